Background: an optimization exercise with open tools, aiming at small area. Do not read the settings as production practice.
RTL that was checked went through simulation tests only; none was proved equivalent to the original.
The runs stand in the order in which they began. Some may have run side by side, so a run need not build on the results above it, and the first need not be the original design.
Some runs may be left out. An edit can pass the tests and still lose a function that they never use.
Function not checked in run 1: the RTL went through the layout flow alone.
No driver is modelled on the clock port, so clocking that relies on it looks cheaper here than on a real chip.
Power figures rest on the tool's default switching activity, not on a simulated workload.

<file path="design/flow/config.mk">
export PLATFORM = sky130hd
export DESIGN_NAME = ttt_core
export DESIGN_NICKNAME = ttt_core
export VERILOG_FILES = /design/flow/design.v
export SDC_FILE = /design/flow/constraint.sdc
export NUM_CORES = 4
export LEC_CHECK = 0
export CAP_MARGIN = 20
export CORE_MARGIN = 2
export CORE_UTILIZATION = 30
export SLEW_MARGIN = 20
</file>
<file path="design/flow/constraint.sdc">
create_clock -name core_clock -period 15.0 [get_ports {clk}]
set_input_delay 3.0000 -clock core_clock [delete_from_list [all_inputs] [get_ports {clk}]]
set_output_delay 3.0000 -clock core_clock [all_outputs]
set_load 0.01 [all_outputs]
</file>
<file path="design/flow/design.v">
module ttt_core (
    input  wire        clk,
    input  wire        rst,
    input  wire        cmd_valid,
    input  wire [23:0] cmd,
    input  wire [8:0]  pos_bus,
    input  wire        pos_ovr,
    output reg         DATA,
    output reg         CLOCK,
    output reg         CS,
    output wire        turn_p1,
    output wire        turn_p2,
    output wire        cmd_ready,
    output wire [1:0]  st_outcome,
    output wire        st_next,
    output wire [3:0]  st_moves,
    output wire [17:0] st_board,
    output wire [63:0] st_rows
);
    localparam [1:0] CELL_EMPTY = 2'b00;
    localparam [1:0] CELL_P1    = 2'b01;
    localparam [1:0] CELL_P2    = 2'b10;
    localparam [1:0] OUT_PROG   = 2'b00;
    localparam [1:0] OUT_P1WIN  = 2'b01;
    localparam [1:0] OUT_P2WIN  = 2'b10;
    localparam [1:0] OUT_DRAW   = 2'b11;
    localparam [3:0] OP_NOP       = 4'h0;
    localparam [3:0] OP_WRITE_REG = 4'h1;
    localparam [3:0] OP_DEV_INIT  = 4'h2;
    localparam [3:0] OP_SET_PIXEL = 4'h3;
    localparam [3:0] OP_SET_ROW   = 4'h4;
    localparam [3:0] OP_CLEAR     = 4'h5;
    localparam [3:0] OP_GAME_INIT = 4'h6;
    localparam [3:0] OP_PLAY_AT   = 4'h7;
    localparam [3:0] OP_EVALUATE  = 4'h8;
    localparam [3:0] OP_AWAIT     = 4'h9;
    localparam integer QMAX = 13;            
    localparam [1:0] PH_START = 2'd0;        
    localparam [1:0] PH_BITS  = 2'd1;        
    localparam [1:0] PH_CSLO  = 2'd2;        
    localparam [1:0] PH_CSHI  = 2'd3;        
    reg [63:0] rows;                         
    reg [17:0] cells;                        
    reg [3:0]  moves;
    reg        next_p;                       
    reg [1:0]  outcome;
    reg        waiting;
    reg [16*QMAX-1:0] fq;                    
    reg [3:0]  fq_len;                       
    reg [3:0]  fq_idx;                       
    reg        busy;                         
    reg [1:0]  phase;
    reg [3:0]  bitn;                         
    reg [1:0]  sub;                          
    assign cmd_ready  = !busy && !waiting;
    assign st_outcome = outcome;
    assign st_next    = next_p;
    assign st_moves   = moves;
    assign st_board   = cells;
    assign st_rows    = rows;
    assign turn_p1    = (outcome == OUT_PROG) && !next_p;
    assign turn_p2    = (outcome == OUT_PROG) &&  next_p;
    reg [3:0] pos;
    integer   pk;
    always @(*) begin
        pos = 4'd0;
        for (pk = 0; pk < 9; pk = pk + 1)
            if (pos_bus[pk]) pos = pk[3:0] + 4'd1;
        if (pos_ovr) pos = 4'd9;
    end
    wire [3:0] pos_m1  = pos - 4'd1;
    wire [7:0] pos_row = {4'd0, pos_m1 / 4'd3};
    wire [7:0] pos_col = {4'd0, pos_m1 % 4'd3};
    wire       do_move = waiting && (pos != 4'd0);
    wire       do_cmd  = !waiting && cmd_valid;
    wire [3:0] op      = do_move ? OP_PLAY_AT : cmd[23:20];
    wire [7:0] arg_a   = do_move ? pos_row : cmd[15:8];
    wire [7:0] arg_b   = do_move ? pos_col : cmd[7:0];
    wire       arg_on  = cmd[16];
    reg [63:0]        n_rows;
    reg [17:0]        n_cells;
    reg [3:0]         n_moves;
    reg               n_next;
    reg [1:0]         n_outcome;
    reg [16*QMAX-1:0] n_fq;
    reg [3:0]         n_len;
    reg [7:0]  row_v;
    reg [3:0]  cidx;
    reg [1:0]  mark;
    reg [2:0]  dr, dc;
    reg        won;
    integer    r;
    function [11:0] line_cells;
        input [2:0] l;
        case (l)
            3'd0: line_cells = {4'd0, 4'd1, 4'd2};
            3'd1: line_cells = {4'd3, 4'd4, 4'd5};
            3'd2: line_cells = {4'd6, 4'd7, 4'd8};
            3'd3: line_cells = {4'd0, 4'd3, 4'd6};
            3'd4: line_cells = {4'd1, 4'd4, 4'd7};
            3'd5: line_cells = {4'd2, 4'd5, 4'd8};
            3'd6: line_cells = {4'd0, 4'd4, 4'd8};
            default: line_cells = {4'd6, 4'd4, 4'd2};
        endcase
    endfunction
    reg [11:0] lc;
    reg [1:0]  cx, cy, cz;
    integer    l;
    always @(*) begin
        n_rows    = rows;
        n_cells   = cells;
        n_moves   = moves;
        n_next    = next_p;
        n_outcome = outcome;
        n_fq      = {16*QMAX{1'b0}};
        n_len     = 4'd0;
        row_v     = 8'h00;
        cidx      = 4'd0;
        mark      = CELL_EMPTY;
        dr        = 3'd0;
        dc        = 3'd0;
        won       = 1'b0;
        lc        = 12'd0;
        cx        = 2'd0;
        cy        = 2'd0;
        cz        = 2'd0;
        case (op)
            OP_WRITE_REG: begin
                n_fq[15:0] = {arg_a, arg_b};
                n_len      = 4'd1;
            end
            OP_DEV_INIT: begin
                n_fq[16*0 +: 16] = 16'h0900;
                n_fq[16*1 +: 16] = 16'h0B07;
                n_fq[16*2 +: 16] = 16'h0C01;
                n_fq[16*3 +: 16] = 16'h0F00;
                for (r = 0; r < 8; r = r + 1)
                    n_fq[16*(4+r) +: 16] = {8'h01 + r[7:0], 8'h00};
                n_fq[16*12 +: 16] = {8'h0A, 4'h0, arg_b[3:0]};
                n_rows = 64'd0;
                n_len  = 4'd13;
            end
            OP_SET_PIXEL: begin
                if (arg_a < 8'd8 && arg_b < 8'd8) begin
                    row_v = rows[8*arg_a[2:0] +: 8];
                    row_v[7 - arg_b[2:0]] = arg_on;
                    n_rows[8*arg_a[2:0] +: 8] = row_v;
                    n_fq[15:0] = {8'h01 + {5'd0, arg_a[2:0]}, row_v};
                    n_len      = 4'd1;
                end
            end
            OP_SET_ROW: begin
                if (arg_a < 8'd8) begin
                    n_rows[8*arg_a[2:0] +: 8] = arg_b;
                    n_fq[15:0] = {8'h01 + {5'd0, arg_a[2:0]}, arg_b};
                    n_len      = 4'd1;
                end
            end
            OP_CLEAR: begin
                for (r = 0; r < 8; r = r + 1)
                    n_fq[16*r +: 16] = {8'h01 + r[7:0], 8'h00};
                n_rows = 64'd0;
                n_len  = 4'd8;
            end
            OP_GAME_INIT: begin
                n_cells   = 18'd0;
                n_moves   = 4'd0;
                n_next    = 1'b0;
                n_outcome = OUT_PROG;
            end
            OP_PLAY_AT, OP_EVALUATE: begin
                if (op == OP_PLAY_AT && arg_a < 8'd3 && arg_b < 8'd3 &&
                    outcome == OUT_PROG) begin
                    cidx = arg_a[3:0] * 4'd3 + arg_b[3:0];
                    if (cells[2*cidx +: 2] == CELL_EMPTY) begin
                        mark = next_p ? CELL_P2 : CELL_P1;
                        n_cells[2*cidx +: 2] = mark;
                        n_moves = moves + 4'd1;
                        n_next  = !next_p;
                        dr = arg_a[2:0] * 3'd3;
                        dc = arg_b[2:0] * 3'd3;
                        row_v = n_rows[8*dr +: 8];
                        row_v[7 - dc] = 1'b1;
                        n_rows[8*dr +: 8] = row_v;
                        n_fq[16*0 +: 16] = {8'h01 + {5'd0, dr}, row_v};
                        if (mark == CELL_P1) begin
                            row_v[6 - dc] = 1'b1;
                            n_rows[8*dr +: 8] = row_v;
                            n_fq[16*1 +: 16] = {8'h01 + {5'd0, dr}, row_v};
                            row_v = n_rows[8*(dr+3'd1) +: 8];
                            row_v[7 - dc] = 1'b1;
                            n_rows[8*(dr+3'd1) +: 8] = row_v;
                            n_fq[16*2 +: 16] = {8'h02 + {5'd0, dr}, row_v};
                            row_v[6 - dc] = 1'b1;
                            n_rows[8*(dr+3'd1) +: 8] = row_v;
                            n_fq[16*3 +: 16] = {8'h02 + {5'd0, dr}, row_v};
                            n_len = 4'd4;
                        end else begin
                            row_v = n_rows[8*(dr+3'd1) +: 8];
                            row_v[6 - dc] = 1'b1;
                            n_rows[8*(dr+3'd1) +: 8] = row_v;
                            n_fq[16*1 +: 16] = {8'h02 + {5'd0, dr}, row_v};
                            n_len = 4'd2;
                        end
                    end
                end
                if (op == OP_EVALUATE || n_len != 4'd0) begin
                    if (n_moves >= 4'd5) begin
                        for (l = 0; l < 8; l = l + 1) begin
                            lc = line_cells(l[2:0]);
                            cx = n_cells[2*lc[11:8] +: 2];
                            cy = n_cells[2*lc[7:4]  +: 2];
                            cz = n_cells[2*lc[3:0]  +: 2];
                            if (!won && cx != CELL_EMPTY && cx == cy && cy == cz) begin
                                won       = 1'b1;
                                n_outcome = (cx == CELL_P1) ? OUT_P1WIN : OUT_P2WIN;
                            end
                        end
                        if (!won && n_moves == 4'd9)
                            n_outcome = OUT_DRAW;
                    end
                end
            end
            default: ;                       
        endcase
    end
    wire [15:0] cur_frame = fq[16*fq_idx +: 16];
    wire        cur_bit   = cur_frame[4'd15 - bitn];
    always @(posedge clk) begin
        if (rst) begin
            rows    <= 64'd0;
            cells   <= 18'd0;
            moves   <= 4'd0;
            next_p  <= 1'b0;
            outcome <= OUT_PROG;
            waiting <= 1'b0;
            DATA    <= 1'b0;
            CLOCK   <= 1'b0;
            CS      <= 1'b1;
            fq      <= {16*QMAX{1'b0}};
            fq_len  <= 4'd0;
            fq_idx  <= 4'd0;
            busy    <= 1'b0;
            phase   <= PH_START;
            bitn    <= 4'd0;
            sub     <= 2'd0;
        end else if (busy) begin
            case (phase)
                PH_START: begin
                    CS    <= 1'b1;
                    phase <= PH_BITS;
                    bitn  <= 4'd0;
                    sub   <= 2'd0;
                end
                PH_BITS: begin
                    case (sub)
                        2'd0: begin
                            DATA <= cur_bit;
                            sub  <= 2'd1;
                        end
                        2'd1: begin
                            CLOCK <= 1'b0;
                            sub   <= 2'd2;
                        end
                        default: begin
                            CLOCK <= 1'b1;
                            sub   <= 2'd0;
                            if (bitn == 4'd15)
                                phase <= PH_CSLO;
                            else
                                bitn <= bitn + 4'd1;
                        end
                    endcase
                end
                PH_CSLO: begin
                    CS    <= 1'b0;
                    phase <= PH_CSHI;
                end
                default: begin
                    CS    <= 1'b1;
                    phase <= PH_START;
                    if (fq_idx + 4'd1 == fq_len)
                        busy <= 1'b0;
                    else
                        fq_idx <= fq_idx + 4'd1;
                end
            endcase
        end else if (do_move || do_cmd) begin
            if (do_move)
                waiting <= 1'b0;
            else if (op == OP_AWAIT)
                waiting <= 1'b1;
            rows    <= n_rows;
            cells   <= n_cells;
            moves   <= n_moves;
            next_p  <= n_next;
            outcome <= n_outcome;
            fq      <= n_fq;
            fq_len  <= n_len;
            fq_idx  <= 4'd0;
            phase   <= PH_START;
            busy    <= (n_len != 4'd0);
        end
    end
endmodule
</file>
<file path="design/flow/run.sh">
#!/bin/bash
# synth_recipe.tcl (not shown) runs the flow's synth.tcl, then flattens the netlist and writes it again
# the make line also repeats each setting of config.mk as NAME=value (left out here)
make -C /OpenROAD-flow-scripts/flow DESIGN_CONFIG=/design/flow/config.mk WORK_HOME=/design/flow/orfs CLKGATE_MAP_FILE= SYNTH_SCRIPT=/design/flow/synth_recipe.tcl finish
</file>
==> flow_summary.yaml, run 1 <==
logic_synthesis:
  yosys_warnings: 1
  seq_area_frac_synth_pct: 19.9
  synth_top_area_share_pct: 19.9
  synth-edff-count: 0
  synth.area.top_cells: "dfxtp_1 20%, mux4_2 7.3%, nor2_1 6.7%, o21ai_0 6.2%, a21oi_1 6.0%"
  syn_inst: 2363
  avgSynthCellArea_um2: 7.19
  ys_ff_latch: 169
  synthesis.area_um2: 17000
  synthFlopType: "dfxtp_1"
  synth_nets: 2459
  async_flop_share_pct: 0
  yosysTopAreaCell: "dfxtp_1"
  ys_types: 95
clock_tree:
  numCtsBuffers: 17
  ctsHoldBuffers: 0
  clk_latency_ns: 0.52
  cts_setup_buffers: 0
  clock-sinks: 169
  cts.path.max_buffers: 2
  cts-root-buf: "clkbuf_16"
  cts_max_level: 4
  path_clk_slew_ns: 0.08
  cts_tree: "built"
  cts_resized: 0
die:
  die_area_um2: 58500
  die_w_um: 242
  die_y_um: 242
  io-pin-count: 132
  core_um2: 56200
  start_util_pct: 30.2
  rows: 87
detailed_routing:
  vias_per_cell: 6.71
  wl_mm: 90.2
  first_iter_violations: 3137
  wl_per_cell_um: 28.6
  vias: 21200
  ant_nets: 0
  drc: 0
  dr.pass1.iters: 6
run:
  drv_cap: 0
final_layout:
  n_antenna_cell: 0
  syn2layout_area_growth_pct: 15.3
  n_fill_cell: 6010
  drive_gt1_share_pct: 8.09
  finalNetCount: 2482
power:
  p_leak_nw: 6.55
  power_density_nw_per_um2: 82.3
  power_mw: 1.61
  irDropWorstVdd_v: 0.000115
sta:
  min_period_ns: 13.65
  finalHoldViolations: 0
  fin_worst_skew_ns: 0.0162
  min_period_over_period_pct: 91.0
  rsz0062_at_grt: "no"
  final_max_slew_viol_count: 0
  holdWs_ns: 0.454
  clock.fmax_mhz: 73.3
  fin_tns_setup_ns: 0
  relSlewSlack_pct: 16.2
  worstMarginPinSlew_ns: 1.25
  setup_viol_count_final: 0
critical_path:
  cp_data_required_time_ns: 15.39
  cp-start-kind: "input port"
  path_class: "in -> reg"
  critical_path_arrival_ns: 14.04
  cpPeakStageDelay_ns: 0.82
  r2r_start: "waiting$_SDFFE_PP0P_"
  startpoint: "pos_bus[8]"
  slowest_stage: "a2111oi_0"
  crit_fanout: 9
  path_common_cell: "ha_1"
  crit_path_end_kind: "flop"
global_routing:
  grt_max_degree: 76
  grt_pass1_vias: 19700
  overflow: 0
  grt_antenna_before_repair: 3
  grt_pass1_wl_mm: 131
  track_usage_pct: 29.6
run_status:
  outcome: "complete, no violations"
placed_design:
  hpwl_mm: 64.9
  port_buffers: 128
  gp_congestion: 1.05
min_path:
  hold_start: "fq[14]$_SDFFE_PP0P_"
  hold_path_class: "reg -> reg"
-- cells in the final DEF, fill, tap and decap left out, types with 19 or more instances in the layout --
master and count:
a211oi_1 37, a21oi_1 201, a221oi_1 66, a22oi_1 93, a31oi_1 27, and2_1 26, buf_4 56, clkdlybuf4s50_1 127
dfxtp_1 168, ha_1 56, inv_1 62, mux2i_1 29, mux4_2 55, nand2_1 243, nand2b_1 21, nand3_1 83
nor2_1 299, nor3_1 89, o211ai_1 32, o21ai_0 211, o221ai_1 19, o22ai_1 22
-- final timing paths --
path	to	slack, ns	cells past startpoint
max	outcome[1]$_SDFFE_PP0P_	1.35	40
min	fq[14]$_SDFFE_PP0P_	0.45	2
max reg2reg	outcome[1]$_SDFFE_PP0P_	6.98	25
min reg2reg	fq[14]$_SDFFE_PP0P_	0.45	2
-- Yosys cell counts (all sizes together), types with 20 or more instances --
cell and count:
nand2b 21, o21ai 214, nand2 244, inv 64, buf 29, clkbuf 150
dfxtp 169, a211oi 38, o211ai 33, a221oi 66, mux2i 29, ha 56
nor2 303, mux4 55, a31oi 28, a22oi 93, nand3 83, o22ai 22
o221ai 20, a21oi 203, nor3 91, and2 27
-- flip-flops by register name, summed over array words and instances, names as in the netlist, 4 cells and up --
| register | count |
|---|---|
| bitn | 4 |
| rows | 64 |
| fq | 59 |
| fq_idx | 4 |
| moves | 4 |
| cells | 18 |
| fq_len | 4 |
-- per-layer routing --
metal / part of all wire (%) / track usage [%] / vias up
li1: - / - / 9086
met1: 39 / 37.9 / 10100
met4: 7.0 / 19.5 / 4
met2: 43 / 44.4 / 1569
met3: 11 / 6.79 / 385
met5: 0.027 / 0 / -
-- cells by family after synthesis --
family / count (synthesis) / share of synthesized area, %
AND/OR/NAND/NOR: 883 / 24.0
XOR/XNOR: 20 / 1.03
adder cells (fa/ha/maj): 59 / 4.48
AO/OA/AOI/OAI: 897 / 35.7
flip-flops: 169 / 19.9
buffers and inverters: 246 / 5.55
multiplexers: 89 / 9.36
-- critical path, delay by kind of cell --
kind / cells / cell delay [ns]
mux: 1 / 0.22
buf+inv: 6 / 1.09
xor+xnor: 1 / 0.54
compound gates: 11 / 3.05
simple gates: 13 / 3.71
fa+ha+maj: 8 / 2.41
-- per-stage QoR --
| step | area [µm²] | cells | util, % | setup slack, ns |
|---|---|---|---|---|
| 2_1_floorplan | 17000 | 2363 | - | 2.18 |
| 3_3_place_gp | 19000 | 3123 | 33.8 | 1.28 |
| 3_5_place_dp | 19000 | 3123 | 33.8 | 1.10 |
| 4_1_cts | 19600 | 3155 | 34.9 | 1.63 |
| 5_1_grt | 19600 | 3155 | 34.9 | 0.715 |
| 6_report | 19600 | 3155 | 34.9 | 1.35 |
-- cell type report --
type                       count  area [µm²]  area share, %
tap                          756         946           4.83
multi-input combinational   1948       12700           65.0
clock buffer                  18         429           2.19
clock inverter                14         155          0.793
inverter                      67         251           1.28
sequential                   169        3390           17.3
timing repair buffer         183        1690           8.64
-- report_power, final --
group,switching (mW),internal [mW],leakage [nW]
registers,0.0269,0.459,1.37
clock network,0.247,0.222,0.279
logic,0.476,0.180,4.90
==> run 2, diff against run 1 <==
==> design/flow/design.v (replaced) <==
module ttt_core (
    input  wire        clk,
    input  wire        rst,
    input  wire        cmd_valid,
    input  wire [23:0] cmd,
    input  wire [8:0]  pos_bus,
    input  wire        pos_ovr,
    output reg         DATA,
    output reg         CLOCK,
    output reg         CS,
    output wire        turn_p1,
    output wire        turn_p2,
    output wire        cmd_ready,
    output wire [1:0]  st_outcome,
    output wire        st_next,
    output wire [3:0]  st_moves,
    output wire [17:0] st_board,
    output wire [63:0] st_rows
);
    localparam [2:0] M_IDLE = 3'd0;          
    localparam [2:0] M_WAIT = 3'd1;          
    localparam [2:0] M_WR   = 3'd2;          
    localparam [2:0] M_ROW  = 3'd3;          
    localparam [2:0] M_CLR  = 3'd4;          
    localparam [2:0] M_INIT = 3'd5;          
    localparam [2:0] M_PLAY = 3'd6;          
    reg [63:0] rows;                         
    reg [17:0] cells;                        
    reg [2:0]  mode;
    reg [15:0] opw;                          
    reg [3:0]  fr;                           
    reg [4:0]  kb;                           
    reg [1:0]  sb;                           
    wire busy = mode[2] | mode[1];
    wire [8:0] c1, c2, occ;
    genvar g;
    generate
        for (g = 0; g < 9; g = g + 1) begin : g_cell
            assign c1[g] = cells[2*g];
            assign c2[g] = cells[2*g+1];
        end
    endgenerate
    assign occ = c1 | c2;
    wire [3:0] moves = occ[0] + occ[1] + occ[2] + occ[3] + occ[4] +
                       occ[5] + occ[6] + occ[7] + occ[8];
    wire par = moves[0];
    function automatic lines;
        input [8:0] c;
        lines = (c[0] & c[1] & c[2]) | (c[3] & c[4] & c[5]) |
                (c[6] & c[7] & c[8]) | (c[0] & c[3] & c[6]) |
                (c[1] & c[4] & c[7]) | (c[2] & c[5] & c[8]) |
                (c[0] & c[4] & c[8]) | (c[6] & c[4] & c[2]);
    endfunction
    wire p1win  = lines(c1);
    wire p2win  = lines(c2);
    wire full   = &occ;
    wire inprog = !(p1win | p2win | full);
    assign cmd_ready  = (mode == M_IDLE);
    assign st_outcome = {p2win | (full & !p1win), p1win | (full & !p2win)};
    assign st_next    = par;
    assign st_moves   = moves;
    assign st_board   = cells;
    assign st_rows    = rows;
    assign turn_p1    = inprog & !par;
    assign turn_p2    = inprog &  par;
    wire [3:0] op  = cmd[23:20];
    wire [7:0] ca  = cmd[15:8];
    wire [7:0] cb  = cmd[7:0];
    wire       acc = (mode == M_IDLE) & cmd_valid;
    wire       mvs = (mode == M_WAIT) & (pos_ovr | (|pos_bus));
    wire a_lt3 = (ca[7:2] == 6'd0) & (ca[1:0] != 2'd3);
    wire b_lt3 = (cb[7:2] == 6'd0) & (cb[1:0] != 2'd3);
    wire a_lt8 = (ca[7:3] == 5'd0);
    wire b_lt8 = (cb[7:3] == 5'd0);
    wire [8:0] selc, sel;
    generate
        for (g = 0; g < 9; g = g + 1) begin : g_sel
            assign selc[g] = a_lt3 & b_lt3 & (ca[1:0] == g / 3) & (cb[1:0] == g % 3);
        end
    endgenerate
    assign sel = (mode == M_WAIT) ? (pos_ovr ? 9'h100 : pos_bus) : selc;
    wire play = mvs | (acc & (op == 4'h7));
    wire mv   = play & inprog & (|(sel & ~occ));
    wire [2:0] bi = {sel[6] | sel[7] | sel[8], sel[3] | sel[4] | sel[5], sel[0] | sel[1] | sel[2]};
    wire [2:0] bj = {sel[2] | sel[5] | sel[8], sel[1] | sel[4] | sel[7], sel[0] | sel[3] | sel[6]};
    wire orig_a = (bi[0] & ((bj[0] & rows[8*0+6]) | (bj[1] & rows[8*0+3]) | (bj[2] & rows[8*0+0]))) |
                  (bi[1] & ((bj[0] & rows[8*3+6]) | (bj[1] & rows[8*3+3]) | (bj[2] & rows[8*3+0]))) |
                  (bi[2] & ((bj[0] & rows[8*6+6]) | (bj[1] & rows[8*6+3]) | (bj[2] & rows[8*6+0])));
    wire orig_b = (bi[0] & ((bj[0] & rows[8*1+6]) | (bj[1] & rows[8*1+3]) | (bj[2] & rows[8*1+0]))) |
                  (bi[1] & ((bj[0] & rows[8*4+6]) | (bj[1] & rows[8*4+3]) | (bj[2] & rows[8*4+0]))) |
                  (bi[2] & ((bj[0] & rows[8*7+6]) | (bj[1] & rows[8*7+3]) | (bj[2] & rows[8*7+0])));
    wire row_clr = acc & ((op == 4'h2) | (op == 4'h5));
    wire row_set = acc & (op == 4'h4) & a_lt8;
    wire row_pix = acc & (op == 4'h3) & a_lt8 & b_lt8;
    wire [7:0] rsel = 8'd1 << ca[2:0];
    wire [7:0] psel = 8'h80 >> cb[2:0];      
    reg [63:0] n_rows;
    integer r, m, k;
    always @(*) begin
        for (r = 0; r < 8; r = r + 1)
            for (m = 0; m < 8; m = m + 1) begin
                n_rows[8*r+m] = rows[8*r+m];
                if (row_set & rsel[r])
                    n_rows[8*r+m] = cb[m];
                if (row_pix & rsel[r] & psel[m])
                    n_rows[8*r+m] = cmd[16];
                if (mv && (r % 3) != 2 && (m % 3) != 2 && bi[r/3] && bj[(7-m)/3]) begin
                    if (!par || ((r % 3) == 0 && (m % 3) == 1) || ((r % 3) == 1 && (m % 3) == 0))
                        n_rows[8*r+m] = 1'b1;
                end
                if (row_clr)
                    n_rows[8*r+m] = 1'b0;
            end
    end
    wire [3:0] kk   = kb[3:0];
    wire [2:0] kc   = kk[2:0];               
    wire       spec = (mode == M_INIT) & fr[3];
    reg  [2:0] rr;                           
    always @(*) begin
        case (mode)
            M_ROW:   rr = opw[10:8];
            M_PLAY:  rr = {opw[9], opw[8], 1'b0} + {1'b0, opw[9:8]} + {2'b00, fr[1]};
            default: rr = fr[2:0];
        endcase
    end
    wire [3:0] raddr = {1'b0, rr} + 4'd1;
    reg [15:0] sword;                        
    always @(*) begin
        case (fr[2:0])
            3'd4:    sword = 16'h0900;
            3'd5:    sword = 16'h0B07;
            3'd6:    sword = 16'h0C01;
            3'd7:    sword = 16'h0F00;
            default: sword = {8'h0A, 4'h0, opw[3:0]};
        endcase
    end
    wire [5:0] rbit_i  = {rr, ~kc};
    wire       rbit    = rows[rbit_i];
    wire [1:0] pj      = opw[1:0];
    wire       ovr     = (mode == M_PLAY) & !fr[0] &
                         (kc == ({pj, 1'b0} + {1'b0, pj} + 3'd1));
    wire       ovr_bit = fr[1] ? opw[3] : opw[2];
    wire [15:0] rword  = {4'h0, raddr, 8'h00};
    wire wbit = (mode == M_WR) ? opw[4'd15 - kk] :
                spec           ? sword[4'd15 - kk] :
                kk[3]          ? (ovr ? ovr_bit : rbit) :
                                 rword[4'd15 - kk];
    wire fend = (kb[4] & sb[1]);
    wire last = (mode == M_WR) | (mode == M_ROW) |
                ((mode == M_CLR)  & (fr == 4'd7)) |
                ((mode == M_INIT) & (fr == 4'd8)) |
                ((mode == M_PLAY) & (fr[1:0] == 2'd3));
    wire [3:0] fr_nx = ((mode == M_PLAY) & !par) ? {fr[3:2], 2'b11} : fr + 4'd1;
    reg [2:0] n_mode;
    always @(*) begin
        n_mode = mode;
        if (busy) begin
            if (fend & last) n_mode = M_IDLE;
        end else if (mode == M_WAIT) begin
            if (mvs) n_mode = mv ? M_PLAY : M_IDLE;
        end else if (cmd_valid) begin
            case (op)
                4'h1: n_mode = M_WR;
                4'h2: n_mode = M_INIT;
                4'h3: n_mode = (a_lt8 & b_lt8) ? M_ROW : M_IDLE;
                4'h4: n_mode = a_lt8 ? M_ROW : M_IDLE;
                4'h5: n_mode = M_CLR;
                4'h7: n_mode = mv ? M_PLAY : M_IDLE;
                4'h9: n_mode = M_WAIT;
                default: n_mode = M_IDLE;
            endcase
        end
    end
    always @(posedge clk) begin
        if (rst) begin
            rows  <= 64'd0;
            cells <= 18'd0;
            mode  <= M_IDLE;
            DATA  <= 1'b0;
            CLOCK <= 1'b0;
            CS    <= 1'b1;
        end else begin
            mode <= n_mode;
            rows <= n_rows;
            if (acc & (op == 4'h6))
                cells <= 18'd0;
            else if (mv)
                for (k = 0; k < 9; k = k + 1)
                    if (sel[k]) cells[2*k +: 2] <= par ? 2'b10 : 2'b01;
            if (busy) begin
                case (sb)
                    2'd0: begin
                        if (kb == 5'd0) CS <= 1'b1;
                        else CLOCK <= 1'b1;
                    end
                    2'd1: begin
                        if (kb[4]) CS <= 1'b0;
                        else DATA <= wbit;
                    end
                    default: begin
                        if (kb[4]) CS <= 1'b1;
                        else CLOCK <= 1'b0;
                    end
                endcase
            end
        end
    end
    always @(posedge clk) begin
        if (busy) begin
            if (fend) begin
                kb <= 5'd0;
                sb <= 2'd0;
                fr <= fr_nx;
            end else if (sb[1]) begin
                kb <= kb + 5'd1;
                sb <= 2'd0;
            end else begin
                sb <= sb + 2'd1;
            end
        end else begin
            kb <= 5'd0;
            sb <= 2'd0;
            fr <= {{2{op == 4'h2 && mode != M_WAIT}}, 1'b0,
                   par & (mode == M_WAIT || op == 4'h7)};
            opw <= {cmd[15:10],
                    (mode == M_WAIT) ? bi[2:1] : cmd[9:8],
                    cmd[7:4],
                    play ? {orig_b, orig_a} : cmd[3:2],
                    (mode == M_WAIT) ? bj[2:1] : cmd[1:0]};
        end
    end
endmodule
==> run 2 against run 1 <==
Net effect: still clean; combinational power shrank 89%; fmax increased by 92%; synthesized cell count down 60%; total power fell by 49%; global-route usage down 7.6 points; routed wire length shrank 65%; sequential power is 33% lower; non-clock buffer count shrank 34; sequential share of layout area is 7.1 points higher; clock power decreased by 9.8%; largest cell class unchanged; largest power group is now clock.
==> flow_summary.yaml, run 2 <==
clock_tree:
  ctsHoldBuffers: 0
  cts-root-buf: "clkbuf_16"
  cts_tree: "built"
  cts.path.max_buffers: 2
  cts_max_level: 4
  clock-sinks: 115
  cts_resized: 0
  path_clk_slew_ns: 0.06
  cts_setup_buffers: 0
  clk_latency_ns: 0.43
  numCtsBuffers: 17
placed_design:
  hpwl_mm: 22.4
  port_buffers: 128
  dp.cells: 1342
  gp_congestion: 0.939
global_routing:
  track_usage_pct: 22.0
  grt_antenna_before_repair: 0
  grt_pass1_vias: 7723
  overflow: 0
  grt_pass1_wl_mm: 47.7
  grt_max_degree: 51
power:
  p_leak_nw: 3.73
  power_density_nw_per_um2: 80.2
  irDropWorstVdd_v: 0.0000524
logic_synthesis:
  synth_most_common_cell: "dfxtp_1"
  ys_types: 76
  async_flop_share_pct: 0
  synth_nets: 997
  synth.area.top_cells: "dfxtp_1 24%, mux2i_1 8.5%, edfxtp_1 7.1%, mux4_2 5.9%, a21oi_1 5.2%"
  synth_common_cells: "96 x dfxtp_1, 83 x a21oi_1, 83 x nand2_1, 68 x mux2i_1, 64 x clkbuf_1"
  ys_ff_latch: 115
  yosys_warnings: 1
  synth-edff-count: 19
  yosysTopAreaCell: "dfxtp_1"
  syn_inst: 940
  seq_area_frac_synth_pct: 31.0
  synthFlopType: "dfxtp_1"
  synthesis.area_um2: 8040
  synth_top_area_share_pct: 23.9
  avgSynthCellArea_um2: 8.56
sta:
  setup_viol_count_final: 0
  fin_worst_skew_ns: 0.0137
  min_period_ns: 7.11
  finalHoldViolations: 0
  final_max_slew_viol_count: 0
  relSlewSlack_pct: 25.0
  clock.fmax_mhz: 141
  worstMarginPinSlew_ns: 1.12
  min_period_over_period_pct: 47.4
  fin_tns_setup_ns: 0
  rsz0062_at_grt: "no"
die:
  rows: 59
  io-pin-count: 132
  die_w_um: 168
  die_area_um2: 28100
  core_um2: 26200
  start_util_pct: 30.7
  die_y_um: 168
critical_path:
  path_class: "reg -> out"
  crit_fanout: 7
  cp_data_required_time_ns: 12.00
  cp-start-kind: "flop"
  crit_path_end_kind: "output pin"
  critical_path_arrival_ns: 4.11
final_layout:
  n_fill_cell: 2618
  top_regs: "rows (64), cells (18), opw (16)"
  n_antenna_cell: 0
  multi_input_area_um2: 5160
  layout_common_cells: "128 x clkdlybuf4s50_1, 96 x dfxtp_1, 83 x nand2_1"
  syn2layout_area_growth_pct: 27.1
  largest-register: "rows"
  register_area_um2: 2490
  final_cells: 1372
  drive_gt1_share_pct: 9.74
  final_common_cell: "clkdlybuf4s50_1"
  largest_reg_flops: 64
  finalNetCount: 1083
detailed_routing:
  ant_nets: 0
  drc: 0
  wl_mm: 31.3
  wl_per_cell_um: 22.8
  vias: 8260
  dr.pass1.iters: 8
  first_iter_violations: 1049
  vias_per_cell: 6.02
run_status:
  outcome: "complete, no violations"
run:
  drv_cap: 0
min_path:
  hold_path_class: "reg -> reg"
run 2: metrics by stage:
| stage | hold WS, ns | utilization (%) | setup slack, ns | area [µm²] | total power, mW |
|---|---|---|---|---|---|
| floorplan | 0.427 | - | 8.81 | 8040 | 0.370 |
| global placement | 0.449 | 36.6 | 7.84 | 9600 | 0.401 |
| detailed placement | 0.457 | 36.6 | 7.85 | 9600 | 0.401 |
| CTS | 0.463 | 38.9 | 7.87 | 10200 | 0.823 |
| global route | 0.499 | 39.0 | 7.76 | 10200 | 0.841 |
| finish | 0.455 | 39.0 | 7.89 | 10200 | 0.820 |
run 2: where the power goes:
group          internal (mW)  leakage [nW]  total [mW]  switching [mW]
Combinational         0.0248          2.45      0.0726          0.0479
Sequential             0.319         0.977       0.325         0.00538
Clock                  0.271         0.299       0.423           0.152
Total                  0.614          3.73       0.820           0.205
run 2: worst max-delay path: stages (launching register included):
cell and delay (ns):
dfxtp_1 0.41, or2_2 0.37, fa_1 0.55, fa_1 0.43, fa_1 0.46, fa_1 0.41
inv_1 0.08, fa_1 0.40, inv_1 0.06, clkdlybuf4s50_1 0.52
run 2: routing by layer:
metal | GRT usage [%] | vias to the layer above | part of all wire (%)
met5 | 0 | - | 0
met4 | 7.52 | 0 | 2.6
met3 | 4.80 | 57 | 9.0
met2 | 34.9 | 421 | 46
met1 | 29.5 | 4009 | 42
li1 | - | 3773 | -
run 2: cell families after synthesis:
logic type	Yosys count	share of synthesized area [%]
AO/OA/AOI/OAI	308	25.0
buffers and inverters	111	5.51
adder cells (fa/ha/maj)	20	3.67
multiplexers	91	14.6
flip-flops	115	31.0
XOR/XNOR	7	0.762
AND/OR/NAND/NOR	288	19.4
run 2: final timing paths:
check	from	endpoint	slack, ns	depth (start not counted)
hold / removal	sb[0]$_SDFF_PP0_	sb[0]$_SDFF_PP0_	0.46	1
setup reg to reg	cells[1]$_SDFFE_PP0P_	rows[15]$_SDFF_PP0_	11.01	9
hold reg to reg	sb[0]$_SDFF_PP0_	sb[0]$_SDFF_PP0_	0.46	1
setup / recovery	cells[1]$_SDFFE_PP0P_	st_moves[1]	7.89	9
run 2: area by class of cell:
type	instances	area share (%)
timing repair buffer	149	14.1
clock inverter	8	0.930
sequential	115	24.4
multi-input combinational	714	50.5
tap	335	4.10
inverter	29	1.06
clock buffer	22	4.96
==> run 3, diff against run 2 <==
--- a/design/flow/design.v
+++ b/design/flow/design.v
@@ -7,7 +7,7 @@
     input  wire        pos_ovr,
     output reg         DATA,
     output reg         CLOCK,
-    output reg         CS,
+    output wire        CS,
     output wire        turn_p1,
     output wire        turn_p2,
     output wire        cmd_ready,
@@ -55,6 +55,7 @@
     wire p2win  = lines(c2);
     wire full   = &occ;
     wire inprog = !(p1win | p2win | full);
+    assign CS         = !(busy & kb[4] & sb[1]);
     assign cmd_ready  = (mode == M_IDLE);
     assign st_outcome = {p2win | (full & !p1win), p1win | (full & !p2win)};
     assign st_next    = par;
@@ -94,23 +95,36 @@
     wire row_pix = acc & (op == 4'h3) & a_lt8 & b_lt8;
     wire [7:0] rsel = 8'd1 << ca[2:0];
     wire [7:0] psel = 8'h80 >> cb[2:0];      
-    reg [63:0] n_rows;
+    wire       clrall = rst | row_clr;
+    wire       wr_set = row_set | row_pix;
+    wire [7:0] d_col  = {8{~clrall}} & (row_set ? cb : row_pix ? {8{cmd[16]}} : 8'hFF);
+    wire [7:0] c_set  = {8{row_set}} | ({8{row_pix}} & psel);
+    wire [7:0] c_mv0, c_mv1;
+    generate
+        for (g = 0; g < 8; g = g + 1) begin : g_col
+            if (g % 3 == 2) begin : g_none
+                assign c_mv0[g] = 1'b0;
+                assign c_mv1[g] = 1'b0;
+            end else begin : g_mark
+                assign c_mv0[g] = mv & bj[(7-g)/3] & ((g % 3 == 1) | !par);
+                assign c_mv1[g] = mv & bj[(7-g)/3] & ((g % 3 == 0) | !par);
+            end
+        end
+    endgenerate
+    wire [7:0] c_all0 = {8{clrall}} | c_set | c_mv0;
+    wire [7:0] c_all1 = {8{clrall}} | c_set | c_mv1;
+    wire [7:0] c_all2 = {8{clrall}} | c_set;
+    reg  [7:0]  r_on;
+    reg  [63:0] n_rows;
     integer r, m, k;
     always @(*) begin
-        for (r = 0; r < 8; r = r + 1)
-            for (m = 0; m < 8; m = m + 1) begin
-                n_rows[8*r+m] = rows[8*r+m];
-                if (row_set & rsel[r])
-                    n_rows[8*r+m] = cb[m];
-                if (row_pix & rsel[r] & psel[m])
-                    n_rows[8*r+m] = cmd[16];
-                if (mv && (r % 3) != 2 && (m % 3) != 2 && bi[r/3] && bj[(7-m)/3]) begin
-                    if (!par || ((r % 3) == 0 && (m % 3) == 1) || ((r % 3) == 1 && (m % 3) == 0))
-                        n_rows[8*r+m] = 1'b1;
-                end
-                if (row_clr)
-                    n_rows[8*r+m] = 1'b0;
-            end
+        for (r = 0; r < 8; r = r + 1) begin
+            r_on[r] = clrall | (wr_set & rsel[r]) | ((r % 3) != 2 && mv && bi[r/3]);
+            for (m = 0; m < 8; m = m + 1)
+                n_rows[8*r+m] = (r_on[r] & ((r % 3 == 0) ? c_all0[m] :
+                                            (r % 3 == 1) ? c_all1[m] : c_all2[m]))
+                                ? d_col[m] : rows[8*r+m];
+        end
     end
     wire [3:0] kk   = kb[3:0];
     wire [2:0] kc   = kk[2:0];               
@@ -171,17 +185,16 @@
             endcase
         end
     end
+    always @(posedge clk)
+        rows <= n_rows;
     always @(posedge clk) begin
         if (rst) begin
-            rows  <= 64'd0;
             cells <= 18'd0;
             mode  <= M_IDLE;
             DATA  <= 1'b0;
             CLOCK <= 1'b0;
-            CS    <= 1'b1;
         end else begin
             mode <= n_mode;
-            rows <= n_rows;
             if (acc & (op == 4'h6))
                 cells <= 18'd0;
             else if (mv)
@@ -189,18 +202,9 @@
                     if (sel[k]) cells[2*k +: 2] <= par ? 2'b10 : 2'b01;
             if (busy) begin
                 case (sb)
-                    2'd0: begin
-                        if (kb == 5'd0) CS <= 1'b1;
-                        else CLOCK <= 1'b1;
-                    end
-                    2'd1: begin
-                        if (kb[4]) CS <= 1'b0;
-                        else DATA <= wbit;
-                    end
-                    default: begin
-                        if (kb[4]) CS <= 1'b1;
-                        else CLOCK <= 1'b0;
-                    end
+                    2'd0: if (kb != 5'd0) CLOCK <= 1'b1;
+                    2'd1: if (!kb[4]) DATA <= wbit;
+                    default: if (!kb[4]) CLOCK <= 1'b0;
                 endcase
             end
         end
==> run 3 against run 2 <==
Net effect: sequential power rose by 14%; largest power group unchanged; clock power fell by 5.7%; synthesized cell count fell by 27%.
==> flow_summary.yaml, run 3 <==
logic_synthesis:
  synth_most_common_cell: "a21oi_1"
  synth_top_area_share_pct: 36.0
  synth-edff-count: 83
  yosysTopAreaCell: "edfxtp_1"
  synthesis.area_um2: 6920
  ys_ff_latch: 114
  synthFlopType: "edfxtp_1"
  seq_area_frac_synth_pct: 45.0
  synth_common_cells: "89 x a21oi_1, 83 x edfxtp_1, 82 x nand2_1, 62 x nor2_1, 31 x dfxtp_1"
  avgSynthCellArea_um2: 10.0
  syn_inst: 690
  synth_nets: 747
  async_flop_share_pct: 0
  synth.area.top_cells: "edfxtp_1 36%, dfxtp_1 9.0%, mux4_2 7.8%, a21oi_1 6.4%, nand2_1 4.4%"
  yosys_warnings: 1
  ys_types: 68
final_layout:
  final_common_cell: "clkdlybuf4s50_1"
  finalNetCount: 860
  fin_area_um2: 9010
  top_regs: "rows (64), cells (18), opw (16)"
  layout_common_cells: "128 x clkdlybuf4s50_1, 89 x a21oi_1, 83 x edfxtp_1"
  final_cells: 1103
  drive_gt1_share_pct: 10.2
  fin_util_pct: 39.8
  syn2layout_area_growth_pct: 30.2
  largest-register: "rows"
  largest_reg_flops: 64
critical_path:
  critical_path_arrival_ns: 4.52
  path_class: "reg -> out"
  slowest_stage: "fa_1"
  cp_data_required_time_ns: 12.00
  path_cells: "nor2_1 > inv_1 > fa_1 > fa_1 > fa_1 > inv_1 > fa_1 > inv_1 > and2_1 > clkdlybuf4s50_1"
  cp-start-kind: "flop"
  ff2ff_setup_slack_ns: 10.87
  r2r_start: "cells[6]$_SDFFE_PP0P_"
  path_common_cell: "fa_1"
  cpPeakStageDelay_ns: 0.93
  r2r-end: "rows[9]$_DFFE_PP_"
  reg2reg_depth: 9
  crit_path_end_kind: "output pin"
  crit_fanout: 12
global_routing:
  grt_pass1_wl_mm: 35.0
  overflow: 0
  track_usage_pct: 19.0
  grt_max_degree: 30
  grt_pass1_vias: 5889
  grt_antenna_before_repair: 2
power:
  p_leak_nw: 3.26
  p_int_uw: 647
  power_uw: 868
  switching_share_pct: 25.5
  combPwrFrac_pct: 11.3
  pwr-share-seq_pct: 42.7
  power_switching_uw: 222
  power_density_nw_per_um2: 96.4
  p_clk_share_pct: 46.0
  irDropWorstVdd_v: 0.0000619
min_path:
  hold_depth: 1
  hold_path_class: "reg -> reg"
  hold_start: "sb[0]$_SDFF_PP0_"
  holdPathEnd: "sb[0]$_SDFF_PP0_"
die:
  rows: 55
  start_util_pct: 30.6
  die_y_um: 156
  io-pin-count: 132
  core_um2: 22600
  die_w_um: 156
  die_area_um2: 24300
detailed_routing:
  first_iter_violations: 684
  wl_mm: 22.6
  dr.pass1.iters: 5
  drc: 0
  ant_nets: 0
  vias: 6058
  vias_per_cell: 5.49
  wl_per_cell_um: 20.5
clock_tree:
  ctsHoldBuffers: 0
  cts_setup_buffers: 0
  cts_resized: 0
  cts-root-buf: "clkbuf_16"
  path_clk_slew_ns: 0.06
  numCtsBuffers: 17
  cts_max_level: 4
  cts_tree: "built"
  clk_latency_ns: 0.42
  cts.path.max_buffers: 2
  clock-sinks: 114
sta:
  relSlewSlack_pct: 41.6
  min_period_ns: 7.52
  final_max_slew_viol_count: 0
  fin_worst_skew_ns: 0.00963
  finalHoldViolations: 0
  rsz0062_at_grt: "no"
  setup_viol_count_final: 0
  holdWs_ns: 0.459
  worstMarginPinSlew_ns: 0.875
  min_period_over_period_pct: 50.1
  timing.final.ws_setup_ns: 7.48
  clock.fmax_mhz: 133
  fin_tns_setup_ns: 0
placed_design:
  gp_congestion: 0.875
  port_buffers: 128
  dp.cells: 1069
  hpwl_mm: 16.8
  pre_cts_slack_ns: 7.90
  placed_area_um2: 8420
run_status:
  outcome: "complete, no violations"
run:
  drv_cap: 0
-- run 3: critical path: cells and delay by family (launching register included) --
family | cells | cell delay, ns
adders and majority gates | 4 | 2.46
buffers and inverters | 4 | 0.80
and+or+nand+nor | 2 | 0.48
DFF | 1 | 0.36
-- run 3: layer usage --
layer,global-route usage [%],part of all wire (%),up-vias
li1,-,-,2820
met1,24.9,43,2981
met2,31.6,49,224
met3,3.69,6.0,33
met4,6.47,2.1,0
met5,0,0,-
-- run 3: cells by family (layout without fill, tap and decap cells) --
kind of cell | after synthesis | after routing | synth area share [%]
adders and majority gates | 20 | 20 | 4.27
and+or+nand+nor | 249 | 249 | 17.3
DFF | 114 | 114 | 45.0
buffers and inverters | 66 | 192 | 3.83
muxes | 42 | 42 | 10.4
AOI/OAI and AO/OA | 192 | 192 | 18.3
other | 0 | 2 | 0
xor gates and xnor gates | 7 | 7 | 0.886
-- run 3: layout make-up --
class                      count  area [µm²]
multi-input combinational    510        3540
inverter                      29         109
clock buffer                  17         425
timing repair buffer         131        1300
fill                        2213       13600
tap                          285         357
antenna                        2        5.00
clock inverter                15         155
sequential                   114        3110
-- run 3: how the worst max path moves through the flow --
stage | startpoint | endpoint | slack, ns | depth (start not counted)
final | cells[6]$_SDFFE_PP0P_ | turn_p2 | 7.48 | 10
after global routing | cells[6]$_SDFFE_PP0P_ | turn_p2 | 7.21 | 10
after CTS | cells[1]$_SDFFE_PP0P_ | turn_p2 | 7.45 | 9
after detailed placement | cells[1]$_SDFFE_PP0P_ | turn_p2 | 7.90 | 9
after global placement | cells[1]$_SDFFE_PP0P_ | turn_p2 | 7.90 | 9
after floorplan | cells[1]$_SDFFE_PP0P_ | turn_p2 | 8.57 | 9
-- run 3: power by group through the flow --
stage | Sequential (mW) | Combinational (mW) | Clock [mW]
final | 0.371 | 0.0982 | 0.399
after global routing | 0.372 | 0.107 | 0.419
after CTS | 0.370 | 0.0979 | 0.405
after detailed placement | 0.377 | 0.0973 | 0
after global placement | 0.377 | 0.0965 | 0
after floorplan | 0.375 | 0.0479 | 0
==> run 4, diff against run 3 <==
==> design/flow/flow/run.sh (new file) <==
#!/bin/bash
# Standard layout, with single-drive port buffers and a lighter clock tree.
set -euo pipefail
cd "$(dirname "$0")/.."
bash standard.sh \
  "BUFFER_PORTS_ARGS=-buffer_cell sky130_fd_sc_hd__buf_1" \
  "CTS_ARGS=-sink_clustering_enable -repair_clock_nets -buf_list sky130_fd_sc_hd__clkbuf_8" \
  finish > standard_flow.log 2>&1
==> design/flow/standard.sh (new file) <==
#!/bin/bash
# synth_recipe.tcl (not shown) runs the flow's synth.tcl, then flattens the netlist and writes it again
# the make line also repeats each setting of config.mk as NAME=value (left out here)
make -C /OpenROAD-flow-scripts/flow DESIGN_CONFIG=/design/flow/config.mk WORK_HOME=/design/flow/orfs CLKGATE_MAP_FILE= SYNTH_SCRIPT=/design/flow/synth_recipe.tcl "${@:-finish}"
removed: design/flow/run.sh
==> run 4 against run 3 <==
Net effect: total power shrank 13%; via count hardly changed; count of clock-buffer cells in the layout unchanged; highest routed layer unchanged; synthesized cell count unchanged.
==> flow_summary.yaml, run 4 <==
logic_synthesis:
  synth.area.top_cells: "edfxtp_1 36%, dfxtp_1 9.0%, mux4_2 7.8%, a21oi_1 6.4%, nand2_1 4.4%"
  async_flop_share_pct: 0
  synth-edff-count: 83
  synthFlopType: "edfxtp_1"
  seq_area_frac_synth_pct: 45.0
  ys_ff_latch: 114
  synth_common_cells: "89 x a21oi_1, 83 x edfxtp_1, 82 x nand2_1, 62 x nor2_1, 31 x dfxtp_1"
  avgSynthCellArea_um2: 10.0
  yosys_warnings: 1
  synth_nets: 747
  synth_most_common_cell: "a21oi_1"
  syn_inst: 690
  yosysTopAreaCell: "edfxtp_1"
  ys_types: 68
  synth_top_area_share_pct: 36.0
  synthesis.area_um2: 6920
global_routing:
  track_usage_pct: 18.9
  grt_max_degree: 32
  grt_pass1_vias: 5882
  grt_antenna_before_repair: 0
  overflow: 0
  grt_pass1_wl_mm: 34.8
clock_tree:
  clock-sinks: 114
  clk_latency_ns: 0.44
  numCtsBuffers: 17
  cts_resized: 0
  cts.path.max_buffers: 2
  ctsHoldBuffers: 0
  path_clk_slew_ns: 0.08
  cts_max_level: 4
  cts_setup_buffers: 0
  cts-root-buf: "clkbuf_8"
  cts_tree: "built"
final_layout:
  layout_common_cells: "128 x buf_1, 89 x a21oi_1, 83 x edfxtp_1"
  fin_area_um2: 8040
  largest_reg_flops: 64
  drive_gt1_share_pct: 10.3
  final_common_cell: "buf_1"
  final_cells: 1101
  largest-register: "rows"
  fin_util_pct: 35.5
  finalNetCount: 860
  syn2layout_area_growth_pct: 16.2
  n_antenna_cell: 0
  top_regs: "rows (64), cells (18), opw (16)"
critical_path:
  path_class: "reg -> out"
  r2r-end: "rows[12]$_DFFE_PP_"
  r2r_start: "cells[1]$_SDFFE_PP0P_"
  crit_path_end_kind: "output pin"
  ff2ff_setup_slack_ns: 10.85
  endpoint: "turn_p2"
  reg2reg_depth: 8
  cp_data_required_time_ns: 12.00
  cp-start-kind: "flop"
  startpoint: "cells[1]$_SDFFE_PP0P_"
  critical_path_arrival_ns: 4.21
  crit_fanout: 12
placed_design:
  port_buffers: 128
  dp.cells: 1069
  placed_area_um2: 7620
  gp_congestion: 0.886
  hpwl_mm: 16.9
run_status:
  outcome: "complete, no violations"
min_path:
  hold_path_class: "reg -> reg"
  hold_start: "sb[0]$_SDFF_PP0_"
  hold_depth: 1
power:
  power_density_nw_per_um2: 94.2
  irDropWorstVdd_v: 0.0000490
  p_leak_nw: 2.87
detailed_routing:
  first_iter_violations: 634
  ant_nets: 0
  drc: 0
  wl_per_cell_um: 20.7
  vias_per_cell: 5.50
  wl_mm: 22.8
  dr.pass1.iters: 5
  vias: 6052
die:
  die_area_um2: 24300
  die_y_um: 156
  io-pin-count: 132
  rows: 55
  start_util_pct: 30.6
  die_w_um: 156
  core_um2: 22600
sta:
  holdWs_ns: 0.464
  finalHoldViolations: 0
  worstMarginPinSlew_ns: 0.945
  min_period_ns: 7.21
  fin_tns_setup_ns: 0
  setup_viol_count_final: 0
  fin_worst_skew_ns: 0.0133
  relSlewSlack_pct: 36.8
  clock.fmax_mhz: 139
  min_period_over_period_pct: 48.1
  final_max_slew_viol_count: 0
  rsz0062_at_grt: "no"
run:
  drv_cap: 0
[run 4: cell families after synthesis]
logic type	count (synthesis)	synth area share [%]
fa+ha+maj	20	4.27
mux	42	10.4
simple gates	249	17.3
compound gates	192	18.3
xor+xnor	7	0.886
buf+inv	66	3.83
flops	114	45.0
[run 4: worst max-delay path: stages, from the launching register on]
cell,delay (ns)
dfxtp_1,0.36
or2_2,0.36
fa_1,0.52
fa_1,0.52
fa_1,0.55
inv_1,0.05
fa_1,0.94
inv_1,0.18
and2_1,0.18
buf_1,0.12
[run 4: power by group]
part | internal, mW | switching (mW)
registers | 0.357 | 0.0130
logic | 0.0269 | 0.0548
clock network | 0.166 | 0.140
total | 0.549 | 0.208
[run 4: metrics by stage]
stage | power (mW) | worst slack (ns)
floorplan | 0.423 | 8.57
global placement | 0.456 | 8.27
detailed placement | 0.458 | 8.24
CTS | 0.762 | 7.74
global route | 0.789 | 7.58
finish | 0.757 | 7.79
[run 4: worst min path at each step]
stage,endpoint,slack [ns]
after floorplan,sb[0]$_SDFF_PP0_,0.43
after global placement,sb[0]$_SDFF_PP0_,0.45
after detailed placement,sb[0]$_SDFF_PP0_,0.46
after CTS,sb[0]$_SDFF_PP0_,0.47
after global routing,sb[0]$_SDFF_PP0_,0.51
final,sb[0]$_SDFF_PP0_,0.46
[run 4: metal layers]
layer  wire length (µm)  global-route usage, %  vias up
li1                   -                      -     2819
met3               1550                   4.44       28
met2              11300                   32.1      274
met5                  0                      0        -
met1               9560                   24.0     2931
met4                379                   5.42        0
[run 4: cell type report]
cell class | count | area [µm²]
Clock inverter | 15 | 180
Clock buffer | 17 | 234
Timing Repair Buffer | 131 | 503
Multi-Input combinational cell | 510 | 3540
Sequential cell | 114 | 3110
Fill cell | 2304 | 14600
Tap cell | 285 | 357
Inverter | 29 | 109
==> run 5, diff against run 4 <==
==> design/flow/flow/run.sh (replaced) <==
#!/bin/bash
# Standard layout, with single-drive port buffers and a lighter clock tree.
set -euo pipefail
cd "$(dirname "$0")/.."
bash standard.sh \
  "BUFFER_PORTS_ARGS=-buffer_cell sky130_fd_sc_hd__buf_1" \
  "CTS_ARGS=-sink_clustering_enable -repair_clock_nets -buf_list sky130_fd_sc_hd__clkbuf_4 -dont_use_dummy_load" \
  finish > standard_flow.log 2>&1
==> run 5 against run 4 <==
Net effect: routed wire length fell by 0.36%; non-clock buffer count unchanged; global-route usage decreased by 0.095 points; critical endpoint unchanged.
==> flow_summary.yaml, run 5 <==
die:
  core_um2: 22600
  io-pin-count: 132
  die_w_um: 156
  rows: 55
  start_util_pct: 30.6
  die_y_um: 156
  die_area_um2: 24300
logic_synthesis:
  avgSynthCellArea_um2: 10.0
  synth_top_area_share_pct: 36.0
  synthesis.area_um2: 6920
  yosys_warnings: 1
  yosysTopAreaCell: "edfxtp_1"
  synth-edff-count: 83
  synth_most_common_cell: "a21oi_1"
  synth.area.top_cells: "edfxtp_1 36%, dfxtp_1 9.0%, mux4_2 7.8%, a21oi_1 6.4%, nand2_1 4.4%"
  ys_ff_latch: 114
  synthFlopType: "edfxtp_1"
  ys_types: 68
  synth_nets: 747
  synth_common_cells: "89 x a21oi_1, 83 x edfxtp_1, 82 x nand2_1, 62 x nor2_1, 31 x dfxtp_1"
  async_flop_share_pct: 0
  syn_inst: 690
  seq_area_frac_synth_pct: 45.0
detailed_routing:
  first_iter_violations: 623
  vias: 6029
  wl_mm: 22.7
  dr.pass1.iters: 5
  wl_per_cell_um: 20.9
  vias_per_cell: 5.55
  ant_nets: 0
  drc: 0
placed_design:
  gp_congestion: 0.886
  hpwl_mm: 16.9
  pre_cts_slack_ns: 8.24
  port_buffers: 128
sta:
  rsz0062_at_grt: "no"
  worstMarginPinSlew_ns: 0.963
  setup_viol_count_final: 0
  timing.final.ws_setup_ns: 7.71
  min_period_over_period_pct: 48.6
  fin_worst_skew_ns: 0.0452
  finalHoldViolations: 0
  min_period_ns: 7.29
  relSlewSlack_pct: 35.8
  clock.fmax_mhz: 137
  fin_tns_setup_ns: 0
  final_max_slew_viol_count: 0
final_layout:
  syn2layout_area_growth_pct: 12.1
  final_common_cell: "buf_1"
  largest-register: "rows"
  drive_gt1_share_pct: 8.74
  finalNetCount: 860
  layout_common_cells: "128 x buf_1, 89 x a21oi_1, 83 x edfxtp_1"
  multi_input_area_um2: 3540
  n_fill_cell: 2318
  register_area_um2: 3110
  largest_reg_flops: 64
  top_regs: "rows (64), cells (18), opw (16)"
run:
  drv_cap: 0
clock_tree:
  clock-sinks: 114
  cts_max_level: 4
  cts_setup_buffers: 0
  cts_tree: "built"
  clk_latency_ns: 0.53
  path_clk_slew_ns: 0.10
  cts_resized: 0
  cts-root-buf: "clkbuf_4"
  ctsHoldBuffers: 0
  cts.path.max_buffers: 2
  numCtsBuffers: 17
critical_path:
  startpoint: "cells[1]$_SDFFE_PP0P_"
  crit_fanout: 12
  reg2reg_depth: 8
  crit_path_end_kind: "output pin"
  path_class: "reg -> out"
  r2r_start: "cells[1]$_SDFFE_PP0P_"
  critical_path_arrival_ns: 4.29
  cp-start-kind: "flop"
  cp_data_required_time_ns: 12.00
global_routing:
  grt_max_degree: 32
  grt_antenna_before_repair: 1
  overflow: 0
  track_usage_pct: 18.8
  grt_pass1_vias: 5814
  grt_pass1_wl_mm: 34.4
power:
  irDropWorstVdd_v: 0.0000342
  power_density_nw_per_um2: 78.1
  p_leak_nw: 2.73
min_path:
  hold_start: "sb[0]$_SDFF_PP0_"
  hold_depth: 1
  hold_path_class: "reg -> reg"
run_status:
  outcome: "complete, no violations"
run 5: cell families after synthesis:
family,after synthesis,share of synthesized area [%]
AND/OR/NAND/NOR,249,17.3
AO/OA/AOI/OAI,192,18.3
flip-flops,114,45.0
buffers and inverters,66,3.83
multiplexers,42,10.4
adder cells (fa/ha/maj),20,4.27
XOR/XNOR,7,0.886
run 5: through the flow:
step / hold WS, ns / utilization, % / cell area [µm²] / std cells / power, mW
after floorplan: 0.427 / - / 6920 / 690 / 0.423
after global placement: 0.448 / 33.7 / 7620 / 1069 / 0.456
after detailed placement: 0.457 / 33.7 / 7620 / 1069 / 0.458
after CTS: 0.469 / 34.2 / 7750 / 1086 / 0.609
after global routing: 0.506 / 34.2 / 7750 / 1087 / 0.633
final: 0.466 / 34.2 / 7750 / 1087 / 0.605
run 5: worst paths after layout:
kind / slack [ns] / to
worst max-delay path: 7.71 / turn_p2
worst min-delay path: 0.47 / sb[0]$_SDFF_PP0_
worst max register to register: 10.84 / rows[57]$_DFFE_PP_
worst min register to register: 0.47 / sb[0]$_SDFF_PP0_
run 5: critical path, stage by stage (launching register included):
cell     delay [ns]
dfxtp_1        0.37
or2_2          0.36
fa_1           0.52
fa_1           0.52
fa_1           0.55
inv_1          0.05
fa_1           0.93
inv_1          0.18
and2_1         0.18
buf_1          0.12
run 5: metal layers:
layer | track usage (%) | vias to the layer above | share of wire (%)
met5 | 0 | - | 0
met4 | 6.03 | 0 | 2.2
met3 | 4.47 | 35 | 7.8
met2 | 31.6 | 260 | 49
met1 | 23.8 | 2915 | 41
li1 | - | 2819 | -
run 5: cell type report:
type	count	area share [%]
multi-input cells	510	45.7
flip-flops and latches	114	40.2
repair buffers	131	6.49
well taps	285	4.60
clock buffers	17	1.65
inverters	29	1.40
diodes	1	0.0323
run 5: where the power goes:
group	internal (mW)	leakage, nW	total (mW)	switching (mW)
Clock	0.0517	0.0782	0.154	0.103
Combinational	0.0270	1.60	0.0816	0.0547
Sequential	0.357	1.06	0.369	0.0130
==> run 6, diff against run 5 <==
--- a/design/flow/design.v
+++ b/design/flow/design.v
@@ -28,7 +28,8 @@
     reg [17:0] cells;                        
     reg [2:0]  mode;
     reg [15:0] opw;                          
-    reg [3:0]  fr;                           
+    reg [3:0]  ad;                           
+    reg        hf;                           
     reg [4:0]  kb;                           
     reg [1:0]  sb;                           
     wire busy = mode[2] | mode[1];
@@ -126,45 +127,43 @@
                                 ? d_col[m] : rows[8*r+m];
         end
     end
-    wire [3:0] kk   = kb[3:0];
-    wire [2:0] kc   = kk[2:0];               
-    wire       spec = (mode == M_INIT) & fr[3];
-    reg  [2:0] rr;                           
-    always @(*) begin
-        case (mode)
-            M_ROW:   rr = opw[10:8];
-            M_PLAY:  rr = {opw[9], opw[8], 1'b0} + {1'b0, opw[9:8]} + {2'b00, fr[1]};
-            default: rr = fr[2:0];
+    wire [3:0] kk = kb[3:0];
+    wire [2:0] kc = kk[2:0];                 
+    wire [63:0] rows_ad = {rows[55:0], rows[63:56]};
+    wire spec   = ad[3] & (ad[2:0] != 3'd0);     
+    wire second = (ad == 4'd2) | (ad == 4'd5) | (ad == 4'd8);
+    reg [7:0] sval;                          
+    always @(*) begin
+        case (ad[2:0])
+            3'd3:    sval = 8'h07;
+            3'd4:    sval = 8'h01;
+            3'd2:    sval = {4'h0, opw[3:0]};
+            default: sval = 8'h00;
         endcase
     end
-    wire [3:0] raddr = {1'b0, rr} + 4'd1;
-    reg [15:0] sword;                        
-    always @(*) begin
-        case (fr[2:0])
-            3'd4:    sword = 16'h0900;
-            3'd5:    sword = 16'h0B07;
-            3'd6:    sword = 16'h0C01;
-            3'd7:    sword = 16'h0F00;
-            default: sword = {8'h0A, 4'h0, opw[3:0]};
+    wire [1:0] pj      = opw[1:0];
+    wire       ovr     = hf & (kc == ((pj == 2'd0) ? 3'd1 : (pj == 2'd1) ? 3'd4 : 3'd7));
+    wire       ovr_bit = second ? opw[3] : opw[2];
+    wire       rbit    = rows_ad[{ad[2:0], ~kc}];
+    wire wbit = (mode == M_WR) ? opw[4'd15 - kk] :
+                !kk[3]         ? (kk[2] & ad[2'd3 - kk[1:0]]) :
+                spec           ? sval[3'd7 - kc] :
+                ovr            ? ovr_bit : rbit;
+    wire fend = kb[4] & sb[1];
+    wire last = (mode == M_WR) | (mode == M_ROW) | (ad == 4'd10) |
+                ((mode == M_CLR) & (ad == 4'd8)) |
+                ((mode == M_PLAY) & !hf & second);
+    reg [3:0] ad_nx;
+    always @(*) begin
+        case (ad)
+            4'd8:    ad_nx = 4'd10;
+            4'd9:    ad_nx = 4'd11;
+            4'd11:   ad_nx = 4'd12;
+            4'd12:   ad_nx = 4'd15;
+            4'd15:   ad_nx = 4'd1;
+            default: ad_nx = ad + 4'd1;
         endcase
     end
-    wire [5:0] rbit_i  = {rr, ~kc};
-    wire       rbit    = rows[rbit_i];
-    wire [1:0] pj      = opw[1:0];
-    wire       ovr     = (mode == M_PLAY) & !fr[0] &
-                         (kc == ({pj, 1'b0} + {1'b0, pj} + 3'd1));
-    wire       ovr_bit = fr[1] ? opw[3] : opw[2];
-    wire [15:0] rword  = {4'h0, raddr, 8'h00};
-    wire wbit = (mode == M_WR) ? opw[4'd15 - kk] :
-                spec           ? sword[4'd15 - kk] :
-                kk[3]          ? (ovr ? ovr_bit : rbit) :
-                                 rword[4'd15 - kk];
-    wire fend = (kb[4] & sb[1]);
-    wire last = (mode == M_WR) | (mode == M_ROW) |
-                ((mode == M_CLR)  & (fr == 4'd7)) |
-                ((mode == M_INIT) & (fr == 4'd8)) |
-                ((mode == M_PLAY) & (fr[1:0] == 2'd3));
-    wire [3:0] fr_nx = ((mode == M_PLAY) & !par) ? {fr[3:2], 2'b11} : fr + 4'd1;
     reg [2:0] n_mode;
     always @(*) begin
         n_mode = mode;
@@ -214,7 +213,12 @@
             if (fend) begin
                 kb <= 5'd0;
                 sb <= 2'd0;
-                fr <= fr_nx;
+                if (hf) begin
+                    hf <= 1'b0;
+                end else begin
+                    ad <= ad_nx;
+                    hf <= (mode == M_PLAY) & par;
+                end
             end else if (sb[1]) begin
                 kb <= kb + 5'd1;
                 sb <= 2'd0;
@@ -224,10 +228,12 @@
         end else begin
             kb <= 5'd0;
             sb <= 2'd0;
-            fr <= {{2{op == 4'h2 && mode != M_WAIT}}, 1'b0,
-                   par & (mode == M_WAIT || op == 4'h7)};
+            hf <= play & !par;
+            ad <= play ? {1'b0, bi[1] | bi[2], bi[2], bi[0] | bi[2]} :
+                  (op == 4'h2) ? 4'd9 :
+                  (op == 4'h5) ? 4'd1 : {1'b0, ca[2:0]} + 4'd1;
             opw <= {cmd[15:10],
-                    (mode == M_WAIT) ? bi[2:1] : cmd[9:8],
+                    cmd[9:8],
                     cmd[7:4],
                     play ? {orig_b, orig_a} : cmd[3:2],
                     (mode == M_WAIT) ? bj[2:1] : cmd[1:0]};
==> run 6 against run 5 <==
Net effect: still clean on timing, DRC and antenna; final area up 0.92%; non-clock buffer count up 4; synthesized cell count down 1.9%; die area up 0.76%; combinational power up 37%; core utilization up 0.21 points; sequential share of layout area up 0.13 points; worst setup slack better by 0.21 ns; clock power about the same; first-iteration DRC count up 5.5%; area after synthesis up 0.78%; via count up 2.3%; largest power group unchanged; highest routed layer unchanged.
==> flow_summary.yaml, run 6 <==
sta:
  min_period_ns: 7.08
  fin_tns_setup_ns: 0
  setup_viol_count_final: 0
  rsz0062_at_grt: "no"
  relSlewSlack_pct: 35.2
  timing.final.ws_setup_ns: 7.92
  clock.fmax_mhz: 141
  min_period_over_period_pct: 47.2
  finalHoldViolations: 0
  fin_worst_skew_ns: 0.0410
  final_max_slew_viol_count: 0
  worstMarginPinSlew_ns: 0.971
critical_path:
  critical_path_arrival_ns: 4.08
  crit_fanout: 15
  path_common_cell: "fa_1"
  cp_data_required_time_ns: 12.00
  cpPeakStageDelay_ns: 0.97
  path_delay_family: "adder cells"
  path_cells: "nor2_1 > inv_1 > fa_1 > fa_1 > fa_1 > fa_1 > and2_1 > buf_1"
  cp-start-kind: "flop"
  path_class: "reg -> out"
  timing.critical_path.buf_inv: 2
  crit_path_end_kind: "output pin"
  slowest_stage: "fa_1"
logic_synthesis:
  synth.area.top_cells: "edfxtp_1 37%, dfxtp_1 8.6%, mux4_2 7.1%, nor2_1 5.3%, a21oi_1 3.6%"
  ys_ff_latch: 115
  synthFlopType: "edfxtp_1"
  synth-edff-count: 85
  synthesis.area_um2: 6970
  synth_nets: 737
  syn_inst: 677
  ys_types: 77
  seq_area_frac_synth_pct: 45.2
  synth_common_cells: "99 x nor2_1, 85 x edfxtp_1, 50 x a21oi_1, 33 x nand2_1, 32 x o21ai_0"
  async_flop_share_pct: 0
  yosys_warnings: 1
  synth_top_area_share_pct: 36.6
  avgSynthCellArea_um2: 10.3
  yosysTopAreaCell: "edfxtp_1"
  synth_most_common_cell: "nor2_1"
final_layout:
  drive_gt1_share_pct: 9.48
  n_fill_cell: 2334
  largest_reg_flops: 64
  largest-register: "rows"
  final_common_cell: "buf_1"
  top_regs: "rows (64), cells (18), opw (16)"
  layout_common_cells: "128 x buf_1, 99 x nor2_1, 85 x edfxtp_1"
  syn2layout_area_growth_pct: 12.2
  finalNetCount: 853
global_routing:
  overflow: 0
  grt_pass1_wl_mm: 35.0
  track_usage_pct: 19.1
  grt_antenna_before_repair: 1
  grt_pass1_vias: 5868
  grt_max_degree: 32
detailed_routing:
  drc: 0
  vias: 6166
  vias_per_cell: 5.73
  wl_per_cell_um: 21.6
  ant_nets: 0
  first_iter_violations: 657
  wl_mm: 23.3
  dr.pass1.iters: 7
die:
  die_y_um: 156
  start_util_pct: 30.7
  rows: 55
  die_area_um2: 24500
  io-pin-count: 132
  die_w_um: 156
  core_um2: 22700
clock_tree:
  clock-sinks: 115
  clk_latency_ns: 0.56
  cts_resized: 0
  numCtsBuffers: 17
  cts_tree: "built"
  ctsHoldBuffers: 0
  cts-root-buf: "clkbuf_4"
  cts_setup_buffers: 0
  cts_max_level: 4
  cts.path.max_buffers: 2
  path_clk_slew_ns: 0.11
power:
  irDropWorstVdd_v: 0.0000422
  p_int_uw: 453
  switching_share_pct: 29.8
  power_switching_uw: 192
  p_leak_nw: 2.71
  combPwrFrac_pct: 17.4
  power_density_nw_per_um2: 82.5
  p_clk_share_pct: 23.9
  pwr-share-seq_pct: 58.7
placed_design:
  gp_congestion: 0.850
  hpwl_mm: 17.8
  pre_cts_slack_ns: 8.26
  port_buffers: 128
run_status:
  outcome: "complete, no violations"
min_path:
  hold_path_class: "reg -> reg"
run:
  drv_cap: 0
run 6: power groups by stage:
stage / logic (mW) / registers (mW) / clock network, mW
CTS: 0.111 / 0.379 / 0.159
floorplan: 0.0717 / 0.380 / 0
detailed placement: 0.111 / 0.386 / 0
global placement: 0.110 / 0.386 / 0
finish: 0.112 / 0.379 / 0.154
global route: 0.123 / 0.381 / 0.170
run 6: layout make-up:
cell class | count | area, µm² | share of cell area, %
Antenna cell | 1 | 2.50 | 0.0320
Clock buffer | 17 | 128 | 1.63
Inverter | 30 | 113 | 1.44
Multi-Input combinational cell | 494 | 3540 | 45.2
Sequential cell | 115 | 3150 | 40.3
Tap cell | 285 | 357 | 4.56
Timing Repair Buffer | 135 | 533 | 6.81
run 6: logic make-up after synthesis:
kind of cell | Yosys count | share of synthesized area, %
simple gates | 241 | 17.6
compound gates | 195 | 19.6
flops | 115 | 45.2
buf+inv | 68 | 4.02
mux | 31 | 8.44
fa+ha+maj | 23 | 4.67
xor+xnor | 4 | 0.503
run 6: path summary, 6_finish.rpt:
path / startpoint / to / slack (ns) / cells past startpoint
max: cells[3]$_SDFFE_PP0P_ / turn_p2 / 7.92 / 8
min: sb[0]$_SDFF_PP0_ / sb[0]$_SDFF_PP0_ / 0.47 / 1
max reg2reg: cells[3]$_SDFFE_PP0P_ / rows[33]$_DFFE_PP_ / 10.68 / 9
min reg2reg: sb[0]$_SDFF_PP0_ / sb[0]$_SDFF_PP0_ / 0.47 / 1
run 6: metrics by stage:
step           area (µm²)  hold slack (ns)  power (mW)  utilization, %  cells
2_1_floorplan        6970            0.427       0.452               -    677
3_3_place_gp         7690            0.452       0.496            33.9   1059
3_5_place_dp         7690            0.462       0.497            33.9   1059
4_1_cts              7820            0.480       0.649            34.4   1076
5_1_grt              7820            0.527       0.674            34.5   1077
6_report             7820            0.471       0.646            34.5   1077
run 6: layer usage:
layer | vias up | wire length [µm] | track usage [%]
li1 | 2827 | - | -
met1 | 3040 | 10100 | 25.5
met2 | 261 | 11200 | 31.7
met3 | 38 | 1490 | 3.38
met4 | 0 | 501 | 5.55
met5 | - | 0 | 0
==> run 7, diff against run 6 <==
--- a/design/flow/design.v
+++ b/design/flow/design.v
@@ -28,8 +28,8 @@
     reg [17:0] cells;                        
     reg [2:0]  mode;
     reg [15:0] opw;                          
-    reg [3:0]  ad;                           
-    reg        hf;                           
+    wire [3:0] ad = opw[15:12];
+    wire       hf = opw[11];
     reg [4:0]  kb;                           
     reg [1:0]  sb;                           
     wire busy = mode[2] | mode[1];
@@ -214,10 +214,10 @@
                 kb <= 5'd0;
                 sb <= 2'd0;
                 if (hf) begin
-                    hf <= 1'b0;
+                    opw[11] <= 1'b0;
                 end else begin
-                    ad <= ad_nx;
-                    hf <= (mode == M_PLAY) & par;
+                    opw[15:12] <= ad_nx;
+                    opw[11]    <= (mode == M_PLAY) & par;
                 end
             end else if (sb[1]) begin
                 kb <= kb + 5'd1;
@@ -228,11 +228,12 @@
         end else begin
             kb <= 5'd0;
             sb <= 2'd0;
-            hf <= play & !par;
-            ad <= play ? {1'b0, bi[1] | bi[2], bi[2], bi[0] | bi[2]} :
-                  (op == 4'h2) ? 4'd9 :
-                  (op == 4'h5) ? 4'd1 : {1'b0, ca[2:0]} + 4'd1;
-            opw <= {cmd[15:10],
+            opw <= {((op == 4'h1) & (mode != M_WAIT)) ? cmd[15:11] :
+                    {(play ? {1'b0, bi[1] | bi[2], bi[2], bi[0] | bi[2]} :
+                      (op == 4'h2) ? 4'd9 :
+                      (op == 4'h5) ? 4'd1 : {1'b0, ca[2:0]} + 4'd1),
+                     play & !par},
+                    cmd[10:10],
                     cmd[9:8],
                     cmd[7:4],
                     play ? {orig_b, orig_a} : cmd[3:2],
==> design/flow/flow/run.sh (replaced) <==
#!/bin/bash
# Standard synthesis, its combinational logic re-mapped for area by ABC
# (flip-flops untouched; several ABC runs, the smallest result is kept),
# then the standard layout with single-drive port buffers and a clock tree
# of clkbuf_4 without dummy loads, its buffers upsized where a clock sink's
# slew is too high.
set -euo pipefail
cd "$(dirname "$0")/.."
W=$(pwd)
RES=$W/orfs/results/sky130hd/ttt_core/base
LIB=$FLOW_HOME/platforms/sky130hd/lib/sky130_fd_sc_hd__tt_025C_1v80.lib
ARGS=("BUFFER_PORTS_ARGS=-buffer_cell sky130_fd_sc_hd__buf_1"
      "CTS_ARGS=-sink_clustering_enable -repair_clock_nets -buf_list sky130_fd_sc_hd__clkbuf_4 -dont_use_dummy_load")
bash standard.sh "${ARGS[@]}" "$RES/1_2_yosys.v" > standard_synth.log 2>&1
cp "$RES/1_2_yosys.v" "$W/synth_standard.v"
nff() { grep -c 'dfxtp_1 \|edfxtp_1 ' "$1" || true; }
n0=$(nff "$W/synth_standard.v")
for i in 0 1 2 3 4; do
  sed -e "s#@LIB@#$LIB#g" -e "s#@IN@#$W/synth_standard.v#" -e "s#@OUT@#$W/synth_reopt$i.v#" \
      -e "s#@ABC@#$W/flow/reopt$i.abc#" -e "s#@STAT@#$W/reopt_stat$i.txt#" flow/reopt.ys > reopt_run$i.ys
  (yosys -q -l reopt_yosys$i.log reopt_run$i.ys > reopt_yosys$i.out 2>&1 || true) &
done
wait
best=""; barea=""
for i in 0 1 2 3 4; do
  [[ -s "$W/synth_reopt$i.v" && -s "$W/reopt_stat$i.txt" ]] || continue
  [[ "$(nff "$W/synth_reopt$i.v")" == "$n0" ]] || continue
  a=$(grep 'Chip area' "$W/reopt_stat$i.txt" | awk '{print $NF}')
  [[ -n "$a" ]] || continue
  if [[ -z "$barea" ]] || awk "BEGIN{exit !($a < $barea)}"; then best=$i; barea=$a; fi
done
echo "chosen re-map: ${best:-none} area ${barea:-}" > reopt_choice.txt
if [[ -n "$best" ]]; then
  cp "$W/synth_reopt$best.v" "$RES/1_2_yosys.v"
  touch "$RES/1_2_yosys.v"
fi
bash standard.sh "${ARGS[@]}" "$RES/4_1_cts.odb" > standard_cts.log 2>&1
# upsize clock buffers whose sinks see too slow a clock edge
FIX_LIB=$LIB FIX_IN=$RES/4_1_cts.odb FIX_SDC=$RES/3_place.sdc FIX_OUT=$W/cts_fixed.odb \
FIX_RC=$FLOW_HOME/platforms/sky130hd/setRC.tcl FIX_TARGET=0.105 \
  openroad -no_init -exit flow/clkfix.tcl > clkfix.log 2>&1
if [[ -s "$W/cts_fixed.odb" ]]; then
  cp "$W/cts_fixed.odb" "$RES/4_1_cts.odb"
  touch "$RES/4_1_cts.odb"
fi
bash standard.sh "${ARGS[@]}" finish > standard_flow.log 2>&1
==> design/flow/flow/clkfix.tcl (new file) <==
# Upsize clock-tree buffers until the slew at every clock sink is below a target.
# env: FIX_LIB FIX_IN FIX_SDC FIX_OUT FIX_RC FIX_TARGET
read_liberty $::env(FIX_LIB)
read_db $::env(FIX_IN)
read_sdc $::env(FIX_SDC)
set_propagated_clock [all_clocks]
source $::env(FIX_RC)
set target $::env(FIX_TARGET)
set next_size [dict create sky130_fd_sc_hd__clkbuf_1 sky130_fd_sc_hd__clkbuf_2 \
  sky130_fd_sc_hd__clkbuf_2 sky130_fd_sc_hd__clkbuf_4 \
  sky130_fd_sc_hd__clkbuf_4 sky130_fd_sc_hd__clkbuf_8 \
  sky130_fd_sc_hd__clkbuf_8 sky130_fd_sc_hd__clkbuf_16]
for {set it 0} {$it < 40} {incr it} {
  estimate_parasitics -placement
  set worst ""
  set wslew 0
  foreach b [get_cells clkbuf_*] {
    set out [get_pins -of_objects $b -filter "direction == output"]
    set net [get_nets -of_objects $out]
    set mx 0
    foreach p [get_pins -of_objects $net -filter "direction == input"] {
      set s [get_property $p slew_max]
      if {$s > $mx} {set mx $s}
    }
    set ref [get_property $b ref_name]
    if {$mx > $wslew && [dict exists $next_size $ref]} {set wslew $mx; set worst $b}
  }
  if {$worst == "" || $wslew <= $target} break
  set ref [get_property $worst ref_name]
  puts "iter $it upsize [get_name $worst] $ref (load slew $wslew)"
  replace_cell $worst [dict get $next_size $ref]
}
detailed_placement
check_placement -verbose
estimate_parasitics -placement
report_check_types -max_slew -max_capacitance -violators
write_db $::env(FIX_OUT)
==> design/flow/flow/reopt.ys (new file) <==
# Re-map the combinational logic of the standard synthesis for area.
# The flip-flops are kept as they are (same cells, same names).
read_liberty -ignore_miss_func @LIB@
blackbox sky130_fd_sc_hd__dfxtp_1 sky130_fd_sc_hd__edfxtp_1
read_verilog @IN@
hierarchy -top ttt_core
flatten
opt -purge
abc -liberty @LIB@ -dont_use sky130_fd_sc_hd__lpflow_bleeder_1 -dont_use sky130_fd_sc_hd__lpflow_clkbufkapwr_1 -dont_use sky130_fd_sc_hd__lpflow_clkbufkapwr_16 -dont_use sky130_fd_sc_hd__lpflow_clkbufkapwr_2 -dont_use sky130_fd_sc_hd__lpflow_clkbufkapwr_4 -dont_use sky130_fd_sc_hd__lpflow_clkbufkapwr_8 -dont_use sky130_fd_sc_hd__lpflow_clkinvkapwr_1 -dont_use sky130_fd_sc_hd__lpflow_clkinvkapwr_16 -dont_use sky130_fd_sc_hd__lpflow_clkinvkapwr_2 -dont_use sky130_fd_sc_hd__lpflow_clkinvkapwr_4 -dont_use sky130_fd_sc_hd__lpflow_clkinvkapwr_8 -dont_use sky130_fd_sc_hd__lpflow_decapkapwr_12 -dont_use sky130_fd_sc_hd__lpflow_decapkapwr_3 -dont_use sky130_fd_sc_hd__lpflow_decapkapwr_4 -dont_use sky130_fd_sc_hd__lpflow_decapkapwr_6 -dont_use sky130_fd_sc_hd__lpflow_decapkapwr_8 -dont_use sky130_fd_sc_hd__lpflow_inputiso0n_1 -dont_use sky130_fd_sc_hd__lpflow_inputiso0p_1 -dont_use sky130_fd_sc_hd__lpflow_inputiso1n_1 -dont_use sky130_fd_sc_hd__lpflow_inputiso1p_1 -dont_use sky130_fd_sc_hd__lpflow_inputisolatch_1 -dont_use sky130_fd_sc_hd__lpflow_isobufsrc_1 -dont_use sky130_fd_sc_hd__lpflow_isobufsrc_16 -dont_use sky130_fd_sc_hd__lpflow_isobufsrc_2 -dont_use sky130_fd_sc_hd__lpflow_isobufsrc_4 -dont_use sky130_fd_sc_hd__lpflow_isobufsrc_8 -dont_use sky130_fd_sc_hd__lpflow_isobufsrckapwr_16 -dont_use sky130_fd_sc_hd__lpflow_lsbuf_lh_hl_isowell_tap_1 -dont_use sky130_fd_sc_hd__lpflow_lsbuf_lh_hl_isowell_tap_2 -dont_use sky130_fd_sc_hd__lpflow_lsbuf_lh_hl_isowell_tap_4 -dont_use sky130_fd_sc_hd__lpflow_lsbuf_lh_isowell_4 -dont_use sky130_fd_sc_hd__lpflow_lsbuf_lh_isowell_tap_1 -dont_use sky130_fd_sc_hd__lpflow_lsbuf_lh_isowell_tap_2 -dont_use sky130_fd_sc_hd__lpflow_lsbuf_lh_isowell_tap_4 -dont_use sky130_fd_sc_hd__probe_p_8 -dont_use sky130_fd_sc_hd__probec_p_8  -script @ABC@
opt_clean -purge
tee -o @STAT@ stat -liberty @LIB@
write_verilog -noattr @OUT@
==> design/flow/flow/reopt0.abc (new file) <==
strash
&get -n
&deepsyn -T 60 -S 0
&put
dch -f
amap
==> design/flow/flow/reopt1.abc (new file) <==
strash
&get -n
&deepsyn -T 60 -S 1
&put
dch -f
amap
==> design/flow/flow/reopt2.abc (new file) <==
strash
&get -n
&deepsyn -T 60 -S 2
&put
dch -f
amap
==> design/flow/flow/reopt3.abc (new file) <==
strash
&get -n
&deepsyn -T 60 -S 3
&put
dch -f
amap
==> design/flow/flow/reopt4.abc (new file) <==
strash
dc2
dc2
dch -f
amap
--- a/design/flow/config.mk
+++ b/design/flow/config.mk
@@ -7,5 +7,5 @@
 export LEC_CHECK = 0
 export CAP_MARGIN = 20
 export CORE_MARGIN = 2
-export CORE_UTILIZATION = 30
+export CORE_UTILIZATION = 35
 export SLEW_MARGIN = 20
==> run 7 against run 6 <==
Net effect: still clean on timing, DRC and antenna; fmax increased by 3.9%; area after synthesis is 16% lower; count of clock-buffer cells in the layout is 8 lower; routed wire length is 12% lower; synthesized cell count fell by 1.2%; global-route usage up 4.3 points; total power fell by 4.3%; die area down 28%; cell count shrank 4.1%; register-to-register slack worse by 0.45 ns; clock power is 7% higher; sequential power is 5% lower.
==> flow_summary.yaml, run 7 <==
run_status:
  outcome: "complete, no violations"
placed_design:
  port_buffers: 128
  gp_congestion: 0.903
  hpwl_mm: 16.1
  placed_area_um2: 6640
logic_synthesis:
  synthesis.area_um2: 5830
  yosys_warnings: 1
  syn_inst: 669
  synth_nets: 706
  avgSynthCellArea_um2: 8.72
detailed_routing:
  ant_nets: 0
  drc: 0
  wl_mm: 20.5
  dr.pass1.iters: 6
  vias: 5874
  vias_per_cell: 5.69
  first_iter_violations: 619
  wl_per_cell_um: 19.9
min_path:
  hold_start: "sb[0]$_SDFF_PP0_"
  holdPathEnd: "sb[0]$_SDFF_PP0_"
  hold_depth: 1
  hold_path_class: "reg -> reg"
power:
  irDropWorstVdd_v: 0.0000785
  p_clk_share_pct: 26.7
  power_uw: 618
  pwr-share-seq_pct: 58.4
  combPwrFrac_pct: 14.8
  p_leak_nw: 2.16
  switching_share_pct: 28.3
  power_switching_uw: 175
  power_density_nw_per_um2: 90.9
  p_int_uw: 443
final_layout:
  finalNetCount: 852
  largest-register: "rows"
  fin_area_um2: 6800
  top_regs: "rows (64), cells (18), opw (16)"
  largest_reg_flops: 64
  drive_gt1_share_pct: 2.09
  syn2layout_area_growth_pct: 16.6
  layout_common_cells: "158 x nor2_1, 128 x buf_1, 93 x clkinv_1"
  n_antenna_cell: 0
  final_common_cell: "nor2_1"
  fin_util_pct: 41.4
clock_tree:
  cts_tree: "built"
  numCtsBuffers: 9
  cts_resized: 0
  cts.path.max_buffers: 2
  cts_max_level: 3
  clk_latency_ns: 0.36
  cts-root-buf: "clkbuf_4"
  path_clk_slew_ns: 0.09
  clock-sinks: 110
  ctsHoldBuffers: 0
  cts_setup_buffers: 0
critical_path:
  ff2ff_setup_slack_ns: 10.23
  crit_path_end_kind: "output pin"
  path_common_cell: "nand2_1"
  cp_data_required_time_ns: 12.00
  cp-start-kind: "flop"
  r2r_start: "cells[7]$_SDFFE_PP0P_"
  cpPeakStageDelay_ns: 0.58
  timing.critical_path.buf_inv: 2
  critical_path_arrival_ns: 3.82
  path_cells: "nor2_1 > nor2_1 > a21oi_1 > nand2_1 > o21ai_0 > nand2_1 > o21ai_0 > nand2_1 > o21a_1 > o21ai_0 > clkinv_1 > nand2_1 > o21bai_1 > or2_0 > nor2_1 > buf_1"
  slowest_stage: "o21ai_0"
  reg2reg_depth: 19
  path_class: "reg -> out"
  path_delay_family: "simple AND/OR/NAND/NOR gates"
  crit_fanout: 9
  r2r-end: "rows[30]$_DFFE_PP_"
sta:
  fin_worst_skew_ns: 0.0230
  final_max_slew_viol_count: 0
  finalHoldViolations: 0
  clock.fmax_mhz: 147
  relSlewSlack_pct: 31.7
  rsz0062_at_grt: "no"
  fin_tns_setup_ns: 0
  min_period_over_period_pct: 45.4
  setup_viol_count_final: 0
  min_period_ns: 6.82
  worstMarginPinSlew_ns: 0.999
  holdWs_ns: 0.449
die:
  die_y_um: 133
  die_area_um2: 17700
  rows: 47
  start_util_pct: 35.5
  io-pin-count: 132
  core_um2: 16400
  die_w_um: 133
global_routing:
  grt_max_degree: 21
  overflow: 0
  grt_pass1_wl_mm: 31.3
  grt_antenna_before_repair: 0
  track_usage_pct: 23.4
  grt_pass1_vias: 5449
run:
  drv_cap: 0
==> run 7: through the flow <==
step	setup slack [ns]	instances
finish	8.18	1033
global route	7.77	1033
CTS	7.92	1033
detailed placement	8.09	1024
global placement	8.06	1024
floorplan	8.45	669
==> run 7: how the worst max path moves through the flow <==
stage,end,cells past startpoint,startpoint
floorplan,rows[51]$_DFFE_PP_,11,cmd[6]
global placement,rows[30]$_DFFE_PP_,12,cmd[6]
detailed placement,rows[30]$_DFFE_PP_,12,cmd[6]
CTS,turn_p1,16,cells[7]$_SDFFE_PP0P_
global route,turn_p2,14,cells[7]$_SDFFE_PP0P_
finish,turn_p1,16,cells[7]$_SDFFE_PP0P_
==> run 7: final cells by class <==
| cell class | count | area (µm²) |
|---|---|---|
| tap | 220 | 275 |
| multi-input combinational | 466 | 2480 |
| inverter | 93 | 349 |
| fill | 1706 | 9610 |
| sequential | 110 | 3000 |
| timing repair buffer | 135 | 533 |
| clock buffer | 9 | 151 |
==> run 7: per-layer routing <==
layer  global-route usage, %  share of wire [%]  routed length (µm)  up-vias
met5                       0                  0                   0        -
met4                    7.77                2.2                 462        0
met3                    6.13                9.8                2010       32
met2                    36.8                 46                9510      316
met1                    31.4                 42                8550     2781
li1                        -                  -                   -     2745
==> run 7: power groups by stage <==
stage	Sequential [mW]	Combinational, mW	Clock, mW
floorplan	0.368	0.0487	0
global placement	0.368	0.0884	0
detailed placement	0.367	0.0892	0
CTS	0.361	0.0896	0.120
global route	0.362	0.101	0.178
finish	0.361	0.0916	0.165
==> run 7: worst reg2reg max path, cell delays in order, from the launching register on <==
cell and delay, ns:
dfxtp_1 0.37, nor2_1 0.30, nor2_1 0.09, a21oi_1 0.15
nand2_1 0.08, o21ai_0 0.13, nand2_1 0.08, o21ai_0 0.11
nand2_1 0.10, o21a_1 0.13, o21ai_0 0.58, clkinv_1 0.52
nand2_1 0.22, o21bai_1 0.09, or2_0 0.27, a31oi_1 0.23
nand2_1 0.26, nor3_1 0.47, nor2_1 0.18, nor2_1 0.14
==> run 8, diff against run 7 <==
--- a/design/flow/flow/run.sh
+++ b/design/flow/flow/run.sh
@@ -15,14 +15,16 @@
 cp "$RES/1_2_yosys.v" "$W/synth_standard.v"
 nff() { grep -c 'dfxtp_1 \|edfxtp_1 ' "$1" || true; }
 n0=$(nff "$W/synth_standard.v")
-for i in 0 1 2 3 4; do
+run_reopt() {
+  local i=$1
   sed -e "s#@LIB@#$LIB#g" -e "s#@IN@#$W/synth_standard.v#" -e "s#@OUT@#$W/synth_reopt$i.v#" \
       -e "s#@ABC@#$W/flow/reopt$i.abc#" -e "s#@STAT@#$W/reopt_stat$i.txt#" flow/reopt.ys > reopt_run$i.ys
-  (yosys -q -l reopt_yosys$i.log reopt_run$i.ys > reopt_yosys$i.out 2>&1 || true) &
-done
-wait
+  yosys -q -l reopt_yosys$i.log reopt_run$i.ys > reopt_yosys$i.out 2>&1 || true
+}
+for i in 0 1 2 3; do run_reopt $i & done; wait
+for i in 4 5 6 7 8; do run_reopt $i & done; wait
 best=""; barea=""
-for i in 0 1 2 3 4; do
+for i in 0 1 2 3 4 5 6 7 8; do
   [[ -s "$W/synth_reopt$i.v" && -s "$W/reopt_stat$i.txt" ]] || continue
   [[ "$(nff "$W/synth_reopt$i.v")" == "$n0" ]] || continue
   a=$(grep 'Chip area' "$W/reopt_stat$i.txt" | awk '{print $NF}')
==> design/flow/flow/reopt0.abc (replaced) <==
strash
&get -n
&deepsyn -T 45 -S 0
&put
dch -f
amap -F 4 -A 8
==> design/flow/flow/reopt1.abc (replaced) <==
strash
&get -n
&deepsyn -T 45 -S 0
&put
dch
amap -F 4 -A 8
==> design/flow/flow/reopt2.abc (replaced) <==
strash
&get -n
&deepsyn -T 45 -S 1
&put
dch -f
amap -F 4 -A 8
==> design/flow/flow/reopt3.abc (replaced) <==
strash
&get -n
&deepsyn -T 45 -S 1
&put
dch
amap -F 4 -A 8
==> design/flow/flow/reopt4.abc (replaced) <==
strash
&get -n
&deepsyn -T 45 -S 2
&put
dch -f
amap -F 4 -A 8
==> design/flow/flow/reopt5.abc (new file) <==
strash
&get -n
&deepsyn -T 45 -S 2
&put
dch
amap -F 4 -A 8
==> design/flow/flow/reopt6.abc (new file) <==
strash
&get -n
&deepsyn -T 45 -S 3
&put
dch -f
amap -F 4 -A 8
==> design/flow/flow/reopt7.abc (new file) <==
strash
&get -n
&deepsyn -T 45 -S 3
&put
dch
amap -F 4 -A 8
==> design/flow/flow/reopt8.abc (new file) <==
strash
dc2
dc2
dch -f
amap -F 4 -A 8
==> run 8 against run 7 <==
Net effect: worst setup slack worse by 0.16 ns; still clean on timing, DRC and antenna; largest cell class unchanged; routed wire length up 0.22%; fmax down 2.3%; critical path type unchanged; non-clock buffer count up 1; total power up 0.59%.
==> flow_summary.yaml, run 8 <==
run_status:
  outcome: "complete, no violations"
placed_design:
  placed_area_um2: 6560
  dp.cells: 996
  gp_congestion: 0.916
  hpwl_mm: 16.1
  port_buffers: 128
  pre_cts_slack_ns: 7.88
critical_path:
  crit_path_end_kind: "output pin"
  r2r_start: "cells[7]$_SDFFE_PP0P_"
  slowest_stage: "clkinv_1"
  path_class: "reg -> out"
  cp_data_required_time_ns: 12.00
  crit_fanout: 9
  path_common_cell: "nor2_1"
  reg2reg_depth: 20
  ff2ff_setup_slack_ns: 10.04
  critical_path_arrival_ns: 3.98
  r2r-end: "rows[54]$_DFFE_PP_"
  cp-start-kind: "flop"
  cpPeakStageDelay_ns: 0.51
  path_cells: "nor2_1 > nor2_1 > a21oi_1 > nor2_1 > a21oi_1 > nor2_1 > a21oi_1 > nor2_1 > a21oi_1 > nor2_1 > a21oi_1 > clkinv_1 > nand2_1 > o21ai_0 > or2_0 > nor2_1 > buf_1"
final_layout:
  syn2layout_area_growth_pct: 16.8
  n_fill_cell: 1695
  top_regs: "rows (64), cells (18), opw (16)"
  drive_gt1_share_pct: 2.15
  final_cells: 1005
  fin_area_um2: 6720
  n_antenna_cell: 0
  register_area_um2: 3000
  largest-register: "rows"
  multi_input_area_um2: 2390
  layout_common_cells: "147 x nor2_1, 128 x buf_1, 96 x clkinv_1"
  final_common_cell: "nor2_1"
  largest_reg_flops: 64
  finalNetCount: 828
sta:
  clock.fmax_mhz: 143
  final_max_slew_viol_count: 0
  timing.final.ws_setup_ns: 8.02
  setup_viol_count_final: 0
  worstMarginPinSlew_ns: 0.956
  finalHoldViolations: 0
  rsz0062_at_grt: "no"
  min_period_ns: 6.98
  min_period_over_period_pct: 46.5
  relSlewSlack_pct: 36.2
  fin_tns_setup_ns: 0
  fin_worst_skew_ns: 0.0205
detailed_routing:
  wl_mm: 20.6
  dr.pass1.iters: 6
  ant_nets: 0
  drc: 0
  first_iter_violations: 696
  vias_per_cell: 5.84
  wl_per_cell_um: 20.5
  vias: 5866
power:
  power_switching_uw: 176
  power_density_nw_per_um2: 92.5
  p_leak_nw: 2.12
  combPwrFrac_pct: 14.6
  p_clk_share_pct: 27.3
  pwr-share-seq_pct: 58.2
  irDropWorstVdd_v: 0.0000540
  p_int_uw: 445
  switching_share_pct: 28.4
die:
  start_util_pct: 35.9
  io-pin-count: 132
  die_y_um: 132
  rows: 46
  core_um2: 16000
  die_area_um2: 17500
  die_w_um: 132
global_routing:
  grt_max_degree: 21
  grt_pass1_wl_mm: 31.3
  grt_antenna_before_repair: 0
  overflow: 0
  grt_pass1_vias: 5524
  track_usage_pct: 23.4
logic_synthesis:
  yosys_warnings: 1
  avgSynthCellArea_um2: 8.93
  syn_inst: 644
  synth_nets: 681
  synthesis.area_um2: 5750
clock_tree:
  cts_max_level: 3
  cts_resized: 0
  cts_setup_buffers: 0
  cts_tree: "built"
  ctsHoldBuffers: 0
  cts-root-buf: "clkbuf_4"
  clock-sinks: 110
  clk_latency_ns: 0.35
  cts.path.max_buffers: 2
  path_clk_slew_ns: 0.09
  numCtsBuffers: 9
run:
  drv_cap: 0
min_path:
  hold_start: "sb[0]$_SDFF_PP0_"
  hold_depth: 1
  hold_path_class: "reg -> reg"
  holdPathEnd: "sb[0]$_SDFF_PP0_"
run 8: metrics by stage:
stage | power (mW) | utilization [%] | hold slack, ns
after floorplan | 0.416 | - | 0.395
after detailed placement | 0.457 | 41.0 | 0.426
after global placement | 0.456 | 41.0 | 0.423
after global routing | 0.643 | 42.0 | 0.477
final | 0.621 | 42.0 | 0.441
after CTS | 0.571 | 41.4 | 0.447
run 8: worst max-delay path by stage:
stage                                startpoint                 end  slack [ns]
after CTS                 cells[7]$_SDFFE_PP0P_             turn_p1        7.83
after global placement                   cmd[3]  rows[30]$_DFFE_PP_        7.92
final                     cells[7]$_SDFFE_PP0P_             turn_p1        8.02
after floorplan                          cmd[6]  rows[51]$_DFFE_PP_        8.82
after global routing      cells[3]$_SDFFE_PP0P_             turn_p2        7.69
after detailed placement                 cmd[6]  rows[54]$_DFFE_PP_        7.88
run 8: worst max-delay path: cells and delay by family, from the launching register on:
family / cells / cell delay [ns]
compound gates: 6 / 1.37
flops: 1 / 0.35
simple gates: 9 / 1.25
buf+inv: 2 / 0.67
run 8: power groups by stage:
| stage | clock network (mW) | logic (mW) | registers [mW] |
|---|---|---|---|
| after floorplan | 0 | 0.0484 | 0.367 |
| after global placement | 0 | 0.0882 | 0.368 |
| after detailed placement | 0 | 0.0889 | 0.368 |
| after CTS | 0.121 | 0.0893 | 0.361 |
| after global routing | 0.181 | 0.0993 | 0.363 |
| final | 0.169 | 0.0904 | 0.361 |
run 8: per-layer routing:
layer / up-vias / global-route usage, % / part of all wire, %
met1: 2812 / 31.4 / 42
met2: 316 / 37.6 / 47
met4: 0 / 9.62 / 3.0
met3: 45 / 3.73 / 7.7
li1: 2693 / - / -
met5: - / 0 / 0
run 8: final cells by class:
type	instances	area share (%)
clock buffers	9	2.35
inverters	96	5.37
multi-input cells	438	35.5
flip-flops and latches	110	44.7
well taps	216	4.02
repair buffers	136	8.01
==> run 9, diff against run 8 <==
--- a/design/flow/config.mk
+++ b/design/flow/config.mk
@@ -8,4 +8,5 @@
 export CAP_MARGIN = 20
 export CORE_MARGIN = 2
 export CORE_UTILIZATION = 35
+export GPL_TIMING_DRIVEN = 0
 export SLEW_MARGIN = 20
==> run 9 against run 8 <==
Net effect: synthesized cell count stayed put; first-iteration DRC count rose by 9.1%; count of clock-buffer cells in the layout is the same; critical path type unchanged; clock skew about the same; non-clock buffer count shrank 8; fmax is 0.92% lower; via count fell by 1.4%.
==> flow_summary.yaml, run 9 <==
run_status:
  outcome: "complete, no violations"
clock_tree:
  clock-sinks: 110
  cts_max_level: 3
  cts-root-buf: "clkbuf_4"
  clk_latency_ns: 0.34
  numCtsBuffers: 9
  path_clk_slew_ns: 0.09
  cts.path.max_buffers: 2
  ctsHoldBuffers: 0
  cts_resized: 0
  cts_setup_buffers: 0
  cts_tree: "built"
logic_synthesis:
  syn_inst: 644
  avgSynthCellArea_um2: 8.93
  synthesis.area_um2: 5750
  yosys_warnings: 1
  synth_nets: 681
detailed_routing:
  vias_per_cell: 5.80
  wl_mm: 20.5
  wl_per_cell_um: 20.5
  ant_nets: 0
  first_iter_violations: 759
  dr.pass1.iters: 6
  vias: 5783
  drc: 0
die:
  io-pin-count: 132
  die_y_um: 132
  rows: 46
  core_um2: 16000
  die_w_um: 132
  die_area_um2: 17500
  start_util_pct: 35.9
critical_path:
  path_cells: "nor2_1 > nor2_1 > a21oi_1 > nor2_1 > a21oi_1 > nor2_1 > a21oi_1 > nor2_1 > a21oi_1 > nor2_1 > a21oi_1 > clkinv_1 > nand2_1 > o21ai_0 > or2_0 > nor2_1 > buf_1"
  path_common_cell: "nor2_1"
  cp-start-kind: "flop"
  critical_path_arrival_ns: 4.04
  crit_path_end_kind: "output pin"
  path_class: "reg -> out"
  cp_data_required_time_ns: 12.00
  crit_fanout: 9
  slowest_stage: "clkinv_1"
  cpPeakStageDelay_ns: 0.54
final_layout:
  finalNetCount: 820
  largest-register: "rows"
  drive_gt1_share_pct: 1.92
  fin_util_pct: 41.7
  largest_reg_flops: 64
  final_common_cell: "nor2_1"
  layout_common_cells: "142 x nor2_1, 128 x buf_1, 96 x clkinv_1"
  register_area_um2: 3000
  fin_area_um2: 6670
  top_regs: "rows (64), cells (18), opw (16)"
  syn2layout_area_growth_pct: 15.9
  n_fill_cell: 1713
  n_antenna_cell: 0
  multi_input_area_um2: 2410
sta:
  worstMarginPinSlew_ns: 0.960
  rsz0062_at_grt: "no"
  final_max_slew_viol_count: 0
  min_period_over_period_pct: 46.9
  min_period_ns: 7.04
  clock.fmax_mhz: 142
  fin_tns_setup_ns: 0
  finalHoldViolations: 0
  fin_worst_skew_ns: 0.0200
  setup_viol_count_final: 0
  relSlewSlack_pct: 35.7
  holdWs_ns: 0.434
placed_design:
  gp_congestion: 0.907
  placed_area_um2: 6520
  hpwl_mm: 16.0
  port_buffers: 128
global_routing:
  track_usage_pct: 23.2
  grt_pass1_wl_mm: 31.2
  grt_antenna_before_repair: 0
  overflow: 0
  grt_max_degree: 23
  grt_pass1_vias: 5544
power:
  p_leak_nw: 2.08
  power_uw: 614
  irDropWorstVdd_v: 0.0000500
  power_density_nw_per_um2: 92.1
run:
  drv_cap: 0
min_path:
  hold_path_class: "reg -> reg"
-- run 9: final timing paths --
| kind | start | endpoint | slack [ns] | cells past startpoint |
|---|---|---|---|---|
| max | cells[3]$_SDFFE_PP0P_ | turn_p1 | 7.96 | 17 |
| min | sb[0]$_SDFF_PP0_ | sb[0]$_SDFF_PP0_ | 0.43 | 1 |
| max reg2reg | cells[3]$_SDFFE_PP0P_ | rows[54]$_DFFE_PP_ | 9.97 | 20 |
| min reg2reg | sb[0]$_SDFF_PP0_ | sb[0]$_SDFF_PP0_ | 0.43 | 1 |
-- run 9: through the flow --
| stage | cells | setup WS (ns) |
|---|---|---|
| after floorplan | 644 | 8.82 |
| after global placement | 988 | 7.82 |
| after detailed placement | 988 | 7.89 |
| after CTS | 997 | 7.87 |
| after global routing | 997 | 7.61 |
| final | 997 | 7.96 |
-- run 9: power breakdown --
group / switching (mW) / internal [mW]
clock: 0.0966 / 0.0664
sequential: 0.0149 / 0.347
combinational: 0.0638 / 0.0257
-- run 9: worst max-delay path, delay by kind of cell (launching register included) --
| kind | cells | cell delay, ns |
|---|---|---|
| AO/OA/AOI/OAI | 6 | 1.39 |
| buffers and inverters | 2 | 0.70 |
| flip-flops | 1 | 0.35 |
| AND/OR/NAND/NOR | 9 | 1.27 |
-- run 9: metal layers --
layer / vias to the layer above / track usage, % / share of wire, % / wire (µm)
met5: - / 0 / 0 / 0
met4: 0 / 8.00 / 2.5 / 520
met3: 41 / 3.19 / 7.3 / 1490
met2: 273 / 38.0 / 47 / 9680
met1: 2778 / 31.5 / 43 / 8790
li1: 2691 / - / - / -
-- run 9: final cells by class --
type                       count  area share (%)
sequential                   110            45.0
multi-input combinational    438            36.1
timing repair buffer         128            7.21
inverter                      96            5.40
tap                          216            4.05
clock buffer                   9            2.20
==> run 10, diff against run 9 <==
--- a/design/flow/flow/run.sh
+++ b/design/flow/flow/run.sh
@@ -22,9 +22,10 @@
   yosys -q -l reopt_yosys$i.log reopt_run$i.ys > reopt_yosys$i.out 2>&1 || true
 }
 for i in 0 1 2 3; do run_reopt $i & done; wait
-for i in 4 5 6 7 8; do run_reopt $i & done; wait
+for i in 4 5 6 7; do run_reopt $i & done; wait
+for i in 8 9 10 11 12; do run_reopt $i & done; wait
 best=""; barea=""
-for i in 0 1 2 3 4 5 6 7 8; do
+for i in 0 1 2 3 4 5 6 7 8 9 10 11 12; do
   [[ -s "$W/synth_reopt$i.v" && -s "$W/reopt_stat$i.txt" ]] || continue
   [[ "$(nff "$W/synth_reopt$i.v")" == "$n0" ]] || continue
   a=$(grep 'Chip area' "$W/reopt_stat$i.txt" | awk '{print $NF}')
@@ -39,7 +40,7 @@
 bash standard.sh "${ARGS[@]}" "$RES/4_1_cts.odb" > standard_cts.log 2>&1
 # upsize clock buffers whose sinks see too slow a clock edge
 FIX_LIB=$LIB FIX_IN=$RES/4_1_cts.odb FIX_SDC=$RES/3_place.sdc FIX_OUT=$W/cts_fixed.odb \
-FIX_RC=$FLOW_HOME/platforms/sky130hd/setRC.tcl FIX_TARGET=0.105 \
+FIX_RC=$FLOW_HOME/platforms/sky130hd/setRC.tcl FIX_TARGET=0.112 \
   openroad -no_init -exit flow/clkfix.tcl > clkfix.log 2>&1
 if [[ -s "$W/cts_fixed.odb" ]]; then
   cp "$W/cts_fixed.odb" "$RES/4_1_cts.odb"
==> design/flow/flow/reopt10.abc (new file) <==
strash
&get -n
&deepsyn -T 45 -S 5
&put
dch -f
amap -F 4 -A 8
==> design/flow/flow/reopt11.abc (new file) <==
strash
&get -n
&deepsyn -T 45 -S 5
&put
dch
amap -F 4 -A 8
==> design/flow/flow/reopt12.abc (new file) <==
strash
dc2
dc2
dch -f
amap -F 4 -A 8
==> design/flow/flow/reopt8.abc (replaced) <==
strash
&get -n
&deepsyn -T 45 -S 4
&put
dch -f
amap -F 4 -A 8
==> design/flow/flow/reopt9.abc (new file) <==
strash
&get -n
&deepsyn -T 45 -S 4
&put
dch
amap -F 4 -A 8
--- a/design/flow/config.mk
+++ b/design/flow/config.mk
@@ -7,6 +7,6 @@
 export LEC_CHECK = 0
 export CAP_MARGIN = 20
 export CORE_MARGIN = 2
-export CORE_UTILIZATION = 35
+export CORE_UTILIZATION = 45
 export GPL_TIMING_DRIVEN = 0
 export SLEW_MARGIN = 20
==> run 10 against run 9 <==
Net effect: register-to-register slack improved by 0.32 ns; total power decreased by 2.2%; via count is 2.1% higher; flip-flop and latch count is the same; first-iteration DRC count down 14%; clock power decreased by 9%; core utilization up 11 points; combinational power rose by 2.7%; largest cell class unchanged; global-route usage rose by 7.0 points; critical endpoint is now turn_p2; highest routed layer unchanged; non-clock buffer count up 3.
==> flow_summary.yaml, run 10 <==
sta:
  final_max_slew_viol_count: 0
  clock.fmax_mhz: 146
  setup_viol_count_final: 0
  fin_worst_skew_ns: 0.0236
  relSlewSlack_pct: 22.7
  min_period_ns: 6.86
  finalHoldViolations: 0
  min_period_over_period_pct: 45.7
  worstMarginPinSlew_ns: 1.15
  fin_tns_setup_ns: 0
  rsz0062_at_grt: "no"
clock_tree:
  numCtsBuffers: 9
  clock-sinks: 110
  cts_setup_buffers: 0
  cts_resized: 0
  cts-root-buf: "clkbuf_4"
  path_clk_slew_ns: 0.09
  clk_latency_ns: 0.34
  cts.path.max_buffers: 2
  cts_max_level: 3
  ctsHoldBuffers: 0
  cts_tree: "built"
final_layout:
  syn2layout_area_growth_pct: 15.2
  largest-register: "rows"
  fin_area_um2: 6630
  drive_gt1_share_pct: 2.30
  layout_common_cells: "142 x nor2_1, 128 x buf_1, 96 x clkinv_1"
  fin_util_pct: 52.7
  largest_reg_flops: 64
  finalNetCount: 823
  n_antenna_cell: 0
  final_common_cell: "nor2_1"
  top_regs: "rows (64), cells (18), opw (16)"
die:
  die_area_um2: 13700
  start_util_pct: 45.8
  die_w_um: 117
  rows: 41
  core_um2: 12600
  io-pin-count: 132
  die_y_um: 117
logic_synthesis:
  syn_inst: 644
  avgSynthCellArea_um2: 8.93
  yosys_warnings: 1
  synthesis.area_um2: 5750
  synth_nets: 681
global_routing:
  grt_max_degree: 19
  grt_pass1_vias: 5488
  track_usage_pct: 30.1
  grt_antenna_before_repair: 0
  grt_pass1_wl_mm: 30.4
  overflow: 0
power:
  p_clk_share_pct: 24.8
  power_switching_uw: 171
  switching_share_pct: 28.4
  combPwrFrac_pct: 15.3
  power_density_nw_per_um2: 90.7
  pwr-share-seq_pct: 59.9
  irDropWorstVdd_v: 0.0000518
  p_leak_nw: 2.09
  p_int_uw: 430
detailed_routing:
  first_iter_violations: 651
  vias: 5904
  vias_per_cell: 6.18
  ant_nets: 0
  wl_mm: 20.3
  wl_per_cell_um: 21.2
  dr.pass1.iters: 5
  drc: 0
critical_path:
  critical_path_arrival_ns: 3.86
  reg2reg_depth: 20
  cp_data_required_time_ns: 12.00
  cp-start-kind: "flop"
  r2r-end: "rows[33]$_DFFE_PP_"
  r2r_start: "cells[3]$_SDFFE_PP0P_"
  endpoint: "turn_p2"
  path_class: "reg -> out"
  ff2ff_setup_slack_ns: 10.29
  crit_fanout: 9
  crit_path_end_kind: "output pin"
  startpoint: "cells[3]$_SDFFE_PP0P_"
placed_design:
  port_buffers: 128
  hpwl_mm: 15.9
  gp_congestion: 0.970
  placed_area_um2: 6500
min_path:
  hold_path_class: "reg -> reg"
run:
  drv_cap: 0
run_status:
  outcome: "complete, no violations"
## run 10: routing by layer
layer,GRT usage [%],vias up,wire length [µm]
met5,0,-,0
met4,10.2,0,491
met3,4.48,43,1730
met2,48.3,327,9510
met1,42.1,2839,8530
li1,-,2695,-
## run 10: stage by stage
| stage | hold slack (ns) | setup WS, ns | cells | power [mW] |
|---|---|---|---|---|
| CTS | 0.445 | 8.00 | 956 | 0.566 |
| global route | 0.467 | 7.76 | 956 | 0.620 |
| global placement | 0.417 | 8.09 | 944 | 0.454 |
| detailed placement | 0.426 | 8.06 | 947 | 0.456 |
| finish | 0.435 | 8.14 | 956 | 0.601 |
| floorplan | 0.395 | 8.82 | 644 | 0.416 |
## run 10: power by group through the flow
stage / Sequential, mW / Combinational [mW] / Clock (mW)
after global placement: 0.366 / 0.0882 / 0
after floorplan: 0.367 / 0.0484 / 0
final: 0.360 / 0.0919 / 0.149
after CTS: 0.359 / 0.0901 / 0.116
after global routing: 0.361 / 0.100 / 0.158
after detailed placement: 0.366 / 0.0897 / 0
## run 10: worst max-delay path, cell delays in order (launching register included)
cell      delay (ns)
dfxtp_1         0.35
nor2_1          0.24
nor2_1          0.10
a21oi_1         0.21
nor2_1          0.06
a21oi_1         0.16
nor2_1          0.08
a21oi_1         0.21
nor2_1          0.08
a21oi_1         0.16
nor2_1          0.08
a21oi_1         0.37
clkinv_1        0.47
nand2_1         0.22
o21ai_0         0.11
or2_0           0.30
nor2_1          0.15
buf_1           0.17
## run 10: worst min-delay path by stage
stage                          start               end  slack [ns]  depth (start not counted)
CTS                 sb[0]$_SDFF_PP0_  sb[0]$_SDFF_PP0_        0.45                          1
global placement    sb[0]$_SDFF_PP0_  sb[0]$_SDFF_PP0_        0.42                          1
floorplan           sb[0]$_SDFF_PP0_  sb[0]$_SDFF_PP0_        0.39                          1
finish              sb[0]$_SDFF_PP0_  sb[0]$_SDFF_PP0_        0.43                          1
global route        sb[0]$_SDFF_PP0_  sb[0]$_SDFF_PP0_        0.47                          1
detailed placement  sb[0]$_SDFF_PP0_  sb[0]$_SDFF_PP0_        0.43                          1
## run 10: cell type report
| class | count | area (µm²) |
|---|---|---|
| clock buffers | 9 | 129 |
| flip-flops and latches | 110 | 3000 |
| fillers | 1245 | 5940 |
| multi-input cells | 438 | 2410 |
| inverters | 96 | 360 |
| repair buffers | 131 | 512 |
| well taps | 172 | 215 |
==> run 11, diff against run 10 <==
--- a/design/flow/flow/run.sh
+++ b/design/flow/flow/run.sh
@@ -22,10 +22,9 @@
   yosys -q -l reopt_yosys$i.log reopt_run$i.ys > reopt_yosys$i.out 2>&1 || true
 }
 for i in 0 1 2 3; do run_reopt $i & done; wait
-for i in 4 5 6 7; do run_reopt $i & done; wait
-for i in 8 9 10 11 12; do run_reopt $i & done; wait
+for i in 4 5 6 7 8; do run_reopt $i & done; wait
 best=""; barea=""
-for i in 0 1 2 3 4 5 6 7 8 9 10 11 12; do
+for i in 0 1 2 3 4 5 6 7 8; do
   [[ -s "$W/synth_reopt$i.v" && -s "$W/reopt_stat$i.txt" ]] || continue
   [[ "$(nff "$W/synth_reopt$i.v")" == "$n0" ]] || continue
   a=$(grep 'Chip area' "$W/reopt_stat$i.txt" | awk '{print $NF}')
@@ -40,7 +39,7 @@
 bash standard.sh "${ARGS[@]}" "$RES/4_1_cts.odb" > standard_cts.log 2>&1
 # upsize clock buffers whose sinks see too slow a clock edge
 FIX_LIB=$LIB FIX_IN=$RES/4_1_cts.odb FIX_SDC=$RES/3_place.sdc FIX_OUT=$W/cts_fixed.odb \
-FIX_RC=$FLOW_HOME/platforms/sky130hd/setRC.tcl FIX_TARGET=0.112 \
+FIX_RC=$FLOW_HOME/platforms/sky130hd/setRC.tcl FIX_TARGET=0.105 \
   openroad -no_init -exit flow/clkfix.tcl > clkfix.log 2>&1
 if [[ -s "$W/cts_fixed.odb" ]]; then
   cp "$W/cts_fixed.odb" "$RES/4_1_cts.odb"
==> design/flow/flow/clkfix.tcl (replaced) <==
# Upsize clock-tree buffers until the slew at every clock sink is below a target.
# env: FIX_LIB FIX_IN FIX_SDC FIX_OUT FIX_RC FIX_TARGET
read_liberty $::env(FIX_LIB)
read_db $::env(FIX_IN)
read_sdc $::env(FIX_SDC)
set_propagated_clock [all_clocks]
source $::env(FIX_RC)
set target $::env(FIX_TARGET)
set next_size [dict create sky130_fd_sc_hd__clkbuf_1 sky130_fd_sc_hd__clkbuf_2 \
  sky130_fd_sc_hd__clkbuf_2 sky130_fd_sc_hd__clkbuf_4 \
  sky130_fd_sc_hd__clkbuf_4 sky130_fd_sc_hd__clkbuf_8 \
  sky130_fd_sc_hd__clkbuf_8 sky130_fd_sc_hd__clkbuf_16]
# Only the flip-flop clock pins count; a buffer driving no flip-flop is
# upsized only when a buffer it drives is already at the largest size.
proc sink_slew {b} {
  set out [get_pins -of_objects $b -filter "direction == output"]
  set net [get_nets -of_objects $out]
  set mx 0
  foreach p [get_pins -of_objects $net -filter "direction == input"] {
    if {[get_property $p is_clock] || [string match *CLK [get_full_name $p]]} {
      set s [get_property $p slew_max]
      if {$s > $mx} {set mx $s}
    }
  }
  return $mx
}
proc driver_of {b} {
  set in [get_pins -of_objects $b -filter "direction == input"]
  set net [get_nets -of_objects $in]
  foreach p [get_pins -of_objects $net -filter "direction == output"] {
    return [get_cells -of_objects $p]
  }
  return ""
}
for {set it 0} {$it < 40} {incr it} {
  estimate_parasitics -placement
  set worst ""
  set wslew 0
  foreach b [get_cells clkbuf_*] {
    set mx [sink_slew $b]
    if {$mx > $wslew} {set wslew $mx; set worst $b}
  }
  if {$worst == "" || $wslew <= $target} break
  set ref [get_property $worst ref_name]
  if {![dict exists $next_size $ref]} {
    set worst [driver_of $worst]
    if {$worst == ""} break
    set ref [get_property $worst ref_name]
    if {![dict exists $next_size $ref]} break
  }
  puts "iter $it upsize [get_name $worst] $ref (sink slew $wslew)"
  replace_cell $worst [dict get $next_size $ref]
}
detailed_placement
check_placement -verbose
estimate_parasitics -placement
report_check_types -max_slew -max_capacitance -violators
write_db $::env(FIX_OUT)
==> design/flow/flow/reopt8.abc (replaced) <==
strash
dc2
dc2
dch -f
amap -F 4 -A 8
--- a/design/flow/config.mk
+++ b/design/flow/config.mk
@@ -7,6 +7,6 @@
 export LEC_CHECK = 0
 export CAP_MARGIN = 20
 export CORE_MARGIN = 2
-export CORE_UTILIZATION = 45
+export CORE_UTILIZATION = 35
 export GPL_TIMING_DRIVEN = 0
 export SLEW_MARGIN = 20
removed: design/flow/flow/reopt10.abc
removed: design/flow/flow/reopt11.abc
removed: design/flow/flow/reopt12.abc
removed: design/flow/flow/reopt9.abc
==> run 11 against run 10 <==
Net effect: clock skew is 0.0023 ns lower; critical endpoint is now turn_p1; worst setup slack got worse by 0.31 ns; area after synthesis unchanged; fmax is 4.4% lower; flip-flop and latch count stayed put; critical path type unchanged; first-iteration DRC count grew 15%; die area up 28%; sequential share of layout area shrank 0.18 points; sequential power about the same; cell count up 4.4%; core utilization down 11 points.
==> flow_summary.yaml, run 11 <==
sta:
  setup_viol_count_final: 0
  min_period_ns: 7.18
  rsz0062_at_grt: "no"
  fin_worst_skew_ns: 0.0213
  fin_tns_setup_ns: 0
  relSlewSlack_pct: 35.3
  clock.fmax_mhz: 139
  final_max_slew_viol_count: 0
  holdWs_ns: 0.434
  min_period_over_period_pct: 47.8
  worstMarginPinSlew_ns: 0.970
  finalHoldViolations: 0
power:
  p_leak_nw: 2.07
  p_clk_share_pct: 25.2
  power_density_nw_per_um2: 90.8
  switching_share_pct: 29.0
  pwr-share-seq_pct: 59.9
  combPwrFrac_pct: 14.9
  irDropWorstVdd_v: 0.0000496
  p_int_uw: 429
  power_switching_uw: 175
critical_path:
  timing.critical_path.buf_inv: 2
  path_class: "reg -> out"
  crit_fanout: 9
  crit_path_end_kind: "output pin"
  cp_data_required_time_ns: 12.00
  cpPeakStageDelay_ns: 0.54
  path_cells: "nor2_1 > nor2_1 > a21oi_1 > nor2_1 > a21oi_1 > nor2_1 > a21oi_1 > nor2_1 > a21oi_1 > nor2_1 > a21oi_1 > clkinv_1 > nand2_1 > o21ai_0 > or2_0 > nor2_1 > buf_1"
  path_delay_family: "compound AO/OA/AOI/OAI gates"
  slowest_stage: "clkinv_1"
  critical_path_arrival_ns: 4.18
  cp-start-kind: "flop"
  path_common_cell: "nor2_1"
clock_tree:
  clk_latency_ns: 0.49
  cts_resized: 0
  clock-sinks: 110
  cts_tree: "built"
  cts.path.max_buffers: 2
  cts-root-buf: "clkbuf_4"
  cts_setup_buffers: 0
  cts_max_level: 3
  ctsHoldBuffers: 0
  numCtsBuffers: 9
  path_clk_slew_ns: 0.09
detailed_routing:
  wl_mm: 20.5
  ant_nets: 0
  drc: 0
  vias: 5763
  dr.pass1.iters: 7
  first_iter_violations: 746
  vias_per_cell: 5.77
  wl_per_cell_um: 20.5
run_status:
  outcome: "complete, no violations"
logic_synthesis:
  synthesis.area_um2: 5750
  syn_inst: 644
  avgSynthCellArea_um2: 8.93
  yosys_warnings: 1
  synth_nets: 681
final_layout:
  syn2layout_area_growth_pct: 15.7
  top_regs: "rows (64), cells (18), opw (16)"
  largest_reg_flops: 64
  final_common_cell: "nor2_1"
  layout_common_cells: "142 x nor2_1, 128 x buf_1, 96 x clkinv_1"
  finalNetCount: 820
  n_fill_cell: 1714
  largest-register: "rows"
  drive_gt1_share_pct: 1.92
placed_design:
  port_buffers: 128
  hpwl_mm: 16.0
  gp_congestion: 0.907
die:
  core_um2: 16000
  die_w_um: 132
  io-pin-count: 132
  start_util_pct: 35.9
  rows: 46
  die_area_um2: 17500
  die_y_um: 132
global_routing:
  overflow: 0
  grt_pass1_vias: 5558
  grt_max_degree: 23
  grt_pass1_wl_mm: 31.3
  grt_antenna_before_repair: 1
  track_usage_pct: 23.2
min_path:
  hold_path_class: "reg -> reg"
run:
  drv_cap: 0
[run 11: layout make-up]
type                            count  area, µm²  share of cell area (%)
Sequential cell                   110       3000                    45.1
Multi-Input combinational cell    438       2410                    36.2
Timing Repair Buffer              128        480                    7.22
Inverter                           96        360                    5.42
Tap cell                          216        270                    4.06
Clock buffer                        9        129                    1.94
Antenna cell                        1       2.50                  0.0376
[run 11: worst register-to-register path: stages (launching register included)]
cell,delay [ns]
dfxtp_1,0.36
nor2_1,0.21
nor2_1,0.10
a21oi_1,0.21
nor2_1,0.07
a21oi_1,0.17
nor2_1,0.08
a21oi_1,0.22
nor2_1,0.08
a21oi_1,0.18
nor2_1,0.08
a21oi_1,0.50
clkinv_1,0.54
nand2_1,0.23
o21ai_0,0.12
or2_0,0.29
a41oi_1,0.36
nand2_1,0.26
nor3_1,0.37
nor2_1,0.16
nor2_1,0.13
[run 11: path summary, 6_finish.rpt]
kind | from | to | slack, ns | cells past startpoint
max | cells[3]$_SDFFE_PP0P_ | turn_p1 | 7.82 | 17
min | sb[0]$_SDFF_PP0_ | sb[0]$_SDFF_PP0_ | 0.43 | 1
min reg2reg | sb[0]$_SDFF_PP0_ | sb[0]$_SDFF_PP0_ | 0.43 | 1
max reg2reg | cells[3]$_SDFFE_PP0P_ | rows[54]$_DFFE_PP_ | 10.01 | 20
[run 11: stage by stage]
stage	area, µm²	util [%]	setup slack [ns]	cells	power [mW]
global route	6650	41.6	7.47	998	0.626
CTS	6590	41.2	7.87	997	0.571
global placement	6500	40.6	7.82	988	0.456
finish	6650	41.6	7.82	998	0.604
detailed placement	6520	40.8	7.89	988	0.457
floorplan	5750	-	8.82	644	0.416
[run 11: routing by layer]
metal / global-route usage (%) / share of wire [%]
met1: 31.4 / 43
met2: 38.2 / 47
met3: 2.58 / 7.0
met4: 8.96 / 2.7
met5: 0 / 0
[run 11: power groups by stage]
stage	clock, mW	combinational (mW)	sequential (mW)
final	0.152	0.0898	0.362
after detailed placement	0	0.0885	0.368
after global placement	0	0.0877	0.368
after global routing	0.164	0.0990	0.363
after CTS	0.121	0.0887	0.361
after floorplan	0	0.0484	0.367
==> run 12, diff against run 11 <==
--- a/design/flow/config.mk
+++ b/design/flow/config.mk
@@ -5,8 +5,8 @@
 export SDC_FILE = /design/flow/constraint.sdc
 export NUM_CORES = 4
 export LEC_CHECK = 0
-export CAP_MARGIN = 20
+export CAP_MARGIN = 5
 export CORE_MARGIN = 2
 export CORE_UTILIZATION = 35
 export GPL_TIMING_DRIVEN = 0
-export SLEW_MARGIN = 20
+export SLEW_MARGIN = 5
==> run 12 against run 11 <==
Net effect: still clean on timing, DRC and antenna; sequential share of layout area barely moved; worst setup slack lost 0.12 ns; critical endpoint unchanged; largest power group unchanged; clock skew is 0.0089 ns higher; via count increased by 0.49%; sequential power is essentially flat.
==> flow_summary.yaml, run 12 <==
clock_tree:
  cts_max_level: 3
  cts_setup_buffers: 0
  numCtsBuffers: 9
  clk_latency_ns: 0.51
  cts-root-buf: "clkbuf_4"
  path_clk_slew_ns: 0.08
  clock-sinks: 110
  cts_resized: 0
  cts.path.max_buffers: 2
  ctsHoldBuffers: 0
  cts_tree: "built"
die:
  die_y_um: 132
  start_util_pct: 35.9
  die_w_um: 132
  rows: 46
  die_area_um2: 17500
  io-pin-count: 132
  core_um2: 16000
sta:
  relSlewSlack_pct: 18.2
  final_max_slew_viol_count: 0
  fin_worst_skew_ns: 0.0302
  setup_viol_count_final: 0
  min_period_over_period_pct: 48.6
  holdWs_ns: 0.433
  worstMarginPinSlew_ns: 1.22
  clock.fmax_mhz: 137
  fin_tns_setup_ns: 0
  finalHoldViolations: 0
  rsz0062_at_grt: "no"
  timing.final.ws_setup_ns: 7.71
  min_period_ns: 7.29
critical_path:
  path_class: "reg -> out"
  r2r-end: "rows[54]$_DFFE_PP_"
  r2r_start: "cells[7]$_SDFFE_PP0P_"
  startpoint: "cells[7]$_SDFFE_PP0P_"
  cp_data_required_time_ns: 12.00
  crit_path_end_kind: "output pin"
  crit_fanout: 9
  critical_path_arrival_ns: 4.29
  endpoint: "turn_p1"
  ff2ff_setup_slack_ns: 9.86
  cp-start-kind: "flop"
  reg2reg_depth: 20
final_layout:
  multi_input_area_um2: 2400
  largest_reg_flops: 64
  n_fill_cell: 1721
  register_area_um2: 3000
  syn2layout_area_growth_pct: 15.7
  layout_common_cells: "144 x nor2_1, 128 x buf_1, 96 x clkinv_1"
  finalNetCount: 821
  fin_area_um2: 6660
  final_common_cell: "nor2_1"
  largest-register: "rows"
  drive_gt1_share_pct: 1.79
  top_regs: "rows (64), cells (18), opw (16)"
detailed_routing:
  drc: 0
  vias_per_cell: 5.80
  ant_nets: 0
  first_iter_violations: 756
  wl_per_cell_um: 20.7
  wl_mm: 20.6
  vias: 5791
  dr.pass1.iters: 7
power:
  power_density_nw_per_um2: 90.7
  irDropWorstVdd_v: 0.0000480
  power_uw: 603
  p_leak_nw: 2.08
global_routing:
  grt_antenna_before_repair: 1
  overflow: 0
  grt_pass1_wl_mm: 31.4
  grt_max_degree: 21
  grt_util_met1_pct: 31.1
  track_usage_pct: 23.4
  busiest_layer: "met2"
  use_met3_pct: 3.50
  met2_usage_pct: 37.9
  grt_pass1_vias: 5578
placed_design:
  gp_congestion: 0.907
  hpwl_mm: 16.1
  port_buffers: 128
  placed_area_um2: 6510
  pre_cts_slack_ns: 7.88
run:
  drv_cap: 0
logic_synthesis:
  yosys_warnings: 1
  synth_nets: 681
  avgSynthCellArea_um2: 8.93
  syn_inst: 644
  synthesis.area_um2: 5750
run_status:
  outcome: "complete, no violations"
min_path:
  hold_path_class: "reg -> reg"
## run 12: worst max-delay path: stages (launching register included)
cell	delay [ns]
dfxtp_1	0.34
nor2_1	0.23
nor2_1	0.10
a21oi_1	0.22
nor2_1	0.06
a21oi_1	0.17
nor2_1	0.09
a21oi_1	0.20
nor2_1	0.08
a21oi_1	0.19
nor2_1	0.09
a21oi_1	0.51
clkinv_1	0.57
nand2_1	0.24
o21ai_0	0.12
or2_0	0.31
nor2_1	0.11
buf_1	0.16
## run 12: through the flow
stage,utilization (%),instances
after floorplan,-,644
after global routing,41.6,999
after detailed placement,40.7,988
after global placement,40.6,988
after CTS,41.1,997
final,41.6,999
## run 12: metal layers
metal	vias up	wire length, µm	part of all wire, %
met2	282	9750	47
met4	0	641	3.1
met5	-	0	0
li1	2690	-	-
met1	2778	8730	42
met3	41	1510	7.3
## run 12: final cells by class
type                    instances  share of cell area (%)
flip-flops and latches        110                    45.1
well taps                     216                    4.06
diodes                          1                  0.0376
clock buffers                   9                    1.94
multi-input cells             438                    36.1
inverters                      96                    5.41
repair buffers                129                    7.33
## run 12: power breakdown
group / switching (mW) / internal (mW)
registers: 0.0150 / 0.347
logic: 0.0649 / 0.0257
clock network: 0.0950 / 0.0561
## run 12: worst min-delay path by stage
stage / start / end / slack [ns] / cells after the start
after detailed placement: sb[0]$_SDFF_PP0_ / sb[0]$_SDFF_PP0_ / 0.42 / 1
after CTS: sb[0]$_SDFF_PP0_ / sb[0]$_SDFF_PP0_ / 0.44 / 1
after global placement: sb[0]$_SDFF_PP0_ / sb[0]$_SDFF_PP0_ / 0.43 / 1
final: sb[0]$_SDFF_PP0_ / sb[0]$_SDFF_PP0_ / 0.43 / 1
after global routing: sb[0]$_SDFF_PP0_ / sb[0]$_SDFF_PP0_ / 0.47 / 1
after floorplan: sb[0]$_SDFF_PP0_ / sb[0]$_SDFF_PP0_ / 0.39 / 1

## port drivers added, routing unchanged
The flow's constraints put no driver on any port. The routed layouts listed below were extracted and timed again, unchanged, in two steps. Step 1 assumes that a clkbuf_16 drives the clock port and a buf_2 every other input. Step 2 also shifts input and output timing later by t, the mid clock arrival at the registers, as if the neighbouring blocks saw the same clock. Slacks: no drivers / after step 1 / after step 2; pairs: no drivers / after step 1.
run | shift t [ns] | setup slack, ns | worst hold slack (ns) | clock arrival spread, ns | cell pins on the clock port's net
run 1 | 0.577 | 1.354 / 1.391 / 0.814 | 0.454 / 0.454 / 0.454 | 0.017 / 0.016 | 1
run 2 | 0.469 | 7.890 / 7.842 / 7.779 | 0.455 / 0.455 / 0.455 | 0.014 / 0.014 | 1
run 3 | 0.460 | 7.482 / 7.434 / 7.837 | 0.459 / 0.459 / 0.459 | 0.013 / 0.012 | 1
run 4 | 0.475 | 7.788 / 7.745 / 8.157 | 0.464 / 0.464 / 0.464 | 0.014 / 0.013 | 1
run 5 | 0.550 | 7.708 / 7.664 / 8.198 | 0.466 / 0.466 / 0.466 | 0.045 / 0.045 | 1
run 6 | 0.580 | 7.921 / 7.880 / 8.184 | 0.471 / 0.471 / 0.471 | 0.041 / 0.041 | 1
run 7 | 0.391 | 8.185 / 8.141 / 7.986 | 0.449 / 0.449 / 0.449 | 0.027 / 0.027 | 1
run 8 | 0.385 | 8.023 / 7.976 / 7.814 | 0.441 / 0.441 / 0.441 | 0.021 / 0.021 | 1
run 9 | 0.378 | 7.958 / 7.913 / 7.737 | 0.434 / 0.434 / 0.434 | 0.020 / 0.020 | 1
run 10 | 0.372 | 8.138 / 8.096 / 7.976 | 0.435 / 0.435 / 0.435 | 0.027 / 0.027 | 1
run 11 | 0.518 | 7.824 / 7.785 / 7.791 | 0.434 / 0.434 / 0.434 | 0.023 / 0.023 | 1
run 12 | 0.532 | 7.707 / 7.667 / 7.709 | 0.433 / 0.433 / 0.433 | 0.033 / 0.033 | 1
After both steps setup and hold are still met in every run listed. For run 1, which loses most, drivers alone change the setup slack by +0.037 ns; drivers and shift together by -0.540 ns.
